What follows belongs to an exercise in optimizing a design on an open flow for small area, a short achievable clock period and few clock cycles; a production flow would make more cautious choices.
The RTL was checked by simulation tests, not by an equivalence proof against the original design.
The runs stand in the order in which they began. Some may have run side by side, so a run need not build on the results above it, and the first need not be the original design.
Not every run is shown, and edits may drop behaviour that the tests do not exercise.

<file path="design/flow/run.sh">
#!/bin/bash
# synth_recipe.tcl (not shown) runs the flow's synth.tcl, then flattens the netlist and writes it again
# the make line also repeats each setting of config.mk as NAME=value (left out here)
make -C /OpenROAD-flow-scripts/flow DESIGN_CONFIG=/design/flow/config.mk WORK_HOME=/design/flow/orfs CLKGATE_MAP_FILE= SYNTH_SCRIPT=/design/flow/synth_recipe.tcl finish
</file>
<file path="design/flow/config.mk">
export PLATFORM = sky130hd
export DESIGN_NAME = nfb_blit
export DESIGN_NICKNAME = nfb_blit
export VERILOG_FILES = /design/flow/design.v
export SDC_FILE = /design/flow/constraint.sdc
export NUM_CORES = 4
export LEC_CHECK = 0
export CAP_MARGIN = 20
export CORE_MARGIN = 2
export CORE_UTILIZATION = 40
export SLEW_MARGIN = 20
</file>
<file path="design/flow/constraint.sdc">
create_clock -name core_clock -period 24.0 [get_ports {clk}]
set_input_delay 4.8000 -clock core_clock [delete_from_list [all_inputs] [get_ports {clk}]]
set_output_delay 4.8000 -clock core_clock [all_outputs]
set_load 0.01 [all_outputs]
</file>
<file path="design/flow/design.v">
module nfb_blit (
    input  wire        clk,
    input  wire        rst,           
    input  wire        start,         
    input  wire [15:0] start_len,     
    input  wire [1:0]  start_phase,   
    input  wire [3:0]  p_hue,         
    input  wire [9:0]  p_sat,         
    input  wire [9:0]  p_con,         
    input  wire [7:0]  p_bri,         
    input  wire [8:0]  p_sharp,       
    input  wire [8:0]  p_bleed,       
    input  wire        in_valid,
    input  wire [15:0] in_pix,
    output wire        in_ready,
    output reg         out_valid,
    output reg  [15:0] out_pix,
    output reg         done,
    output reg  [1:0]  phase_out,
    output reg         busy
);
    function signed [9:0] cos12(input [3:0] k);
        case (k)
            4'd0:  cos12 =  10'sd256;
            4'd1:  cos12 =  10'sd222;
            4'd2:  cos12 =  10'sd128;
            4'd3:  cos12 =  10'sd0;
            4'd4:  cos12 = -10'sd128;
            4'd5:  cos12 = -10'sd222;
            4'd6:  cos12 = -10'sd256;
            4'd7:  cos12 = -10'sd222;
            4'd8:  cos12 = -10'sd128;
            4'd9:  cos12 =  10'sd0;
            4'd10: cos12 =  10'sd128;
            default: cos12 = 10'sd222;
        endcase
    endfunction
    function signed [9:0] sin12(input [3:0] k);
        case (k)
            4'd0:  sin12 =  10'sd0;
            4'd1:  sin12 =  10'sd128;
            4'd2:  sin12 =  10'sd222;
            4'd3:  sin12 =  10'sd256;
            4'd4:  sin12 =  10'sd222;
            4'd5:  sin12 =  10'sd128;
            4'd6:  sin12 =  10'sd0;
            4'd7:  sin12 = -10'sd128;
            4'd8:  sin12 = -10'sd222;
            4'd9:  sin12 = -10'sd256;
            4'd10: sin12 = -10'sd222;
            default: sin12 = -10'sd128;
        endcase
    endfunction
    function [4:0] blury(input integer t);
        case (t) 0: blury = 1; 1: blury = 4; 2: blury = 6; 3: blury = 4; default: blury = 1; endcase
    endfunction
    function [4:0] delta(input integer t);
        case (t) 2: delta = 16; default: delta = 0; endcase
    endfunction
    function [4:0] narrowc(input integer t);
        case (t) 1: narrowc = 4; 2: narrowc = 8; 3: narrowc = 4; default: narrowc = 0; endcase
    endfunction
    function [4:0] blurc(input integer t);
        case (t) 0: blurc = 2; 4: blurc = 2; default: blurc = 4; endcase
    endfunction
    reg [15:0] len;
    reg [15:0] in_cnt;       
    reg [16:0] step_cnt;     
    reg [1:0]  lph;          
    reg [3:0]         hue_r;
    reg [9:0]         sat_r;
    reg [9:0]         con_r;
    reg signed [7:0]  bri_r;
    reg [13:0]        ly [0:4];    
    reg [13:0]        lc [0:4];    
    assign in_ready = busy && (in_cnt != len);
    wire   accept   = in_valid && in_ready;
    wire [4:0] r5 = in_pix[15:11];
    wire [5:0] g6 = in_pix[10:5];
    wire [4:0] b5 = in_pix[4:0];
    wire signed [9:0] r8 = {2'b00, r5, 3'b000} + {7'b0, r5[4:2]};
    wire signed [9:0] g8 = {2'b00, g6, 2'b00} + {8'b0, g6[5:4]};
    wire signed [9:0] b8 = {2'b00, b5, 3'b000} + {7'b0, b5[4:2]};
    wire signed [17:0] y0 =  77 * r8 + 150 * g8 +  29 * b8;
    wire signed [17:0] i0 = 153 * r8 -  70 * g8 -  83 * b8;
    wire signed [17:0] q0 =  54 * r8 - 134 * g8 +  80 * b8;
    wire signed [9:0]  hc = cos12(hue_r);
    wire signed [9:0]  hs = sin12(hue_r);
    wire signed [10:0] sat_s = {1'b0, sat_r};
    wire signed [10:0] con_s = {1'b0, con_r};
    wire signed [28:0] iq_i = i0 * hc - q0 * hs;
    wire signed [28:0] iq_q = i0 * hs + q0 * hc;
    wire signed [39:0] i1_full = sat_s * iq_i;
    wire signed [39:0] q1_full = sat_s * iq_q;
    wire signed [29:0] y0_con  = con_s * y0;
    wire signed [19:0] y1 = (y0_con >>> 8) + (bri_r <<< 8);
    wire signed [19:0] i1 = i1_full >>> 16;
    wire signed [19:0] q1 = q1_full >>> 16;
    reg               d_valid;
    reg signed [19:0] d_y1, d_i1, d_q1;
    reg [1:0]         d_ph;
    reg signed [31:0] carrier;
    always @(*) begin
        case (d_ph)
            2'd0:    carrier = 256 * d_i1;
            2'd1:    carrier = -128 * d_i1 + 222 * d_q1;
            default: carrier = -128 * d_i1 - 222 * d_q1;
        endcase
    end
    reg signed [31:0] ky [0:4];
    reg signed [31:0] ki [0:4];
    reg signed [31:0] kq [0:4];
    integer t;
    always @(*) begin
        for (t = 0; t < 5; t = t + 1) begin
            ky[t] = $signed({18'b0, ly[t]}) * d_y1;
            ki[t] = $signed({18'b0, lc[t]}) * d_i1;
            kq[t] = $signed({18'b0, lc[t]}) * d_q1;
        end
        ky[1] = ky[1] + 2 * carrier;
        ky[4] = ky[4] - 2 * carrier;
    end
    reg signed [31:0] way [0:3];
    reg signed [31:0] wai [0:3];
    reg signed [31:0] waq [0:3];
    wire pix_step   = d_valid;
    wire flush_step = busy && !d_valid && (step_cnt >= {1'b0, len}) &&
                      (step_cnt < {1'b0, len} + 17'd2);
    wire step       = pix_step || flush_step;
    wire emit       = step && (step_cnt >= 17'd2);
    reg               r_valid;
    reg signed [31:0] r_ay, r_ai, r_aq;
    wire signed [19:0] fy = (r_ay + 32'sd2048) >>> 12;
    wire signed [19:0] fi = (r_ai + 32'sd2048) >>> 12;
    wire signed [19:0] fq = (r_aq + 32'sd2048) >>> 12;
    wire signed [31:0] fr = 256 * fy + 245 * fi + 159 * fq;
    wire signed [31:0] fg = 256 * fy -  70 * fi - 166 * fq;
    wire signed [31:0] fb = 256 * fy - 283 * fi + 436 * fq;
    wire signed [31:0] cr = (fr + 32'sd32768) >>> 16;
    wire signed [31:0] cg = (fg + 32'sd32768) >>> 16;
    wire signed [31:0] cb = (fb + 32'sd32768) >>> 16;
    function [7:0] clamp8(input signed [31:0] v);
        if (v < 0)
            clamp8 = 8'd0;
        else if (v > 255)
            clamp8 = 8'd255;
        else
            clamp8 = v[7:0];
    endfunction
    wire [7:0] ch_r = clamp8(cr);
    wire [7:0] ch_g = clamp8(cg);
    wire [7:0] ch_b = clamp8(cb);
    wire [15:0] final_pix = {ch_r[7:3], ch_g[7:2], ch_b[7:3]};
    integer j;
    always @(posedge clk) begin
        if (rst) begin
            busy      <= 1'b0;
            done      <= 1'b0;
            d_valid   <= 1'b0;
            r_valid   <= 1'b0;
            out_valid <= 1'b0;
        end else begin
            done <= 1'b0;
            if (start && !busy) begin
                busy     <= 1'b1;
                len      <= start_len;
                in_cnt   <= 16'd0;
                step_cnt <= 17'd0;
                lph      <= start_phase;
                hue_r    <= p_hue;
                sat_r    <= p_sat;
                con_r    <= p_con;
                bri_r    <= p_bri;
                for (j = 0; j < 5; j = j + 1) begin
                    ly[j] <= (14'd256 - p_sharp) * blury(j) + p_sharp * delta(j);
                    lc[j] <= (14'd256 - p_bleed) * narrowc(j) + p_bleed * blurc(j);
                end
                for (j = 0; j < 4; j = j + 1) begin
                    way[j] <= 32'sd0;
                    wai[j] <= 32'sd0;
                    waq[j] <= 32'sd0;
                end
            end
            d_valid <= accept;
            if (accept) begin
                in_cnt <= in_cnt + 16'd1;
                d_y1   <= y1;
                d_i1   <= i1;
                d_q1   <= q1;
                d_ph   <= lph;
                lph    <= (lph == 2'd2) ? 2'd0 : lph + 2'd1;
            end
            r_valid <= emit;
            if (step) begin
                step_cnt <= step_cnt + 17'd1;
                if (pix_step) begin
                    r_ay <= way[0] + ky[0];
                    r_ai <= wai[0] + ki[0];
                    r_aq <= waq[0] + kq[0];
                    for (j = 0; j < 3; j = j + 1) begin
                        way[j] <= way[j+1] + ky[j+1];
                        wai[j] <= wai[j+1] + ki[j+1];
                        waq[j] <= waq[j+1] + kq[j+1];
                    end
                    way[3] <= ky[4];
                    wai[3] <= ki[4];
                    waq[3] <= kq[4];
                end else begin
                    r_ay <= way[0];
                    r_ai <= wai[0];
                    r_aq <= waq[0];
                    for (j = 0; j < 3; j = j + 1) begin
                        way[j] <= way[j+1];
                        wai[j] <= wai[j+1];
                        waq[j] <= waq[j+1];
                    end
                    way[3] <= 32'sd0;
                    wai[3] <= 32'sd0;
                    waq[3] <= 32'sd0;
                end
            end
            out_valid <= r_valid;
            if (r_valid)
                out_pix <= final_pix;
            if (busy && step_cnt == {1'b0, len} + 17'd2 && !r_valid) begin
                busy      <= 1'b0;
                done      <= 1'b1;
                phase_out <= lph;
            end
        end
    end
endmodule
</file>
==> flow_summary.yaml, run 1 <==
detailed_routing:
  drt-pass1-iter-count: 6
  drt_iter0_drc: 8108
  wl_um: 503000
  viasPerCell: 5.10
  vias: 138000
  drt-met1-wl_um: 225000
  drcViolationCount: 0
  dr_wl_met3_um: 23000
  wl_met2_um: 241000
  wire_per_inst_um: 18.5
  drtAntennaViolNets: 0
  route.top_layer_used: "met5"
sta:
  rsz0062_at_grt: "false"
  maxSlewHeadroom_pct: 25.1
  finalCriticalPeriod_ps: 22620
  tightest_slew_ps: 1120
  clock_skew_ps: 69.7
  finalHoldViolCount: 0
  fin_setup_tns_ps: 0
  drv_slew: 0
  setup_violations: 0
  period_share_pct: 94.3
  fmax_ghz: 0.0442
synthesis:
  synthTopCellsByArea: "fa_1 37%, ha_1 16%, edfxtp_1 10%"
  synth-seq-cells: 668
  async_flop_share_pct: 0
  netlist_instances: 20800
  synth_cell_type_count: 95
  synth_top_cell_by_area: "fa_1"
  synth_edf_count: 651
  ys.flop_type: "edfxtp_1"
  avgSynthCellArea_um2: 9.41
  synth_area_mm2: 0.195
  synth_top_cell_area_share_pct: 37.3
  ys_seq_area_share_pct: 10.2
  yosysWarningCount: 9
clock_tree:
  htree_levels: 3
  cts_tree: "done"
  numCtsBuffers: 95
  clock_latency_ps: 850
  cts_setup_buffers: 0
  clk_pin_slew_ps: 70
  cts-resized-gates: 0
  root_buffer: "clkbuf_16"
  cts.sinks: 668
  clk_path_buf_depth: 4
  holdBufCountCts: 0
job:
  cap_violations: 0
worst_setup_path:
  critPathMaxStageDelay_ps: 650
  cp.arrival_ps: 23160
  reg2reg_from: "hs[6]"
  cp_top_family: "adder cells"
  r2r-end: "d_q1[19]"
  ff2ff_setup_slack_ps: 11120
  end_kind: "flip-flop"
  slowest_stage: "clkdlybuf4s50_1"
  critPathLaunchType: "primary input"
  worstPathRequired_ps: 24540
  crit_path_max_fanout: 10
  critPathBufInv: 13
  r2r_cells: 39
  worstSetupPathType: "in2reg"
  cpMostUsedCell: "fa_1"
die:
  die_x_um: 703
  rows: 256
  core_mm2: 0.486
  io_pins: 110
  dieHeight_um: 703
  die-area_mm2: 0.494
  start_util_pct: 40.2
place:
  place_congestion: 0.882
  port_buffers: 109
  dpl.hpwl_um: 410000
outcome:
  outcome: "finished clean"
hold_path:
  hp-class: "reg2reg"
  min_from: "waq[2][1]"
  hold_depth: 1
  worstHoldEndpoint: "waq[1][1]"
global_routing:
  grt_use_total_pct: 20.7
  grt_start_max_net_pins: 150
  overflow: 0
  grt_pass1_vias: 146000
  grt_antenna_before_repair: 19
  grt_pass1_wl_um: 809000
cells_and_area:
  fillCellCount: 47600
  most-common-layout-cells: "4521 x inv_1, 3642 x fa_1, 2526 x ha_1"
  drive_above_1_share_pct: 2.87
  area_growth_syn_to_layout_pct: 6.20
  layout_commonest_cell: "inv_1"
  layout.nets: 26900
## cell usage after synthesis, types with 156 or more instances
cell type and count:
a21o_1 250, a21oi_1 617, and2_1 1615, clkbuf_1 624
edfxtp_1 651, fa_1 3642, ha_1 2526, inv_1 4522
nand2_1 1822, nand2b_1 157, nand3_1 229, nor2_1 640
nor2b_1 184, nor3_1 207, o21a_1 156, o21ai_0 600
xnor2_1 727, xor2_1 328
## flip-flops by register name (all words and copies together) (netlist names), 20 cells and up
register / count
r_aq: 21
way: 128
r_ai: 21
r_ay: 21
d_y1: 20
d_i1: 20
lc: 29
d_q1: 20
wai: 123
waq: 123
ly: 22
## final cells by class
cell class / instances / area (um2) / area share [%]
Antenna cell: 12 / 30.0 / 0.0145
Clock buffer: 114 / 2470 / 1.19
Clock inverter: 56 / 629 / 0.303
Inverter: 4524 / 17000 / 8.18
Multi-Input combinational cell: 14900 / 156000 / 75.3
Sequential cell: 668 / 19900 / 9.58
Tap cell: 6450 / 8070 / 3.89
Timing Repair Buffer: 390 / 3250 / 1.56
## per-stage QoR
| stage | setup slack (ps) | cells | hold WS (ps) | utilization [%] | area, um2 |
|---|---|---|---|---|---|
| detailed placement | 599 | 27000 | 524 | 42.0 | 204000 |
| finish | 1380 | 27100 | 526 | 42.7 | 208000 |
| global route | 333 | 27100 | 539 | 42.7 | 208000 |
| CTS | 1430 | 27100 | 528 | 42.7 | 208000 |
| global placement | 855 | 27000 | 515 | 42.0 | 204000 |
| floorplan | 2770 | 20800 | 454 | - | 195000 |
## metal layers
layer,up-vias,track usage (%)
met2,2867,35.2
met3,562,1.89
met4,4,4.96
met1,70400,28.4
met5,-,0
li1,64500,-
## worst reg2reg max path: cells and delay by family, from the launching register on
family	cells	cell delay [ps]
AOI/OAI and AO/OA	9	2370
xor gates and xnor gates	3	1170
adders and majority gates	14	6390
buffers and inverters	6	680
DFF	1	310
and+or+nand+nor	7	1720
## logic make-up (layout without fill, tap and decap cells)
group	Yosys count	count (layout)	synth area share (%)
and+or+nand+nor	5257	5257	13.5
adders and majority gates	6168	6168	53.5
muxes	68	68	0.376
other	1	15	0.00192
AOI/OAI and AO/OA	2366	2366	7.73
xor gates and xnor gates	1063	1063	4.82
buffers and inverters	5172	5084	9.94
DFF	668	668	10.2
## how the worst max path moves through the flow
stage / start / end / slack, ps / cells after the start
5_1_grt: in_pix[4] / d_i1[19] / 330 / 65
3_3_place_gp: in_pix[4] / d_q1[19] / 860 / 64
4_1_cts: in_pix[4] / d_i1[19] / 1430 / 64
6_report: in_pix[4] / d_i1[19] / 1380 / 64
3_5_place_dp: in_pix[4] / d_i1[19] / 600 / 64
2_1_floorplan: in_pix[0] / d_q1[19] / 2770 / 61
Testbench counts, summed over its fixed seeds: cycles 18,632.
Power of run 1 is left out: the tool's default activity adds up to more than one toggle a clock period on the data nets, which glitch-free logic cannot reach.
==> run 2: changes to the inputs <==
==> design/flow/design.v (replaced) <==
module nfb_blit (
    input  wire        clk,
    input  wire        rst,           
    input  wire        start,         
    input  wire [15:0] start_len,     
    input  wire [1:0]  start_phase,   
    input  wire [3:0]  p_hue,         
    input  wire [9:0]  p_sat,         
    input  wire [9:0]  p_con,         
    input  wire [7:0]  p_bri,         
    input  wire [8:0]  p_sharp,       
    input  wire [8:0]  p_bleed,       
    input  wire        in_valid,
    input  wire [15:0] in_pix,
    output wire        in_ready,
    output reg         out_valid,
    output reg  [15:0] out_pix,
    output reg         done,
    output reg  [1:0]  phase_out,
    output reg         busy
);
    reg [15:0]       len_r;
    reg [1:0]        ph_r;
    reg [3:0]        hue_r;
    reg [9:0]        sat_r;
    reg [9:0]        con_r;
    reg signed [7:0] bri_r;
    reg [8:0]        sharp_r;
    reg [8:0]        bleed_r;
    reg [8:0]        sp_r;         
    reg        st;                
    reg        rdy;               
    reg [15:0] rem;               
    reg [16:0] steps_left;        
    reg [1:0]  warm;              
    reg [1:0]  pc;                
    reg [1:0]  pe;                
    assign in_ready = rdy;
    reg        v0;
    reg [15:0] px;
    wire [4:0] r5 = px[15:11];
    wire [5:0] g6 = px[10:5];
    wire [4:0] b5 = px[4:0];
    wire [7:0] r8 = {r5, r5[4:2]};
    wire [7:0] g8 = {g6, g6[5:4]};
    wire [7:0] b8 = {b5, b5[4:2]};
    wire [15:0]        y0 = 77 * r8 + 150 * g8 + 29 * b8;
    wire signed [16:0] i0 = $signed({9'b0, r8}) * 153 - $signed({9'b0, g8}) * 70 - $signed({9'b0, b8}) * 83;
    wire signed [16:0] q0 = $signed({9'b0, r8}) * 54 - $signed({9'b0, g8}) * 134 + $signed({9'b0, b8}) * 80;
    reg [1:0] cm, sm;             
    reg       cn, sn;             
    always @(*) begin
        case (hue_r)
            4'd0:  begin cm = 3; cn = 0; sm = 0; sn = 0; end
            4'd1:  begin cm = 2; cn = 0; sm = 1; sn = 0; end
            4'd2:  begin cm = 1; cn = 0; sm = 2; sn = 0; end
            4'd3:  begin cm = 0; cn = 0; sm = 3; sn = 0; end
            4'd4:  begin cm = 1; cn = 1; sm = 2; sn = 0; end
            4'd5:  begin cm = 2; cn = 1; sm = 1; sn = 0; end
            4'd6:  begin cm = 3; cn = 1; sm = 0; sn = 0; end
            4'd7:  begin cm = 2; cn = 1; sm = 1; sn = 1; end
            4'd8:  begin cm = 1; cn = 1; sm = 2; sn = 1; end
            4'd9:  begin cm = 0; cn = 0; sm = 3; sn = 1; end
            4'd10: begin cm = 1; cn = 0; sm = 2; sn = 1; end
            default: begin cm = 2; cn = 0; sm = 1; sn = 1; end
        endcase
    end
    function signed [24:0] kmul(input [1:0] m, input signed [16:0] v);
        case (m)
            2'd0: kmul = 25'sd0;
            2'd1: kmul = v <<< 7;
            2'd2: kmul = (v <<< 8) - (v <<< 5) - (v <<< 1);
            default: kmul = v <<< 8;
        endcase
    endfunction
    wire signed [24:0] ic = kmul(cm, i0);
    wire signed [24:0] is = kmul(sm, i0);
    wire signed [24:0] qc = kmul(cm, q0);
    wire signed [24:0] qs = kmul(sm, q0);
    wire signed [24:0] xr = (cn ? -ic : ic) - (sn ? -qs : qs);
    wire signed [24:0] zr = (sn ? -is : is) + (cn ? -qc : qc);
    reg               v1;
    reg [15:0]        s1y;
    reg signed [24:0] s1x, s1z;
    wire signed [26:0] yc = $signed({1'b0, con_r}) * $signed({1'b0, s1y});
    wire signed [35:0] ix = $signed({1'b0, sat_r}) * s1x;
    wire signed [35:0] qz = $signed({1'b0, sat_r}) * s1z;
    wire signed [18:0] y1 = (yc >>> 8) + $signed({bri_r, 8'b0});
    wire signed [17:0] i1 = ix >>> 16;
    wire signed [17:0] q1 = qz >>> 16;
    reg signed [18:0] wy [0:4];
    reg signed [17:0] wi [0:4];
    reg signed [17:0] wq [0:4];
    wire flush = busy && !st && (steps_left == 17'd1 || steps_left == 17'd2);
    wire step  = v1 || flush;
    wire emit  = step && (warm == 2'd2);
    reg  ew;                      
    wire signed [21:0] dy = wy[0] + 4 * wy[1] - 10 * wy[2] + 4 * wy[3] + wy[4];
    wire signed [18:0] di = wi[1] - wi[4];
    wire signed [18:0] dq = wq[1] - wq[4];
    wire signed [19:0] ti = wi[1] + 2 * wi[2] + wi[3];
    wire signed [19:0] ui = wi[0] - 2 * wi[2] + wi[4];
    wire signed [19:0] tq = wq[1] + 2 * wq[2] + wq[3];
    wire signed [19:0] uq = wq[0] - 2 * wq[2] + wq[4];
    reg               e3;
    reg signed [21:0] s3dy;
    reg signed [18:0] s3cy;
    reg signed [18:0] s3di, s3dq;
    reg signed [19:0] s3ti, s3ui, s3tq, s3uq;
    reg [1:0]         s3p;
    reg signed [27:0] dc2;        
    always @(*) begin
        case (s3p)
            2'd0:    dc2 = 512 * s3di;
            2'd1:    dc2 = -256 * s3di + 444 * s3dq;
            default: dc2 = -256 * s3di - 444 * s3dq;
        endcase
    end
    wire signed [31:0] ay = $signed({1'b0, sp_r}) * s3dy + (s3cy <<< 12) + dc2 + 2048;
    wire signed [28:0] ai = (s3ti <<< 9) + $signed({1'b0, bleed_r}) * s3ui + 1024;
    wire signed [28:0] aq = (s3tq <<< 9) + $signed({1'b0, bleed_r}) * s3uq + 1024;
    reg               e4;
    reg signed [19:0] s4y;
    reg signed [17:0] s4i, s4q;
    wire signed [28:0] fr = 256 * s4y + 245 * s4i + 159 * s4q + 32768;
    wire signed [28:0] fg = 256 * s4y -  70 * s4i - 166 * s4q + 32768;
    wire signed [28:0] fb = 256 * s4y - 283 * s4i + 436 * s4q + 32768;
    function [7:0] clamp8(input signed [28:0] v);
        if (v[28])
            clamp8 = 8'd0;
        else if (|v[27:24])
            clamp8 = 8'd255;
        else
            clamp8 = v[23:16];
    endfunction
    wire [7:0] ch_r = clamp8(fr);
    wire [7:0] ch_g = clamp8(fg);
    wire [7:0] ch_b = clamp8(fb);
    integer k;
    always @(posedge clk) begin
        if (!busy) begin
            len_r   <= start_len;
            ph_r    <= start_phase;
            hue_r   <= p_hue;
            sat_r   <= p_sat;
            con_r   <= p_con;
            bri_r   <= p_bri;
            sharp_r <= p_sharp;
            bleed_r <= p_bleed;
        end
        px <= in_pix;
        s1y <= y0;
        s1x <= xr;
        s1z <= zr;
        if (step || st) begin
            wy[0] <= (flush || st) ? 19'sd0 : y1;
            wi[0] <= (flush || st) ? 18'sd0 : i1;
            wq[0] <= (flush || st) ? 18'sd0 : q1;
            wy[1] <= st ? 19'sd0 : wy[0];
            wi[1] <= st ? 18'sd0 : wi[0];
            wq[1] <= st ? 18'sd0 : wq[0];
        end
        if (step) begin
            for (k = 2; k < 5; k = k + 1) begin
                wy[k] <= wy[k-1];
                wi[k] <= wi[k-1];
                wq[k] <= wq[k-1];
            end
        end
        begin
            s3dy <= dy;
            s3cy <= wy[2];
            s3di <= di;
            s3dq <= dq;
            s3ti <= ti;
            s3ui <= ui;
            s3tq <= tq;
            s3uq <= uq;
            s3p  <= pe;
        end
        begin
            s4y <= ay >>> 12;
            s4i <= ai >>> 11;
            s4q <= aq >>> 11;
        end
        out_pix <= {ch_r[7:3], ch_g[7:2], ch_b[7:3]};
        if (rst) begin
            busy      <= 1'b0;
            st        <= 1'b0;
            rdy       <= 1'b0;
            v0        <= 1'b0;
            v1        <= 1'b0;
            ew        <= 1'b0;
            e3        <= 1'b0;
            e4        <= 1'b0;
            out_valid <= 1'b0;
            done      <= 1'b0;
        end else begin
            st        <= start && !busy;
            v0        <= in_valid && rdy;
            v1        <= v0;
            ew        <= emit;
            e3        <= ew;
            e4        <= e3;
            out_valid <= e4;
            done      <= 1'b0;
            if (start && !busy)
                busy <= 1'b1;
            if (st) begin
                rem        <= len_r;
                rdy        <= (len_r != 16'd0);
                pc         <= ph_r;
                pe         <= (ph_r == 2'd2) ? 2'd0 : ph_r + 2'd1;
                steps_left <= {1'b0, len_r} + 17'd2;
                warm       <= 2'd0;
                sp_r       <= 9'd256 - sharp_r;
            end else begin
                if (v0) begin
                    rem <= rem - 16'd1;
                    pc  <= (pc == 2'd2) ? 2'd0 : pc + 2'd1;
                end
                if (rdy && in_valid && (v0 ? (rem == 16'd2) : (rem == 16'd1)))
                    rdy <= 1'b0;
                if (step) begin
                    steps_left <= steps_left - 17'd1;
                    if (warm != 2'd2)
                        warm <= warm + 2'd1;
                end
                if (ew)
                    pe <= (pe == 2'd2) ? 2'd0 : pe + 2'd1;
                if (busy && steps_left == 17'd0 && !ew && !e3) begin
                    busy      <= 1'b0;
                    done      <= 1'b1;
                    phase_out <= pc;
                end
            end
        end
    end
endmodule
==> run 2 against run 1 <==
Sequential cell count rose by 54. Register-to-register slack improved by 140 ps. Count of clock-buffer cells in the layout rose by 13. Global-route usage fell by 0.97 points. Utilization rose by 0.38 points. Area after synthesis fell by 42%. First-iteration DRC count fell by 53%. Setup slack improved by 9900 ps. Final area fell by 41%. Critical endpoint is now s1z[24]. Synthesized cell count fell by 43%.
==> flow_summary.yaml, run 2 <==
outcome:
  outcome: "finished clean"
synthesis:
  synth_compound_area_share_pct: 8.59
  yosysWarningCount: 4
  avgSynthCellArea_um2: 9.68
  netlist_top_cells_count: "2435 x inv_1, 1804 x fa_1, 1571 x ha_1, 876 x nand2_1, 699 x and2_1"
  synth_comb_area_leader: "adder cells"
  synth-seq-cells: 722
  async_flop_share_pct: 0
  synth_edf_count: 393
  synthAdderAreaFrac_pct: 48.9
  synthTopCellsByArea: "fa_1 32%, ha_1 17%, edfxtp_1 10%"
  synth_simple_gate_area_share_pct: 11.8
  synth_area_mm2: 0.114
  synthXorXnorAreaFrac_pct: 5.43
  synth_mux_area_share_pct: 0.211
  ys.flop_type: "edfxtp_1"
  synth_cell_type_count: 107
  synth_top_cell_by_area: "fa_1"
  yosys.cell_count.top_type: "inv_1"
  synth_top_cell_area_share_pct: 31.6
  netlist_instances: 11800
  ys_seq_area_share_pct: 16.1
clock_tree:
  holdBufCountCts: 0
  clock_latency_ps: 820
  cts.sinks: 722
  cts-resized-gates: 0
  cts_setup_buffers: 0
  htree_levels: 3
  clk_path_buf_depth: 4
  numCtsBuffers: 96
  clk_pin_slew_ps: 70
  cts_tree: "done"
  root_buffer: "clkbuf_16"
worst_setup_path:
  cpMostUsedCell: "ha_1"
  worstSetupPathType: "reg2reg"
  worstPathRequired_ps: 24650
  critPathMaxStageDelay_ps: 820
  crit_path_start: "px[3]"
  cp.arrival_ps: 13390
  reg2reg_from: "px[3]"
  end_kind: "flip-flop"
  slowest_stage: "dfxtp_1"
  crit_path_max_fanout: 14
  critPathLaunchType: "flip-flop"
sta:
  maxSlewHeadroom_pct: 28.3
  hold_slack_ps: 415
  finalHoldViolCount: 0
  period_share_pct: 53.1
  clock_skew_ps: 71.9
  rsz0062_at_grt: "false"
  fmax_ghz: 0.0785
  tightest_slew_ps: 1080
  fin_setup_tns_ps: 0
  finalCriticalPeriod_ps: 12740
  drv_slew: 0
  setup_violations: 0
die:
  dieHeight_um: 538
  start_util_pct: 40.1
  die_x_um: 538
  io_pins: 110
  rows: 196
  die-area_mm2: 0.290
  core_mm2: 0.284
global_routing:
  grt_antenna_before_repair: 8
  overflow: 0
  grt_start_max_net_pins: 82
  grt_pass1_wl_um: 451000
  grt_pass1_vias: 82200
  grt_use_total_pct: 19.7
detailed_routing:
  wire_per_inst_um: 17.9
  drtAntennaViolNets: 0
  viasPerCell: 4.98
  drt-pass1-iter-count: 5
  drcViolationCount: 0
  vias: 77800
  drt_iter0_drc: 3820
  wl_um: 280000
job:
  cap_violations: 0
cells_and_area:
  drive_above_1_share_pct: 2.66
  most-common-layout-cells: "2433 x inv_1, 1804 x fa_1, 1571 x ha_1"
  area_growth_syn_to_layout_pct: 7.38
  largest_register: "wy"
  layout.nets: 15300
  largest_register_ff_count: 95
  largestRegisters: "wy: 95 flops, wi: 90 flops, wq: 90 flops"
  layout_commonest_cell: "inv_1"
hold_path:
  min_from: "pe[1]"
  hp-class: "reg2reg"
place:
  port_buffers: 109
  place_congestion: 0.907
  dpl.hpwl_um: 233000
[run 2: cell count changes in the layout (fill, tap and decap cells not counted), moves of 258 or more]
cell	previous run	this run
fa_1	3642	1804
and2_1	1614	699
ha_1	2526	1571
inv_1	4521	2433
nand2_1	1822	876
dfxtp_1	14	328
edfxtp_1	651	393
[run 2: cell type report]
| cell class | count | area [um2] |
|---|---|---|
| Tap cell | 3762 | 4710 |
| Fill cell | 27700 | 162000 |
| Clock inverter | 48 | 507 |
| Inverter | 2438 | 9160 |
| Sequential cell | 722 | 18400 |
| Clock buffer | 127 | 2730 |
| Timing Repair Buffer | 169 | 1540 |
| Antenna cell | 6 | 15.0 |
| Multi-Input combinational cell | 8362 | 85500 |
[run 2: kinds of logic after synthesis]
family                   Yosys count
AO/OA/AOI/OAI                   1513
XOR/XNOR                         705
adder cells (fa/ha/maj)         3375
buffers and inverters           2709
flip-flops                       722
multiplexers                      23
AND/OR/NAND/NOR                 2746
[run 2: path summary, 6_finish.rpt]
| check | endpoint | slack [ps] | cells past startpoint |
|---|---|---|---|
| max reg2reg | s1z[24] | 11260 | 50 |
| max | s1z[24] | 11260 | 50 |
| min reg2reg | s3p[1] | 410 | 0 |
| min | s3p[1] | 410 | 0 |
[run 2: worst max-delay path, delay by kind of cell (launching register included)]
family,cells,cell delay [ps]
AOI/OAI and AO/OA,9,2030
DFF,1,820
buffers and inverters,6,480
xor gates and xnor gates,9,1560
adders and majority gates,14,5600
and+or+nand+nor,12,2050
[run 2: layer usage]
| layer | track usage, % | wire length [um] |
|---|---|---|
| met5 | 0 | 0 |
| met4 | 5.65 | 8530 |
| met3 | 1.68 | 10800 |
| met2 | 34.7 | 138000 |
| met1 | 25.8 | 123000 |
[run 2: stage by stage]
step	util [%]	setup slack (ps)	cell area, um2	cells
after global placement	41.9	11400	119000	15500
final	43.1	11260	123000	15600
after global routing	43.1	10370	123000	15600
after floorplan	-	12390	114000	11800
after detailed placement	41.9	11380	119000	15500
after CTS	43.1	11280	123000	15600
Testbench counts for the RTL of run 2, summed over its fixed seeds: cycles 18,824.
Power of run 2 is left out for the same reason.
## Run 3: large edit since run 2, in outline
design/flow/design.v: 239 -> 3615 lines; modules unchanged: 0
  nfb_blit: edited, 239 -> 3615 lines, shown in part
==> module nfb_blit, changes in run 3, first 44 of 3745 lines <==
@@ -20,111 +20,3478 @@
     output reg         busy
 );
+    function [17:0] recode;       
+        input [9:0] k;
+        reg [12:0] kk;
+        integer j;
+        begin
+            kk = {2'b00, k, 1'b0};
+            for (j = 0; j < 6; j = j + 1) begin
+                recode[j]      = kk[2*j+1] ^ kk[2*j];
+                recode[6 + j]  = (kk[2*j+2] & ~kk[2*j+1] & ~kk[2*j]) | (~kk[2*j+2] & kk[2*j+1] & kk[2*j]);
+                recode[12 + j] = kk[2*j+2] & ~(kk[2*j+1] & kk[2*j]);
+            end
+        end
+    endfunction
     reg [15:0]       len_r;
     reg [1:0]        ph_r;
-    reg [3:0]        hue_r;
-    reg [9:0]        sat_r;
-    reg [9:0]        con_r;
-    reg signed [7:0] bri_r;
     reg [8:0]        sharp_r;
-    reg [8:0]        bleed_r;
-    reg [8:0]        sp_r;         
+    reg [7:0]        bri_r;
+    reg [5:0]        dcon_one, dcon_two, dcon_neg;
+    reg [5:0]        dsat_one, dsat_two, dsat_neg;
+    reg [4:0]        dbl_one, dbl_two, dbl_neg;
+    reg [4:0]        dsp_one, dsp_two, dsp_neg;      
+    reg              hc_hi, hc_lo, hc_222, hc_n;      
+    reg              hs_hi, hs_lo, hs_222, hs_n;      
+    function [7:0] hcode;         
+        input [3:0] h;
+        reg [3:0] hcode_c, hcode_s;
+        begin
+        case (h)
+            4'd0:  begin hcode_c = 4'b1000; hcode_s = 4'b0000; end    
+            4'd1:  begin hcode_c = 4'b1010; hcode_s = 4'b0100; end    
+            4'd2:  begin hcode_c = 4'b0100; hcode_s = 4'b1010; end    
+            4'd3:  begin hcode_c = 4'b0000; hcode_s = 4'b1000; end    
+            4'd4:  begin hcode_c = 4'b0101; hcode_s = 4'b1010; end    
+            4'd5:  begin hcode_c = 4'b1011; hcode_s = 4'b0100; end    
+            4'd6:  begin hcode_c = 4'b1001; hcode_s = 4'b0000; end    
==> run 3 against run 2 <==
Global-route usage is 1.0 points higher. Count of clock-buffer cells in the layout is 5 higher. Area after synthesis is 20% lower. Clock skew is 24 ps lower. Critical path type unchanged. Largest cell class unchanged.
==> flow_summary.yaml, run 3 <==
synthesis:
  synth_area_mm2: 0.0912
  yosysWarningCount: 1
  ys_seq_area_share_pct: 20.9
  synthTopCellsByArea: "fa_1 26%, edfxtp_1 13%, ha_1 11%"
  ys.flop_type: "edfxtp_1"
  synth-seq-cells: 751
  synth_top_cell_area_share_pct: 25.7
  yosys.cell_count.top_type: "inv_1"
  synth_top_cell_by_area: "fa_1"
  synth_cell_type_count: 86
  netlist_top_cells_count: "1797 x inv_1, 1170 x fa_1, 960 x xnor2_1, 831 x ha_1, 630 x a22oi_1"
  async_flop_share_pct: 0
  avgSynthCellArea_um2: 9.54
  synth_edf_count: 404
  netlist_instances: 9568
die:
  core_mm2: 0.227
  start_util_pct: 40.2
  io_pins: 110
  rows: 175
  die-area_mm2: 0.232
  dieHeight_um: 482
  die_x_um: 482
sta:
  finalHoldViolCount: 0
  period_share_pct: 29.2
  fin_setup_tns_ps: 0
  fmax_ghz: 0.143
  maxSlewHeadroom_pct: 25.6
  clock_skew_ps: 48.0
  setup_violations: 0
  rsz0062_at_grt: "false"
  layout_setup_ws_ps: 16990
  tightest_slew_ps: 1110
  drv_slew: 0
  finalCriticalPeriod_ps: 7010
cells_and_area:
  area_growth_syn_to_layout_pct: 7.27
  largest_register: "s3cy"
  layout_commonest_cell: "inv_1"
  most-common-layout-cells: "1795 x inv_1, 1170 x fa_1, 960 x xnor2_1"
  largest_register_ff_count: 30
  instances_no_fill: 12400
  largestRegisters: "s3cy: 30 flops, s1x: 24 flops, s1z: 24 flops"
  drive_above_1_share_pct: 3.20
  layout.nets: 11400
detailed_routing:
  viasPerCell: 5.26
  wire_per_inst_um: 19.4
  drt_iter0_drc: 4815
  drtAntennaViolNets: 0
  vias: 65400
  drt-pass1-iter-count: 7
  wl_um: 240000
  drcViolationCount: 0
clock_tree:
  cts.sinks: 751
  cts-resized-gates: 0
  htree_levels: 3
  clk_pin_slew_ps: 70
  clk_path_buf_depth: 3
  clock_latency_ps: 740
  cts_setup_buffers: 0
  root_buffer: "clkbuf_16"
  numCtsBuffers: 92
  cts_tree: "done"
  holdBufCountCts: 0
global_routing:
  grt_pass1_vias: 68500
  grt_antenna_before_repair: 6
  grt_pass1_wl_um: 383000
  grt_start_max_net_pins: 77
  grt_use_total_pct: 20.7
  overflow: 0
worst_setup_path:
  reg2reg_from: "pe[0]"
  crit_path_start: "pe[0]"
  end_kind: "flip-flop"
  critPathMaxStageDelay_ps: 520
  worstPathCellList: "buf_4 -> nand2b_1 -> buf_4 -> nor2_1 -> a21oi_1 -> fa_1 -> fa_1 -> inv_1 -> fa_1 -> fa_1 -> ha_1 -> and4_1 -> and3_1 -> a221oi_1 -> o21ai_0 -> a31o_2 -> a41oi_1 -> a211oi_1 -> or3_1 -> a31o_2 -> a21oi_1 -> xnor2_1"
  cp_top_family: "adder cells"
  cpMostUsedCell: "fa_1"
  cp.depth: 22
  slowest_stage: "fa_1"
  cp.arrival_ps: 7620
  worstSetupPathType: "reg2reg"
  ff2ff_setup_slack_ps: 16990
  worstPathRequired_ps: 24620
  r2r_cells: 22
  critPathBufInv: 3
  critPathLaunchType: "flip-flop"
  endpoint: "s3cy[29]"
  crit_path_max_fanout: 40
  r2r-end: "s3cy[29]"
place:
  place_congestion: 0.914
  port_buffers: 109
  post-place-ws_ps: 17160
  dpl.hpwl_um: 189000
  placed_cells: 12200
outcome:
  outcome: "finished clean"
hold_path:
  hold_depth: 0
  hp-class: "reg2reg"
job:
  cap_violations: 0
==> run 3: cell types whose count changed in the layout (fill, tap and decap cells not counted), sizes merged, moves of 57 or more <==
cell and change:
a21o -60, a22oi +610, and2 -630, fa -634
ha -740, inv -640, nand2 -463, nor2 -152
o21a -57, xnor2 +476, xor2 -75
==> run 3: cell type report <==
type | count | area, um2
Antenna cell | 1 | 2.50
Clock buffer | 132 | 2680
Clock inverter | 40 | 407
Fill cell | 21700 | 129000
Inverter | 1804 | 6770
Multi-Input combinational cell | 6492 | 63400
Sequential cell | 751 | 19100
Tap cell | 3009 | 3760
Timing Repair Buffer | 193 | 1720
==> run 3: how the worst min path moves through the flow <==
stage,from,end,slack [ps]
detailed placement,s1y0[6],s1y0b[6],310
global route,s1y0[10],s1y0b[10],330
floorplan,s1y0[10],s1y0b[10],310
global placement,s1y0[13],s1y0b[13],310
CTS,s1y0[5],s1y0b[5],320
finish,s1y0[5],s1y0b[5],320
==> run 3: kinds of logic after synthesis <==
logic type               Yosys count  share of synthesized area (%)
AO/OA/AOI/OAI                   1924                           14.1
XOR/XNOR                        1106                           10.6
adder cells (fa/ha/maj)         2001                           37.1
buffers and inverters           2325                           9.57
flip-flops                       751                           20.9
multiplexers                      14                          0.189
AND/OR/NAND/NOR                 1447                           7.56
==> run 3: per-stage QoR <==
stage / instance area, um2 / hold slack [ps] / utilization (%)
3_5_place_dp: 94800 / 312 / 41.7
5_1_grt: 97900 / 329 / 43.1
4_1_cts: 97900 / 320 / 43.1
2_1_floorplan: 91200 / 310 / -
6_report: 97900 / 320 / 43.1
3_3_place_gp: 94800 / 310 / 41.7
==> run 3: worst register-to-register path, cell delays in order, from the launching register on <==
cell,delay (ps)
edfxtp_1,320
buf_4,370
nand2b_1,520
buf_4,350
nor2_1,60
a21oi_1,370
fa_1,520
fa_1,420
inv_1,90
fa_1,450
fa_1,410
ha_1,350
and4_1,260
and3_1,220
a221oi_1,260
o21ai_0,190
a31o_2,290
a41oi_1,290
a211oi_1,160
or3_1,440
a31o_2,250
a21oi_1,160
xnor2_1,140
==> run 3: per-layer routing <==
layer,vias to the layer above,track usage [%],part of all wire (%)
met4,4,6.31,3.3
met1,32600,27.1,43
met3,327,2.30,4.5
li1,30800,-,-
met5,-,0,0.013
met2,1649,35.9,49
Testbench counts for the RTL of run 3, summed over its fixed seeds: cycles 18,888.
Power of run 3 is left out for the same reason.
## Run 4: large edit since run 3, in outline
design/flow/design.v: 3615 -> 3567 lines; modules unchanged: 0
  nfb_blit: edited, 3615 -> 3567 lines, shown in part
==> module nfb_blit as of run 4, first 50 of 3567 lines <==
module nfb_blit (
    input  wire        clk,
    input  wire        rst,           
    input  wire        start,         
    input  wire [15:0] start_len,     
    input  wire [1:0]  start_phase,   
    input  wire [3:0]  p_hue,         
    input  wire [9:0]  p_sat,         
    input  wire [9:0]  p_con,         
    input  wire [7:0]  p_bri,         
    input  wire [8:0]  p_sharp,       
    input  wire [8:0]  p_bleed,       
    input  wire        in_valid,
    input  wire [15:0] in_pix,
    output wire        in_ready,
    output reg         out_valid,
    output reg  [15:0] out_pix,
    output reg         done,
    output reg  [1:0]  phase_out,
    output reg         busy
);
    function [17:0] recode;       
        input [9:0] k;
        reg [12:0] kk;
        integer j;
        begin
            kk = {2'b00, k, 1'b0};
            for (j = 0; j < 6; j = j + 1) begin
                recode[j]      = kk[2*j+1] ^ kk[2*j];
                recode[6 + j]  = (kk[2*j+2] & ~kk[2*j+1] & ~kk[2*j]) | (~kk[2*j+2] & kk[2*j+1] & kk[2*j]);
                recode[12 + j] = kk[2*j+2] & ~(kk[2*j+1] & kk[2*j]);
            end
        end
    endfunction
    reg [15:0]       len_r;
    reg [1:0]        ph_r;
    reg [8:0]        sharp_r;
    reg [7:0]        bri_r;
    reg [5:0]        dcon_one, dcon_two, dcon_neg;
    reg [5:0]        dsat_one, dsat_two, dsat_neg;
    reg [4:0]        dbl_one, dbl_two, dbl_neg;
    reg [4:0]        dsp_one, dsp_two, dsp_neg;      
    reg              hc_hi, hc_lo, hc_222, hc_n;      
    reg              hs_hi, hs_lo, hs_222, hs_n;      
    function [7:0] hcode;         
        input [3:0] h;
        reg [3:0] hcode_c, hcode_s;
        begin
        case (h)
            4'd0:  begin hcode_c = 4'b1000; hcode_s = 4'b0000; end    
==> run 4 against run 3 <==
Synthesized cell count up 0.14%. Final area up 0.28%. Fmax up 3.3%. Register-to-register slack better by 220 ps. Die area about the same. Global-route usage up 0.41 points. Critical path type unchanged. Clock skew up 24 ps. Non-clock buffer count down 7. Setup slack better by 220 ps.
==> flow_summary.yaml, run 4 <==
outcome:
  outcome: "finished clean"
global_routing:
  grt_antenna_before_repair: 4
  grt_pass1_wl_um: 388000
  grt_pass1_vias: 68000
  overflow: 0
  grt_use_total_pct: 21.1
  grt_start_max_net_pins: 77
synthesis:
  netlist_instances: 9581
  synth_area_mm2: 0.0913
  synth_top_cell_by_area: "fa_1"
  ys.flop_type: "edfxtp_1"
  ys_seq_area_share_pct: 20.9
  synthXorXnorAreaFrac_pct: 10.7
  synth_cell_type_count: 85
  netlist_top_cells_count: "1769 x inv_1, 1173 x fa_1, 952 x xnor2_1, 827 x ha_1, 635 x a22oi_1"
  async_flop_share_pct: 0
  synthTopCellsByArea: "fa_1 26%, edfxtp_1 13%, ha_1 11%"
  avgSynthCellArea_um2: 9.52
  synth_simple_gate_area_share_pct: 7.69
  synth_top_cell_area_share_pct: 25.7
  synth_mux_area_share_pct: 0.166
  yosysWarningCount: 1
  synthAdderAreaFrac_pct: 37.1
  synth_compound_area_share_pct: 14.0
  synth-seq-cells: 751
  synth_comb_area_leader: "adder cells"
  synth_edf_count: 404
  yosys.cell_count.top_type: "inv_1"
cells_and_area:
  layout.nets: 11400
  final_core_util_pct: 43.2
  largest_register: "s3cy"
  fillCellCount: 21800
  instances_no_fill: 12400
  drive_above_1_share_pct: 3.09
  most-common-layout-cells: "1768 x inv_1, 1173 x fa_1, 952 x xnor2_1"
  multi_input_area_mm2: 0.0636
  n_antenna_cell: 0
  area_growth_syn_to_layout_pct: 7.56
  largestRegisters: "s3cy: 30 flops, s1x: 24 flops, s1z: 24 flops"
  largest_register_ff_count: 30
  final-seq-area_mm2: 0.0191
  layout_commonest_cell: "inv_1"
die:
  io_pins: 110
  die_x_um: 482
  core_mm2: 0.227
  die-area_mm2: 0.232
  rows: 175
  dieHeight_um: 482
  start_util_pct: 40.2
clock_tree:
  htree_levels: 3
  cts_setup_buffers: 0
  cts.sinks: 751
  cts-resized-gates: 0
  clk_pin_slew_ps: 60
  root_buffer: "clkbuf_16"
  cts_tree: "done"
  holdBufCountCts: 0
  clock_latency_ps: 780
  numCtsBuffers: 94
  clk_path_buf_depth: 3
worst_setup_path:
  critPathBufInv: 4
  worstPathRequired_ps: 24620
  worstSetupPathType: "reg2reg"
  ff2ff_setup_slack_ps: 17210
  worstPathCellList: "buf_4 -> nor2_1 -> inv_2 -> a21oi_1 -> ha_1 -> fa_1 -> fa_1 -> inv_1 -> fa_1 -> inv_1 -> fa_1 -> ha_1 -> a21o_1 -> a211o_1 -> a31oi_1 -> a31oi_1 -> and2_1 -> a221o_1 -> nand2_1 -> o21ai_1 -> nor4_1 -> nor3_1 -> xor2_1"
  end_kind: "flip-flop"
  cp_top_family: "adder cells"
  crit_path_max_fanout: 73
  cpMostUsedCell: "fa_1"
  slowest_stage: "inv_2"
  cp.arrival_ps: 7400
  critPathLaunchType: "flip-flop"
  critPathMaxStageDelay_ps: 770
sta:
  clock_skew_ps: 72.3
  drv_slew: 0
  fin_setup_tns_ps: 0
  rsz0062_at_grt: "false"
  tightest_slew_ps: 1160
  maxSlewHeadroom_pct: 21.5
  hold_slack_ps: 327
  finalHoldViolCount: 0
  fmax_ghz: 0.147
  period_share_pct: 28.3
  finalCriticalPeriod_ps: 6790
  setup_violations: 0
job:
  cap_violations: 0
detailed_routing:
  drcViolationCount: 0
  wl_um: 245000
  wire_per_inst_um: 19.7
  vias: 65700
  drt-pass1-iter-count: 6
  drt_iter0_drc: 5028
  viasPerCell: 5.28
  drtAntennaViolNets: 0
place:
  placed_cells: 12300
  dpl.hpwl_um: 194000
  place_congestion: 0.918
  port_buffers: 109
hold_path:
  hp-class: "reg2reg"
run 4: cell count changes in the layout (fill, tap and decap cells not counted), moves of 13 or more:
cell / change
inv_1: -27
xor2_1: +14
nand2_1: +33
a21oi_1: -29
o21ai_1: +20
nor2_1: +30
and3_1: -13
run 4: kinds of logic (layout without fill, tap and decap cells):
family,after synthesis,after routing
flops,751,751
mux,13,13
simple gates,1492,1492
xor+xnor,1112,1112
buf+inv,2300,2140
fa+ha+maj,2000,2000
compound gates,1913,1913
run 4: final timing paths:
| check | startpoint | end | cells after the start |
|---|---|---|---|
| setup / recovery | pe[1] | s3cy[29] | 23 |
| hold / removal | s1y0[10] | s1y0b[10] | 0 |
| setup reg to reg | pe[1] | s3cy[29] | 23 |
| hold reg to reg | s1y0[10] | s1y0b[10] | 0 |
run 4: metal layers:
| layer | vias up | track usage (%) | part of all wire [%] |
|---|---|---|---|
| li1 | 30800 | - | - |
| met1 | 32700 | 27.3 | 42 |
| met4 | 6 | 7.78 | 4.0 |
| met2 | 1741 | 36.3 | 49 |
| met5 | - | 0 | 0.018 |
| met3 | 358 | 2.35 | 4.5 |
run 4: stage by stage:
| step | instance area [um2] | setup slack (ps) |
|---|---|---|
| CTS | 98200 | 17240 |
| global placement | 94700 | 17310 |
| finish | 98200 | 17210 |
| floorplan | 91300 | 17810 |
| global route | 98200 | 16760 |
| detailed placement | 94700 | 17310 |
run 4: area by class of cell:
cell class / count / share of cell area, %
well taps: 3009 / 3.84
multi-input cells: 6530 / 64.7
flip-flops and latches: 751 / 19.4
repair buffers: 186 / 1.70
clock inverters: 46 / 0.710
inverters: 1776 / 6.79
clock buffers: 132 / 2.76
Testbench counts for the RTL of run 4, summed over its fixed seeds: cycles 18,888.
Power of run 4 is left out for the same reason.
## Run 5: large edit since run 4, in outline
design/flow/design.v: 3567 -> 3772 lines; modules unchanged: 0
  nfb_blit: edited, 3567 -> 3772 lines, shown in part
==> module nfb_blit, changes in run 5, first 32 of 1429 lines <==
@@ -73,5 +73,6 @@
     reg [15:0] rem;               
     reg [1:0]  pc;                
-    reg [1:0]  pe;                
+    reg        pe0, pe1, pe2;     
+    reg        pen;               
     reg [1:0]  warm;              
     reg        fl1, fl2;          
@@ -94,289 +95,424 @@
     wire emit  = step && (warm == 2'd2);
     reg  ew;                      
-    wire p0 = (pe == 2'd0);
-    wire pn = !p0;
-    wire pq = !p0;
-    wire qnp = (pe == 2'd2);
-    wire qnm = (pe == 2'd1);
+    wire p0 = pe0;
+    wire pn = pen;
+    wire pq = pen;
+    wire qnp = pe2;
+    wire qnm = pe1;
     reg               e3, e4;
     reg signed [21:0] s3dy;
-    reg signed [31:0] s3cy;
+    reg [31:0]        s3cya, s3cyb;    
     reg signed [19:0] s3ti, s3ui, s3tq, s3uq;
     reg signed [19:0] s4y;
     reg signed [17:0] s4i, s4q;
-    wire [4:0] ryr_in = px[15:11];
-    wire [14:0] ryr;
-    assign ryr[0] = (ryr_in == 5'd4) | (ryr_in == 5'd5) | (ryr_in == 5'd6) | (ryr_in == 5'd7) | (ryr_in == 5'd12) | (ryr_in == 5'd13) | (ryr_in == 5'd14) | (ryr_in == 5'd15) | (ryr_in == 5'd20) | (ryr_in == 5'd21) | (ryr_in == 5'd22) | (ryr_in == 5'd23) | (ryr_in == 5'd28) | (ryr_in == 5'd29) | (ryr_in == 5'd30) | (ryr_in == 5'd31);
-    assign ryr[1] = (ryr_in == 5'd8) | (ryr_in == 5'd9) | (ryr_in == 5'd10) | (ryr_in == 5'd11) | (ryr_in == 5'd12) | (ryr_in == 5'd13) | (ryr_in == 5'd14) | (ryr_in == 5'd15) | (ryr_in == 5'd24) | (ryr_in == 5'd25) | (ryr_in == 5'd26) | (ryr_in == 5'd27) | (ryr_in == 5'd28) | (ryr_in == 5'd29) | (ryr_in == 5'd30) | (ryr_in == 5'd31);
==> run 5 against run 4 <==
Hold slack got worse by 1.5 ps. Fmax increased by 4.1%. Count of clock-buffer cells in the layout increased by 2. Still clean on timing, DRC and antenna. Critical endpoint is now busy. First-iteration DRC count down 19%.
==> flow_summary.yaml, run 5 <==
worst_setup_path:
  endpoint: "busy"
  crit_path_start: "busy"
  cp.depth: 1
  end_kind: "primary output"
  cp_top_family: "buffers and inverters"
  r2r-end: "s1x[24]"
  cp.arrival_ps: 1720
  ff2ff_setup_slack_ps: 17510
  worstPathCellList: "clkdlybuf4s50_1"
  critPathLaunchType: "flip-flop"
  r2r_cells: 20
  worstSetupPathType: "reg2out"
  critPathMaxStageDelay_ps: 570
  crit_path_max_fanout: 3
  reg2reg_from: "hc_n"
  worstPathRequired_ps: 19200
  critPathBufInv: 1
  slowest_stage: "clkdlybuf4s50_1"
detailed_routing:
  wl_um: 234000
  drtAntennaViolNets: 0
  drcViolationCount: 0
  drt-pass1-iter-count: 6
  vias: 62000
  viasPerCell: 5.13
  drt_iter0_drc: 4051
  wire_per_inst_um: 19.3
place:
  port_buffers: 109
  dpl.hpwl_um: 186000
  placed_cells: 11900
  place_congestion: 0.898
sta:
  rsz0062_at_grt: "false"
  fin_setup_tns_ps: 0
  setup_violations: 0
  drv_slew: 0
  tightest_slew_ps: 1090
  clock_skew_ps: 52.3
  finalCriticalPeriod_ps: 6520
  finalHoldViolCount: 0
  maxSlewHeadroom_pct: 27.0
  hold_slack_ps: 325
  period_share_pct: 27.2
  fmax_ghz: 0.153
clock_tree:
  htree_levels: 3
  root_buffer: "clkbuf_16"
  cts_setup_buffers: 0
  numCtsBuffers: 96
  clk_path_buf_depth: 3
  cts-resized-gates: 0
  cts_tree: "done"
  holdBufCountCts: 0
  cts.sinks: 782
  clock_latency_ps: 760
  clk_pin_slew_ps: 60
die:
  rows: 175
  dieHeight_um: 483
  core_mm2: 0.228
  die_x_um: 483
  start_util_pct: 40.3
  die-area_mm2: 0.233
  io_pins: 110
cells_and_area:
  layout_commonest_cell: "inv_1"
  fillCellCount: 21700
  area_growth_syn_to_layout_pct: 7.84
  instances_no_fill: 12100
  most-common-layout-cells: "1972 x inv_1, 1310 x fa_1, 932 x xnor2_1"
  largestRegisters: "s3cya: 29 flops, s3cyb: 29 flops"
  drive_above_1_share_pct: 3.27
  final_core_util_pct: 43.5
  layout.nets: 11200
synthesis:
  synth_edf_count: 406
  yosysWarningCount: 1
  synth_top_cell_by_area: "fa_1"
  yosys.cell_count.top_type: "inv_1"
  synth_cell_type_count: 96
  synth-seq-cells: 782
  netlist_instances: 9130
  synth_top_cell_area_share_pct: 28.6
  avgSynthCellArea_um2: 10.1
  netlist_top_cells_count: "1973 x inv_1, 1310 x fa_1, 932 x xnor2_1, 840 x ha_1, 632 x a22oi_1"
  synthTopCellsByArea: "fa_1 29%, edfxtp_1 13%, ha_1 11%"
  ys.flop_type: "edfxtp_1"
  async_flop_share_pct: 0
  synth_area_mm2: 0.0918
  ys_seq_area_share_pct: 21.5
job:
  cap_violations: 0
global_routing:
  grt_pass1_wl_um: 372000
  grt_start_max_net_pins: 78
  grt_pass1_vias: 65600
  grt_antenna_before_repair: 9
  overflow: 0
  grt_use_total_pct: 20.0
outcome:
  outcome: "finished clean"
hold_path:
  hp-class: "reg2reg"
==> run 5: changes by cell type after synthesis, moves of 29 or more <==
cell	delta
o21ai_0	-171
mux2i_1	+29
clkbuf_1	-88
and2_1	-40
nand2_1	-122
dfxtp_1	+29
fa_1	+137
a21oi_1	-131
nor2_1	-170
inv_1	+204
xor2_1	+57
==> run 5: through the flow <==
| step | setup slack [ps] | area (um2) |
|---|---|---|
| finish | 17480 | 99000 |
| global route | 17060 | 99000 |
| CTS | 17420 | 99000 |
| detailed placement | 17360 | 95600 |
| global placement | 17410 | 95600 |
| floorplan | 17810 | 91800 |
==> run 5: how the worst min path moves through the flow <==
stage | startpoint | to | cells after the start | slack, ps
after floorplan | s1y0[10] | s1y0b[10] | 0 | 310
after global placement | s1y0[4] | s1y0b[4] | 0 | 310
after detailed placement | s1y0[15] | s1y0b[15] | 0 | 310
after CTS | s1y0[15] | s1y0b[15] | 0 | 330
after global routing | s1y0[12] | s1y0b[12] | 0 | 330
final | s1y0[12] | s1y0b[12] | 0 | 330
==> run 5: layout make-up <==
class / instances / area (um2) / area share [%]
diodes: 3 / 7.51 / 0.00758
clock buffers: 134 / 2880 / 2.91
clock inverters: 48 / 543 / 0.548
inverters: 1978 / 7430 / 7.50
multi-input cells: 5947 / 63100 / 63.7
flip-flops and latches: 782 / 19700 / 19.9
well taps: 3009 / 3760 / 3.80
repair buffers: 176 / 1590 / 1.61
==> run 5: routing by layer <==
| layer | vias to the layer above | global-route usage, % | share of wire, % |
|---|---|---|---|
| met4 | 0 | 5.08 | 2.4 |
| met2 | 1448 | 34.1 | 49 |
| met1 | 31300 | 27.0 | 44 |
| met5 | - | 0 | 0 |
| met3 | 245 | 2.28 | 4.6 |
| li1 | 29000 | - | - |
==> run 5: logic make-up (layout without fill, tap and decap cells) <==
| logic type | Yosys count | after routing | share of synthesized area (%) |
|---|---|---|---|
| flip-flops | 782 | 782 | 21.5 |
| adder cells (fa/ha/maj) | 2150 | 2150 | 40.0 |
| multiplexers | 43 | 43 | 0.481 |
| AO/OA/AOI/OAI | 1454 | 1454 | 11.0 |
| XOR/XNOR | 1149 | 1149 | 11.0 |
| other | 0 | 3 | 0 |
| AND/OR/NAND/NOR | 1151 | 1151 | 6.17 |
| buffers and inverters | 2401 | 2336 | 9.85 |
Testbench counts for the RTL of run 5, summed over its fixed seeds: cycles 18,888.
Power of run 5 is left out for the same reason.
==> run 6: changes to the inputs <==
==> design/flow/flow/run.sh (new file) <==
#!/bin/bash
# The standard layout (standard.sh, unchanged synthesis and steps),
# with ORFS's timing repair aiming for a setup slack of SETUP_SLACK_MARGIN ns
# at the design's clock period, i.e. for a shorter achieved period. The
# clock period and constraints are the design's. make's output goes to
# flow_make.log; each ORFS step writes its own log under orfs/logs/.
set -euo pipefail
cd "$(dirname "$0")/.."
bash standard.sh SETUP_SLACK_MARGIN=18 finish > flow_make.log 2>&1
==> design/flow/standard.sh (new file) <==
#!/bin/bash
# synth_recipe.tcl (not shown) runs the flow's synth.tcl, then flattens the netlist and writes it again
# the make line also repeats each setting of config.mk as NAME=value (left out here)
make -C /OpenROAD-flow-scripts/flow DESIGN_CONFIG=/design/flow/config.mk WORK_HOME=/design/flow/orfs CLKGATE_MAP_FILE= SYNTH_SCRIPT=/design/flow/synth_recipe.tcl "${@:-finish}"
removed: design/flow/run.sh
==> run 6 against run 5 <==
Wire length increased by 1.1%. Clock skew increased by 4.5 ps. Register-to-register slack improved by 680 ps. Sequential cell count unchanged. Setup slack improved by 440 ps. Global-route usage increased by 0.16 points. Final area increased by 0.68%. Highest routed layer is now met5.
==> flow_summary.yaml, run 6 <==
sta:
  drv_slew: 0
  layout_setup_ws_ps: 17920
  rsz0062_at_grt: "true"
  period_share_pct: 25.3
  finalHoldViolCount: 0
  setup_violations: 0
  finalCriticalPeriod_ps: 6080
  clock_skew_ps: 56.9
  fin_setup_tns_ps: 0
  maxSlewHeadroom_pct: 18.1
  tightest_slew_ps: 1220
  fmax_ghz: 0.165
synthesis:
  synth_edf_count: 406
  synthTopCellsByArea: "fa_1 29%, edfxtp_1 13%, ha_1 11%"
  yosysWarningCount: 1
  ys.flop_type: "edfxtp_1"
  yosys.cell_count.top_type: "inv_1"
  synth-seq-cells: 782
  avgSynthCellArea_um2: 10.1
  async_flop_share_pct: 0
  ys_seq_area_share_pct: 21.5
  synth_top_cell_area_share_pct: 28.6
  synth_top_cell_by_area: "fa_1"
  synth_area_mm2: 0.0918
  synth_cell_type_count: 96
  netlist_instances: 9130
  netlist_top_cells_count: "1973 x inv_1, 1310 x fa_1, 932 x xnor2_1, 840 x ha_1, 632 x a22oi_1"
detailed_routing:
  wire_per_inst_um: 19.5
  drcViolationCount: 0
  viasPerCell: 5.16
  wl_um: 236000
  drt_iter0_drc: 4392
  drt-pass1-iter-count: 6
  drtAntennaViolNets: 0
  vias: 62600
worst_setup_path:
  cp_top_family: "flip-flops"
  crit_path_start: "phase_out[0]"
  slowest_stage: "edfxtp_1"
  r2r-end: "s4y[19]"
  worstPathCellList: "buf_2"
  worstSetupPathType: "reg2out"
  cp.depth: 1
  critPathBufInv: 1
  crit_path_max_fanout: 1
  critPathMaxStageDelay_ps: 370
  reg2reg_from: "dsp_one[0]"
  end_kind: "primary output"
  worstPathRequired_ps: 19200
  ff2ff_setup_slack_ps: 18190
  endpoint: "phase_out[0]"
  r2r_cells: 21
  cp.arrival_ps: 1280
  critPathLaunchType: "flip-flop"
clock_tree:
  cts_tree: "done"
  root_buffer: "clkbuf_16"
  clock_latency_ps: 760
  cts.sinks: 782
  numCtsBuffers: 96
  clk_pin_slew_ps: 70
  holdBufCountCts: 0
  htree_levels: 3
  clk_path_buf_depth: 3
global_routing:
  grt_pass1_vias: 66100
  grt_start_max_net_pins: 78
  overflow: 0
  grt_use_total_pct: 20.2
  grt_antenna_before_repair: 7
  grt_pass1_wl_um: 374000
die:
  rows: 175
  die-area_mm2: 0.233
  die_x_um: 483
  dieHeight_um: 483
  start_util_pct: 40.3
  core_mm2: 0.228
  io_pins: 110
cells_and_area:
  layout_commonest_cell: "inv_1"
  area_growth_syn_to_layout_pct: 8.57
  most-common-layout-cells: "1968 x inv_1, 1310 x fa_1, 932 x xnor2_1"
  instances_no_fill: 12100
  fillCellCount: 21700
  layout.nets: 11300
  largestRegisters: "s3cya: 29 flops, s3cyb: 29 flops"
  drive_above_1_share_pct: 4.85
  final_core_util_pct: 43.8
job:
  cap_violations: 0
place:
  port_buffers: 109
  place_congestion: 0.915
  placed_cells: 11900
  dpl.hpwl_um: 185000
  post-place-ws_ps: 17200
hold_path:
  hp-class: "reg2reg"
outcome:
  outcome: "finished clean"
-- run 6: how the worst min path moves through the flow --
stage / startpoint / endpoint / slack, ps / cells past startpoint
final: s1y0[4] / s1y0b[4] / 320 / 0
after CTS: s1y0[4] / s1y0b[4] / 310 / 0
after floorplan: s1y0[10] / s1y0b[10] / 310 / 0
after global placement: s1y0[8] / s1y0b[8] / 310 / 0
after global routing: s1y0[4] / s1y0b[4] / 320 / 0
after detailed placement: s1y0[1] / s1y0b[1] / 310 / 0
-- run 6: what timing repair did --
item                       4_1_cts  5_1_grt
setup endpoints to repair       87       64
setup buffers                   19       54
pin swaps                        0        4
resized for setup              134       73
cloned                           0        0
-- run 6: layout make-up --
cell class                 instances  area [um2]  area share, %
inverter                        1978        7460           7.48
clock inverter                    62         656          0.658
sequential                       782       19800           19.8
multi-input combinational       5947       63200           63.4
antenna                            1        2.50        0.00251
timing repair buffer             247        2210           2.22
clock buffer                     118        2590           2.60
tap                             3009        3760           3.78
-- run 6: logic make-up after synthesis --
group | Yosys count | synth area share (%)
AOI/OAI and AO/OA | 1454 | 11.0
muxes | 43 | 0.481
buffers and inverters | 2401 | 9.85
adders and majority gates | 2150 | 40.0
DFF | 782 | 21.5
and+or+nand+nor | 1151 | 6.17
xor gates and xnor gates | 1149 | 11.0
-- run 6: through the flow --
stage | hold slack [ps] | instance area [um2]
2_1_floorplan | 310 | 91800
3_3_place_gp | 313 | 95600
3_5_place_dp | 312 | 95600
4_1_cts | 315 | 99000
5_1_grt | 323 | 99700
6_report | 316 | 99700
-- run 6: per-layer routing --
metal  global-route usage [%]  share of wire, %  vias to the layer above
li1                         -                 -                    29100
met1                     26.9                44                    31600
met2                     34.3                48                     1594
met3                     2.49               4.8                      331
met4                     5.73               3.0                        4
met5                        0            0.0085                        -
Power of run 6 is left out for the same reason.
==> run 7: changes to the inputs <==
--- a/design/flow/design.v
+++ b/design/flow/design.v
@@ -33,6 +33,5 @@
         end
     endfunction
-    reg [15:0]       len_r;
-    reg [1:0]        ph_r;
+    reg              empty_r;      
     reg [8:0]        sharp_r;
     reg [7:0]        bri_r;
@@ -3663,6 +3662,4 @@
     always @(posedge clk) begin
         if (!busy) begin
-            len_r    <= start_len;
-            ph_r     <= start_phase;
             sharp_r  <= p_sharp;
             bri_r    <= p_bri;
@@ -3743,5 +3740,5 @@
             if (start && !busy)
                 busy <= 1'b1;
-            if (v0)
+            if (v0 && busy)
                 pc <= (pc == 2'd2) ? 2'd0 : pc + 2'd1;
             if (ew)
@@ -3749,22 +3746,23 @@
             if (step && warm != 2'd2)
                 warm <= warm + 2'd1;
-            if (st) begin
-                rem  <= len_r;
-                rdy  <= (len_r != 16'd0);
-                pc   <= ph_r;
-                pe0  <= (ph_r == 2'd2);
-                pe1  <= (ph_r == 2'd0);
-                pe2  <= (ph_r == 2'd1);
-                pen  <= (ph_r != 2'd2);
+            if (start && !busy) begin
+                rem  <= start_len;
+                rdy  <= (start_len != 16'd0);
+                pc   <= start_phase;
+                pe0  <= (start_phase == 2'd2);
+                pe1  <= (start_phase == 2'd0);
+                pe2  <= (start_phase == 2'd1);
+                pen  <= (start_phase != 2'd2);
                 warm <= 2'd0;
+                empty_r <= (start_len == 16'd0);
             end else if (v0) begin
                 rem <= rem - 16'd1;
             end
-            if (!st && rdy && in_valid && (v0 ? (rem == 16'd2) : (rem == 16'd1)))
+            if (rdy && in_valid && (v0 ? (rem == 16'd2) : (rem == 16'd1)))
                 rdy <= 1'b0;
-            if ((st && len_r == 16'd0) || l4) begin
+            if ((st && empty_r) || l4) begin
                 busy      <= 1'b0;
                 done      <= 1'b1;
-                phase_out <= (st ? ph_r : pc);
+                phase_out <= pc;
             end
         end
==> run 7 against run 6 <==
Cell count is 0.26% lower. Fmax about the same. Critical path type unchanged. Count of clock-buffer cells in the layout unchanged. Clock skew rose by 13 ps. Setup slack got worse by 3.6 ps. First-iteration DRC count decreased by 8.4%. Critical path depth is the same. Area after synthesis is 0.93% lower. Synthesized cell count shrank 0.78%. Global-route usage decreased by 0.29 points. Hold slack improved by 7.7 ps. Final area down 0.42%.
==> flow_summary.yaml, run 7 <==
cells_and_area:
  area_growth_syn_to_layout_pct: 9.14
  layout.nets: 11300
  drive_above_1_share_pct: 5.65
  largestRegisters: "s3cya: 29 flops, s3cyb: 29 flops"
  layout_commonest_cell: "inv_1"
  fillCellCount: 21600
  most-common-layout-cells: "1985 x inv_1, 1310 x fa_1, 912 x xnor2_1"
die:
  dieHeight_um: 481
  start_util_pct: 40.1
  die-area_mm2: 0.231
  die_x_um: 481
  core_mm2: 0.227
  rows: 175
  io_pins: 110
worst_setup_path:
  critPathLaunchType: "flip-flop"
  cp_top_family: "flip-flops"
  crit_path_max_fanout: 1
  end_kind: "primary output"
  worstSetupPathType: "reg2out"
  critPathMaxStageDelay_ps: 390
  worstPathCellList: "buf_6"
  reg2reg_from: "s1x[12]"
  cp.arrival_ps: 1280
  critPathBufInv: 1
  worstPathRequired_ps: 19200
  crit_path_start: "phase_out[0]"
  slowest_stage: "edfxtp_1"
synthesis:
  synth_area_mm2: 0.0909
  synthTopCellsByArea: "fa_1 29%, edfxtp_1 13%, ha_1 12%"
  netlist_instances: 9059
  yosys.cell_count.top_type: "inv_1"
  yosysWarningCount: 1
  synth_cell_type_count: 86
  synth_top_cell_by_area: "fa_1"
  avgSynthCellArea_um2: 10.0
  async_flop_share_pct: 0
  netlist_top_cells_count: "1994 x inv_1, 1310 x fa_1, 915 x xnor2_1, 840 x ha_1, 630 x a22oi_1"
  ys_seq_area_share_pct: 21.1
  synth_top_cell_area_share_pct: 28.8
  ys.flop_type: "edfxtp_1"
  synth_edf_count: 389
  synth-seq-cells: 765
hold_path:
  min_from: "s1y0[6]"
  hp-class: "reg2reg"
detailed_routing:
  drt_iter0_drc: 4024
  drcViolationCount: 0
  drt-pass1-iter-count: 5
  viasPerCell: 5.08
  wire_per_inst_um: 18.9
  wl_um: 229000
  drtAntennaViolNets: 0
  vias: 61500
sta:
  rsz0062_at_grt: "true"
  period_share_pct: 25.3
  finalCriticalPeriod_ps: 6080
  clock_skew_ps: 69.4
  fmax_ghz: 0.164
  finalHoldViolCount: 0
  maxSlewHeadroom_pct: 32.5
  fin_setup_tns_ps: 0
  drv_slew: 0
  tightest_slew_ps: 1010
  setup_violations: 0
global_routing:
  overflow: 0
  grt_pass1_vias: 65500
  grt_use_total_pct: 19.9
  grt_start_max_net_pins: 78
  grt_antenna_before_repair: 10
  grt_pass1_wl_um: 364000
outcome:
  outcome: "finished clean"
place:
  port_buffers: 109
  dpl.hpwl_um: 181000
  place_congestion: 0.884
clock_tree:
  clk_pin_slew_ps: 60
  numCtsBuffers: 92
  root_buffer: "clkbuf_16"
  clock_latency_ps: 760
  cts.sinks: 765
  cts_tree: "done"
  htree_levels: 3
  clk_path_buf_depth: 3
job:
  cap_violations: 0
run 7: worst register-to-register path, stage by stage (launching register included):
cell	delay, ps
dfxtp_1	630
a22oi_1	190
xnor2_1	160
ha_1	280
inv_1	50
fa_1	490
inv_1	50
fa_1	470
inv_1	50
fa_1	500
inv_1	40
ha_1	210
or4_1	500
a221o_1	270
a311o_1	300
a31o_2	280
a41oi_2	270
a21oi_2	130
and3_1	230
a41oi_2	200
xor2_1	160
nor2_1	50
run 7: layout make-up:
class | instances | area (um2) | area share, %
Antenna cell | 4 | 10.0 | 0.0101
Inverter | 1999 | 7540 | 7.60
Clock buffer | 118 | 2540 | 2.56
Clock inverter | 56 | 612 | 0.616
Sequential cell | 765 | 19300 | 19.4
Tap cell | 3009 | 3760 | 3.79
Multi-Input combinational cell | 5872 | 62900 | 63.4
Timing Repair Buffer | 289 | 2620 | 2.64
run 7: path summary, 6_finish.rpt:
kind                   to  slack, ps  cells after the start
max          phase_out[0]      17920                      1
min              s1y0b[6]        320                      0
max reg2reg       wi0[16]      18210                     21
min reg2reg      s1y0b[6]        320                      0
run 7: timing repair:
item / in CTS / in global routing
setup endpoints to repair: 59 / 67
hold buffers: 0 / 0
setup buffers: 18 / 92
pin swaps: 0 / 7
gates resized for setup: 135 / 111
cloned: 0 / 2
run 7: per-stage QoR:
stage / std cells / worst slack, ps / hold slack (ps) / util (%) / cell area [um2]
6_report: 12100 / 17920 / 323 / 43.8 / 99300
5_1_grt: 12100 / 17860 / 332 / 43.8 / 99300
4_1_cts: 12000 / 17860 / 325 / 43.3 / 98100
3_5_place_dp: 11800 / 17300 / 312 / 41.8 / 94700
3_3_place_gp: 11800 / 17360 / 312 / 41.8 / 94700
2_1_floorplan: 9059 / 18050 / 310 / - / 91000
run 7: logic make-up after synthesis:
family,after synthesis,share of synthesized area [%]
AOI/OAI and AO/OA,1472,11.3
xor gates and xnor gates,1143,11.0
adders and majority gates,2150,40.4
buffers and inverters,2422,10.0
DFF,765,21.1
muxes,44,0.498
and+or+nand+nor,1063,5.68
run 7: per-layer routing:
layer	wire [um]	vias to the layer above	global-route usage, %
li1	-	28800	-
met1	97800	31000	25.5
met2	114000	1385	34.6
met3	9620	338	2.30
met4	7940	4	6.65
met5	23	-	0
Testbench counts for the RTL of run 7, summed over its fixed seeds: cycles 18,824.
Power of run 7 is left out for the same reason.
==> run 8: changes to the inputs <==
--- a/design/flow/config.mk
+++ b/design/flow/config.mk
@@ -8,4 +8,6 @@
 export CAP_MARGIN = 20
 export CORE_MARGIN = 2
-export CORE_UTILIZATION = 40
+export CORE_UTILIZATION = 55
+export CTS_CLUSTER_DIAMETER = 100
+export CTS_CLUSTER_SIZE = 30
 export SLEW_MARGIN = 20
==> run 8 against run 7 <==
Still clean. Die area shrank 27%. Cell count shrank 7.8%. Area after synthesis is the same. Critical endpoint is now phase_out[1].
==> flow_summary.yaml, run 8 <==
outcome:
  outcome: "finished clean"
hold_path:
  hold_depth: 0
  hp-class: "reg2reg"
synthesis:
  avgSynthCellArea_um2: 10.0
  netlist_instances: 9059
  synthTopCellsByArea: "fa_1 29%, edfxtp_1 13%, ha_1 12%"
  synth-seq-cells: 765
  synth_top_cell_by_area: "fa_1"
  netlist_top_cells_count: "1994 x inv_1, 1310 x fa_1, 915 x xnor2_1, 840 x ha_1, 630 x a22oi_1"
  synth_edf_count: 389
  yosys.cell_count.top_type: "inv_1"
  yosysWarningCount: 1
  synth_cell_type_count: 86
  synth_area_mm2: 0.0909
  ys_seq_area_share_pct: 21.1
  ys.flop_type: "edfxtp_1"
  async_flop_share_pct: 0
  synth_top_cell_area_share_pct: 28.8
sta:
  clock_skew_ps: 67.0
  maxSlewHeadroom_pct: 30.6
  finalCriticalPeriod_ps: 6050
  tightest_slew_ps: 1040
  fmax_ghz: 0.165
  finalHoldViolCount: 0
  drv_slew: 0
  rsz0062_at_grt: "true"
  fin_setup_tns_ps: 0
  setup_violations: 0
  period_share_pct: 25.2
worst_setup_path:
  worstPathRequired_ps: 19200
  worstPathCellList: "buf_2"
  slowest_stage: "edfxtp_1"
  crit_path_max_fanout: 1
  r2r_cells: 18
  critPathBufInv: 1
  cp.depth: 1
  critPathMaxStageDelay_ps: 390
  critPathLaunchType: "flip-flop"
  cp.arrival_ps: 1250
  end_kind: "primary output"
  cp_top_family: "flip-flops"
  ff2ff_setup_slack_ps: 18210
  worstSetupPathType: "reg2out"
detailed_routing:
  drt-pass1-iter-count: 6
  drcViolationCount: 0
  wl_um: 228000
  wire_per_inst_um: 20.4
  drtAntennaViolNets: 0
  viasPerCell: 5.47
  drt_iter0_drc: 3734
  vias: 61100
place:
  port_buffers: 109
  dpl.hpwl_um: 181000
  placed_cells: 11000
  place_congestion: 0.878
  post_dp_cell_area_mm2: 0.0937
clock_tree:
  clk_pin_slew_ps: 110
  cts.sinks: 765
  numCtsBuffers: 44
  clock_latency_ps: 710
  cts_tree: "done"
  clk_path_buf_depth: 3
  htree_levels: 2
  root_buffer: "clkbuf_16"
die:
  core_mm2: 0.165
  die-area_mm2: 0.169
  die_x_um: 411
  rows: 149
  dieHeight_um: 411
  start_util_pct: 55.2
  io_pins: 110
job:
  cap_violations: 0
cells_and_area:
  area_growth_syn_to_layout_pct: 5.92
  layout.nets: 11200
  final_cell_area_mm2: 0.0963
  drive_above_1_share_pct: 4.34
  instances_no_fill: 11200
  layout_commonest_cell: "inv_1"
  largestRegisters: "s3cya: 29 flops, s3cyb: 29 flops"
  most-common-layout-cells: "1988 x inv_1, 1310 x fa_1, 914 x xnor2_1"
global_routing:
  grt_pass1_vias: 64100
  grt_antenna_before_repair: 5
  grt_pass1_wl_um: 361000
  met1_usage_pct: 35.0
  grt_use_total_pct: 27.2
  grt_util_met2_pct: 48.3
  top_usage_layer: "met2"
  grt_start_max_net_pins: 69
  overflow: 0
  grt_use_met3_pct: 2.67
[run 8: repair_timing]
item	in CTS	in global routing
setup buffers	18	60
endpoints found under the hold margin	0	0
cloned	0	2
hold buffers	0	0
pin swaps	0	8
setup endpoints to repair	77	80
resized for setup	132	94
[run 8: cell type report]
class / instances / area [um2]
Clock buffer: 49 / 1120
Inverter: 1999 / 7520
Multi-Input combinational cell: 5872 / 62900
Sequential cell: 765 / 19300
Tap cell: 2189 / 2740
Clock inverter: 32 / 475
Antenna cell: 2 / 5.00
Timing Repair Buffer: 254 / 2320
Fill cell: 14400 / 68300
[run 8: routing by layer]
| layer | wire length, um | up-vias |
|---|---|---|
| met5 | 0 | - |
| met4 | 7990 | 0 |
| met3 | 8720 | 270 |
| met2 | 116000 | 1263 |
| met1 | 95300 | 30900 |
| li1 | - | 28600 |
[run 8: final timing paths]
path | startpoint | to
hold / removal | s1y0[3] | s1y0b[3]
setup reg to reg | s4y[4] | out_pix[14]
setup / recovery | phase_out[1] | phase_out[1]
hold reg to reg | s1y0[3] | s1y0b[3]
[run 8: per-stage QoR]
step | worst slack [ps] | utilization [%] | hold WS [ps]
2_1_floorplan | 18050 | - | 310
3_3_place_gp | 17060 | 56.9 | 311
3_5_place_dp | 17350 | 56.9 | 312
4_1_cts | 17890 | 58.0 | 333
5_1_grt | 17890 | 58.5 | 341
6_report | 17950 | 58.5 | 324
[run 8: logic make-up after synthesis]
| family | Yosys count | share of synthesized area [%] |
|---|---|---|
| AO/OA/AOI/OAI | 1472 | 11.3 |
| XOR/XNOR | 1143 | 11.0 |
| adder cells (fa/ha/maj) | 2150 | 40.4 |
| buffers and inverters | 2422 | 10.0 |
| flip-flops | 765 | 21.1 |
| multiplexers | 44 | 0.498 |
| AND/OR/NAND/NOR | 1063 | 5.68 |
Power of run 8 is left out for the same reason.
==> run 9: changes to the inputs <==
--- a/design/flow/config.mk
+++ b/design/flow/config.mk
@@ -8,6 +8,6 @@
 export CAP_MARGIN = 20
 export CORE_MARGIN = 2
-export CORE_UTILIZATION = 55
+export CORE_UTILIZATION = 65
 export CTS_CLUSTER_DIAMETER = 100
-export CTS_CLUSTER_SIZE = 30
+export CTS_CLUSTER_SIZE = 24
 export SLEW_MARGIN = 20
==> run 9 against run 8 <==
Still clean on timing, DRC and antenna. Highest routed layer is now met5. Global-route usage grew 5.1 points. Cell count is 2.6% lower. Count of clock-buffer cells in the layout increased by 16. Utilization rose by 11 points. Critical path depth did not move. Register-to-register slack lost 50 ps. Non-clock buffer count increased by 16. Fmax grew 0.68%.
==> flow_summary.yaml, run 9 <==
outcome:
  outcome: "finished clean"
synthesis:
  netlist_top_cells_count: "1994 x inv_1, 1310 x fa_1, 915 x xnor2_1, 840 x ha_1, 630 x a22oi_1"
  async_flop_share_pct: 0
  ys_seq_area_share_pct: 21.1
  synth-seq-cells: 765
  synth_top_cell_by_area: "fa_1"
  yosys.cell_count.top_type: "inv_1"
  synthTopCellsByArea: "fa_1 29%, edfxtp_1 13%, ha_1 12%"
  avgSynthCellArea_um2: 10.0
  synth_cell_type_count: 86
  netlist_instances: 9059
  ys.flop_type: "edfxtp_1"
  synth_area_mm2: 0.0909
  synth_edf_count: 389
  synth_top_cell_area_share_pct: 28.8
  yosysWarningCount: 1
clock_tree:
  root_buffer: "clkbuf_16"
  cts.sinks: 765
  clk_pin_slew_ps: 100
  clock_latency_ps: 710
  htree_levels: 2
  clk_path_buf_depth: 3
  cts_tree: "done"
  numCtsBuffers: 49
  holdBufCountCts: 0
die:
  die-area_mm2: 0.143
  die_x_um: 378
  start_util_pct: 65.3
  dieHeight_um: 378
  rows: 137
  core_mm2: 0.139
  io_pins: 110
sta:
  finalCriticalPeriod_ps: 6010
  fin_setup_tns_ps: 0
  drv_slew: 0
  clock_skew_ps: 52.9
  tightest_slew_ps: 1090
  finalHoldViolCount: 0
  setup_violations: 0
  fmax_ghz: 0.166
  rsz0062_at_grt: "true"
  period_share_pct: 25.0
  maxSlewHeadroom_pct: 27.4
job:
  cap_violations: 0
global_routing:
  grt_antenna_before_repair: 6
  grt_pass1_vias: 64700
  grt_pass1_wl_um: 359000
  overflow: 0
  grt_use_total_pct: 32.3
  grt_start_max_net_pins: 90
place:
  place_congestion: 0.930
  port_buffers: 109
  dpl.hpwl_um: 180000
  placed_cells: 10700
cells_and_area:
  largestRegisters: "s3cya: 29 flops, s3cyb: 29 flops"
  drive_above_1_share_pct: 4.63
  instances_no_fill: 10900
  fillCellCount: 10900
  area_growth_syn_to_layout_pct: 5.92
  multi_input_area_mm2: 0.0629
  final-seq-area_mm2: 0.0193
  layout.nets: 11200
  most-common-layout-cells: "1988 x inv_1, 1310 x fa_1, 915 x xnor2_1"
  layout_commonest_cell: "inv_1"
worst_setup_path:
  critPathMaxStageDelay_ps: 360
  cp.arrival_ps: 1210
  slowest_stage: "edfxtp_1"
  worstPathCellList: "buf_2"
  critPathLaunchType: "flip-flop"
  worstPathRequired_ps: 19200
  crit_path_max_fanout: 1
  end_kind: "primary output"
  worstSetupPathType: "reg2out"
  critPathBufInv: 1
  cp_top_family: "flip-flops"
detailed_routing:
  viasPerCell: 5.71
  wire_per_inst_um: 20.9
  drcViolationCount: 0
  drt_iter0_drc: 4001
  vias: 62100
  wl_um: 227000
  drt-pass1-iter-count: 6
  drtAntennaViolNets: 0
hold_path:
  hp-class: "reg2reg"
-- run 9: through the flow --
step	instance area [um2]	worst slack [ps]	util [%]	hold WS [ps]
3_5_place_dp	93300	17340	67.0	312
4_1_cts	95500	17820	68.6	334
5_1_grt	96300	17900	69.2	337
2_1_floorplan	91000	18050	-	310
3_3_place_gp	93300	17380	67.0	310
6_report	96300	17990	69.2	332
-- run 9: worst paths after layout --
path	start	endpoint	slack (ps)	cells after the start
max	phase_out[0]	phase_out[0]	17990	1
min	s1y0[11]	s1y0b[11]	330	0
max reg2reg	s4y[4]	out_pix[14]	18160	18
min reg2reg	s1y0[11]	s1y0b[11]	330	0
-- run 9: area by class of cell --
| cell class | count | area share, % |
|---|---|---|
| repair buffers | 270 | 2.62 |
| clock buffers | 65 | 1.36 |
| multi-input cells | 5872 | 65.3 |
| well taps | 1876 | 2.44 |
| clock inverters | 26 | 0.448 |
| diodes | 4 | 0.0104 |
| inverters | 1999 | 7.82 |
| flip-flops and latches | 765 | 20.0 |
-- run 9: worst register-to-register path, stage by stage, from the launching register on --
cell,delay (ps)
dfxtp_1,540
fa_1,540
fa_1,530
fa_1,520
inv_1,50
fa_1,510
inv_1,50
ha_1,310
and3_1,220
nand3_1,260
a2111oi_2,510
a311oi_2,170
a21oi_2,320
a31oi_2,180
nor2_1,210
a211o_1,190
nor4_1,80
o32a_4,430
a21oi_1,170
-- run 9: timing repair --
item                       in CTS  in global routing
setup buffers                  45                 44
pin swaps                       0                  4
gates resized for setup       158                 99
setup endpoints to repair      66                 77
gates cloned                    0                  3
-- run 9: cells by family (layout without fill, tap and decap cells) --
family / count (synthesis) / count (layout) / synth area share [%]
fa+ha+maj: 2150 / 2150 / 40.4
mux: 44 / 44 / 0.498
buf+inv: 2422 / 2360 / 10.0
flops: 765 / 765 / 21.1
compound gates: 1472 / 1472 / 11.3
simple gates: 1063 / 1063 / 5.68
xor+xnor: 1143 / 1143 / 11.0
other cells: 0 / 4 / 0
-- run 9: layer usage --
layer  wire length, um  GRT usage, %
met5                13             0
met4             11300          13.8
met3             10600          3.10
met2            115000          56.9
met1             90000          40.6
Power of run 9 is left out for the same reason.
==> run 10: changes to the inputs <==
--- a/design/flow/config.mk
+++ b/design/flow/config.mk
@@ -8,5 +8,5 @@
 export CAP_MARGIN = 20
 export CORE_MARGIN = 2
-export CORE_UTILIZATION = 65
+export CORE_UTILIZATION = 55
 export CTS_CLUSTER_DIAMETER = 100
 export CTS_CLUSTER_SIZE = 24
==> run 10 against run 9 <==
Via count shrank 1.6%. Critical path type unchanged. Count of clock-buffer cells in the layout shrank 3. Clock skew grew 8.0 ps. Register-to-register slack gained 50 ps. Area after synthesis is the same. Final area is essentially flat.
==> flow_summary.yaml, run 10 <==
synthesis:
  netlist_instances: 9059
  avgSynthCellArea_um2: 10.0
  yosysWarningCount: 1
  synth_area_mm2: 0.0909
  synth_edf_count: 389
  synth_top_cell_by_area: "fa_1"
  async_flop_share_pct: 0
  synthTopCellsByArea: "fa_1 29%, edfxtp_1 13%, ha_1 12%"
  synth_top_cell_area_share_pct: 28.8
  yosys.cell_count.top_type: "inv_1"
  synth-seq-cells: 765
  synth_cell_type_count: 86
  ys.flop_type: "edfxtp_1"
  ys_seq_area_share_pct: 21.1
  netlist_top_cells_count: "1994 x inv_1, 1310 x fa_1, 915 x xnor2_1, 840 x ha_1, 630 x a22oi_1"
sta:
  period_share_pct: 25.1
  fin_setup_tns_ps: 0
  finalHoldViolCount: 0
  clock_skew_ps: 60.9
  setup_violations: 0
  rsz0062_at_grt: "true"
  fmax_ghz: 0.166
  maxSlewHeadroom_pct: 30.2
  drv_slew: 0
  tightest_slew_ps: 1050
  finalCriticalPeriod_ps: 6030
clock_tree:
  root_buffer: "clkbuf_16"
  numCtsBuffers: 48
  cts.sinks: 765
  clk_path_buf_depth: 3
  holdBufCountCts: 0
  cts_tree: "done"
  clk_pin_slew_ps: 90
  htree_levels: 2
  clock_latency_ps: 720
worst_setup_path:
  reg2reg_from: "hs_n"
  critPathMaxStageDelay_ps: 390
  ff2ff_setup_slack_ps: 18210
  worstPathCellList: "buf_2"
  crit_path_max_fanout: 1
  worstSetupPathType: "reg2out"
  end_kind: "primary output"
  cp_top_family: "flip-flops"
  crit_path_start: "phase_out[1]"
  slowest_stage: "edfxtp_1"
  worstPathRequired_ps: 19200
  r2r_cells: 18
  r2r-end: "s1z[24]"
  critPathBufInv: 1
  critPathLaunchType: "flip-flop"
  cp.arrival_ps: 1230
job:
  cap_violations: 0
hold_path:
  hold_depth: 0
  hp-class: "reg2reg"
  min_from: "s1y0[12]"
  worstHoldEndpoint: "s1y0b[12]"
global_routing:
  grt_pass1_vias: 64100
  grt_use_total_pct: 27.2
  grt_start_max_net_pins: 69
  overflow: 0
  grt_pass1_wl_um: 361000
  grt_antenna_before_repair: 3
die:
  core_mm2: 0.165
  rows: 149
  start_util_pct: 55.2
  die_x_um: 411
  io_pins: 110
  dieHeight_um: 411
  die-area_mm2: 0.169
outcome:
  outcome: "finished clean"
cells_and_area:
  layout_commonest_cell: "inv_1"
  multi_input_area_mm2: 0.0629
  layout.nets: 11200
  area_growth_syn_to_layout_pct: 5.98
  fillCellCount: 14400
  most-common-layout-cells: "1988 x inv_1, 1310 x fa_1, 914 x xnor2_1"
  drive_above_1_share_pct: 4.22
  final-seq-area_mm2: 0.0193
  largestRegisters: "s3cya: 29 flops, s3cyb: 29 flops"
detailed_routing:
  wl_um: 228000
  drcViolationCount: 0
  drtAntennaViolNets: 0
  viasPerCell: 5.47
  drt_iter0_drc: 3829
  vias: 61100
  drt-pass1-iter-count: 6
  wire_per_inst_um: 20.4
place:
  port_buffers: 109
  dpl.hpwl_um: 181000
  place_congestion: 0.878
run 10: cell types whose count changed in the layout (fill, tap and decap cells not counted), sizes merged:
cell	previous run	this run
clkbuf	70	64
inv	2009	2003
diode	4	1
buf	178	163
clkinv	9	16
bufinv	2	1
run 10: worst max path at each step:
stage                   endpoint  slack (ps)  cells past startpoint
floorplan                wi0[16]       18050                     23
global placement             pen       17060                      4
CTS                 phase_out[1]       17910                      1
finish              phase_out[1]       17970                      1
detailed placement       rem[10]       17350                      3
global route             s1z[24]       17850                     19
run 10: cells by family after synthesis:
| group | count (synthesis) | share of synthesized area, % |
|---|---|---|
| fa+ha+maj | 2150 | 40.4 |
| xor+xnor | 1143 | 11.0 |
| mux | 44 | 0.498 |
| flops | 765 | 21.1 |
| compound gates | 1472 | 11.3 |
| buf+inv | 2422 | 10.0 |
| simple gates | 1063 | 5.68 |
run 10: timing repair:
action,in CTS,in global routing
gates cloned,0,1
pin swaps,0,8
setup buffers,15,62
endpoints found under the setup margin,76,87
gates resized for setup,134,83
endpoints found under the hold margin,0,0
run 10: worst register-to-register path: cells and delay by family (launching register included):
kind | cells | cell delay (ps)
compound gates | 9 | 2250
fa+ha+maj | 4 | 1870
buf+inv | 3 | 670
xor+xnor | 2 | 560
flops | 1 | 370
run 10: stage by stage:
stage	worst slack [ps]	util, %	hold slack [ps]	instance area, um2	instances
global placement	17060	56.9	311	93700	11000
finish	17970	58.6	324	96400	11200
floorplan	18050	-	310	91000	9059
global route	17850	58.6	340	96400	11200
detailed placement	17350	56.9	312	93700	11000
CTS	17910	58.0	324	95500	11100
run 10: cell type report:
cell class | instances | share of cell area, %
multi-input combinational | 5872 | 65.2
sequential | 765 | 20.0
inverter | 1999 | 7.81
tap | 2189 | 2.84
timing repair buffer | 252 | 2.40
clock buffer | 62 | 1.31
clock inverter | 26 | 0.432
antenna | 1 | 0.00260
run 10: routing by layer:
metal / track usage [%] / vias up / routed length (um) / part of all wire, %
met4: 8.68 / 0 / 8030 / 3.5
met1: 35.1 / 30900 / 95600 / 42
met3: 2.54 / 289 / 8370 / 3.7
met2: 48.3 / 1287 / 116000 / 51
met5: 0 / - / 0 / 0
li1: - / 28600 / - / -
Power of run 10 is left out for the same reason.
==> run 11: changes to the inputs <==
--- a/design/flow/design.v
+++ b/design/flow/design.v
@@ -3703,4 +3703,5 @@
         s4q  <= aq[28:11];
         out_pix <= {ch_r[7:3], ch_g[7:2], ch_b[7:3]};
+        phase_out <= pc;        
         if (rst) begin
             busy      <= 1'b0;
@@ -3764,5 +3765,4 @@
                 busy      <= 1'b0;
                 done      <= 1'b1;
-                phase_out <= pc;
             end
         end
==> run 11 against run 10 <==
Sequential share of layout area fell by 0.16 points. First-iteration DRC count rose by 3.7%. Utilization rose by 0.35 points. Setup slack improved by 67 ps. Fmax rose by 1.1%. Final area rose by 0.82%. Synthesized cell count rose by 1.4%.
==> flow_summary.yaml, run 11 <==
clock_tree:
  clk_pin_slew_ps: 100
  root_buffer: "clkbuf_16"
  cts_tree: "done"
  clock_latency_ps: 720
  htree_levels: 2
  cts.sinks: 765
  clk_path_buf_depth: 3
  holdBufCountCts: 0
  numCtsBuffers: 48
sta:
  maxSlewHeadroom_pct: 34.5
  tightest_slew_ps: 982
  fin_setup_tns_ps: 0
  period_share_pct: 24.8
  layout_setup_ws_ps: 18040
  finalHoldViolCount: 0
  setup_violations: 0
  drv_slew: 0
  rsz0062_at_grt: "true"
  finalCriticalPeriod_ps: 5960
  fmax_ghz: 0.168
  clock_skew_ps: 63.0
detailed_routing:
  drcViolationCount: 0
  wire_per_inst_um: 20.6
  wl_um: 233000
  route.top_layer_used: "met4"
  drt-pass1-iter-count: 6
  wl_met2_um: 117000
  viasPerCell: 5.50
  drt-met1-wl_um: 96500
  dr_wl_met3_um: 10500
  drtAntennaViolNets: 0
  drt_iter0_drc: 3971
  vias: 62200
cells_and_area:
  largestRegisters: "s3cya: 29 flops, s3cyb: 29 flops"
  final_core_util_pct: 58.9
  drive_above_1_share_pct: 4.68
  layout.nets: 11300
  area_growth_syn_to_layout_pct: 6.31
  final_cell_area_mm2: 0.0972
  layout_commonest_cell: "inv_1"
  n_antenna_cell: 0
  most-common-layout-cells: "2024 x inv_1, 1310 x fa_1, 903 x xnor2_1"
synthesis:
  synth_edf_count: 387
  netlist_top_cells_count: "2032 x inv_1, 1310 x fa_1, 903 x xnor2_1, 840 x ha_1, 633 x a22oi_1"
  async_flop_share_pct: 0
  synth_top_cell_by_area: "fa_1"
  synthTopCellsByArea: "fa_1 29%, edfxtp_1 13%, ha_1 11%"
  synth_top_cell_area_share_pct: 28.7
  netlist_instances: 9183
  yosys.cell_count.top_type: "inv_1"
  ys_seq_area_share_pct: 21.0
  synth_cell_type_count: 78
  ys.flop_type: "edfxtp_1"
  yosysWarningCount: 1
  synth_area_mm2: 0.0914
  avgSynthCellArea_um2: 9.95
  synth-seq-cells: 765
worst_setup_path:
  worstPathRequired_ps: 19200
  slowest_stage: "dfxtp_4"
  r2r_cells: 22
  r2r-end: "s4y[19]"
  critPathBufInv: 1
  endpoint: "busy"
  cp.depth: 1
  crit_path_max_fanout: 2
  crit_path_start: "busy"
  end_kind: "primary output"
  critPathLaunchType: "flip-flop"
  cp.arrival_ps: 1160
  worstPathCellList: "buf_6"
  critPathMaxStageDelay_ps: 350
  cp_top_family: "flip-flops"
  ff2ff_setup_slack_ps: 18100
  reg2reg_from: "dsp_one[0]"
  worstSetupPathType: "reg2out"
global_routing:
  grt_use_total_pct: 27.8
  grt_antenna_before_repair: 2
  grt_start_max_net_pins: 74
  grt_pass1_wl_um: 369000
  grt_pass1_vias: 66000
  overflow: 0
die:
  die-area_mm2: 0.169
  rows: 149
  start_util_pct: 55.4
  core_mm2: 0.165
  dieHeight_um: 412
  die_x_um: 412
  io_pins: 110
place:
  port_buffers: 109
  post-place-ws_ps: 17150
  dpl.hpwl_um: 185000
  post_dp_cell_area_mm2: 0.0942
  place_congestion: 0.906
outcome:
  outcome: "finished clean"
job:
  cap_violations: 0
hold_path:
  hp-class: "reg2reg"
run 11: changes by cell type after synthesis, sizes merged, moves of 8 or more:
cell | previous run | this run
nand3 | 56 | 64
clkbuf | 336 | 344
xnor2 | 915 | 903
a21oi | 218 | 233
nor3 | 75 | 101
o21ai | 192 | 201
a31oi | 18 | 28
inv | 1999 | 2036
o21a | 70 | 58
a21o | 115 | 91
nand4 | 15 | 23
nand2b | 54 | 43
nand2 | 315 | 334
or2 | 15 | 26
run 11: per-layer routing:
metal	vias to the layer above	GRT usage, %
met5	-	0
met4	0	9.27
met3	296	2.99
met2	1412	49.3
met1	31400	35.3
li1	29100	-
run 11: kinds of logic after synthesis:
group / count (synthesis) / share of synthesized area [%]
buffers and inverters: 2461 / 10.1
adders and majority gates: 2150 / 40.2
AOI/OAI and AO/OA: 1485 / 11.2
and+or+nand+nor: 1148 / 6.17
xor gates and xnor gates: 1131 / 10.8
DFF: 765 / 21.0
muxes: 43 / 0.486
run 11: area by class of cell:
class                           instances  area (um2)
Inverter                             2037        7670
Tap cell                             2189        2740
Sequential cell                       765       19300
Timing Repair Buffer                  273        2520
Multi-Input combinational cell       5957       63300
Clock inverter                         25         387
Clock buffer                           62        1280
Fill cell                           14300       67800
run 11: stage by stage:
step,hold slack [ps],instances
2_1_floorplan,310,9183
3_3_place_gp,311,11100
3_5_place_dp,312,11100
4_1_cts,317,11200
5_1_grt,315,11300
6_report,315,11300
run 11: worst min path at each step:
stage | slack (ps) | endpoint | start | cells after the start
after floorplan | 310 | s1y0b[10] | s1y0[10] | 0
after global placement | 310 | s1y0b[15] | s1y0[15] | 0
after detailed placement | 310 | s1y0b[10] | s1y0[10] | 0
after CTS | 320 | s1y0b[15] | s1y0[15] | 0
after global routing | 320 | s1y0b[15] | s1y0[15] | 0
final | 310 | s1y0b[15] | s1y0[15] | 0
run 11: worst reg2reg max path: stages (launching register included):
cell and delay (ps):
edfxtp_1 500, buf_4 210, a22oi_1 210, xnor2_1 130
fa_1 560, inv_1 60, fa_1 470, inv_1 50
fa_1 470, inv_1 50, fa_1 490, inv_1 40
ha_1 350, a21o_1 190, a31o_2 240, a21oi_1 200
o31a_1 240, o221ai_2 160, o41ai_2 340, o2111ai_2 230
o31a_1 310, a21oi_1 180, xnor2_1 150
run 11: timing repair:
item                                    CTS  global route
endpoints found under the setup margin   81            85
gates cloned                              0             6
setup buffers                            36            53
resized for setup                       139           112
pin swaps                                 1             6
Testbench counts for the RTL of run 11, summed over its fixed seeds: cycles 18,824.
Power of run 11 is left out for the same reason.
--- run 12: outline of the changes from run 11 ---
design/flow/design.v: 3770 -> 3750 lines; modules unchanged: 0
  nfb_blit: edited, 3770 -> 3750 lines, shown in part
==> module nfb_blit, changes in run 12, first 21 of 912 lines <==
@@ -86,5 +86,5 @@
     reg [15:0]        s1y0b;
     wire [16:0]       s1y0x = {1'b0, s1y0b};
-    reg signed [24:0] s1x, s1z;
+    reg signed [23:0] s1x, s1z;    
     reg signed [18:0] wy0, wy1, wy2, wy3, wy4;
     reg signed [17:0] wi0, wi1, wi2, wi3, wi4;
@@ -685,7 +685,7 @@
     wire xr_w168 = xr_w119 ^ xr_w120;
     wire xr_w169 = xr_w119 | xr_w120;
-    wire [24:0] xr_a = {xr_w167, xr_w165, xr_w163, xr_w161, xr_w159, xr_w157, xr_w155, xr_w153, xr_w151, xr_w149, xr_w147, xr_w145, xr_w143, xr_w141, xr_w139, xr_w137, xr_w135, xr_w133, xr_w131, xr_w129, xr_w127, xr_w125, xr_w123, xr_w122, 1'b0};
-    wire [24:0] xr_b = {~xr_w168, ~xr_w166, xr_w164, xr_w162, xr_w160, xr_w158, xr_w156, xr_w154, xr_w152, xr_w150, xr_w148, xr_w146, xr_w144, xr_w142, xr_w140, xr_w138, xr_w136, xr_w134, xr_w132, xr_w130, xr_w128, xr_w126, xr_w124, ~hsq_n, 1'b0};
-    wire [24:0] xr = xr_a + xr_b;
+    wire [23:0] xr_a = {xr_w167, xr_w165, xr_w163, xr_w161, xr_w159, xr_w157, xr_w155, xr_w153, xr_w151, xr_w149, xr_w147, xr_w145, xr_w143, xr_w141, xr_w139, xr_w137, xr_w135, xr_w133, xr_w131, xr_w129, xr_w127, xr_w125, xr_w123, xr_w122};
+    wire [23:0] xr_b = {~xr_w168, ~xr_w166, xr_w164, xr_w162, xr_w160, xr_w158, xr_w156, xr_w154, xr_w152, xr_w150, xr_w148, xr_w146, xr_w144, xr_w142, xr_w140, xr_w138, xr_w136, xr_w134, xr_w132, xr_w130, xr_w128, xr_w126, xr_w124, ~hsq_n};
+    wire [23:0] xr = xr_a + xr_b;
     wire zr_w0 = (((hsi_hi & 1'b0) | (hsi_lo & s1i0[0])) ^ hsi_n) ^ hsi_n ^ ((hsi_222 & s1i0[2]) ^ ~hsi_n);
     wire zr_w1 = ((((hsi_hi & 1'b0) | (hsi_lo & s1i0[0])) ^ hsi_n) & hsi_n) | (((hsi_222 & s1i0[2]) ^ ~hsi_n) & ((((hsi_hi & 1'b0) | (hsi_lo & s1i0[0])) ^ hsi_n) ^ hsi_n));
@@ -858,7 +858,7 @@
     wire zr_w168 = zr_w119 ^ zr_w120;
     wire zr_w169 = zr_w119 | zr_w120;
==> run 12 against run 11 <==
Via count shrank 2.7%. Utilization down 0.21 points. Cell count fell by 2.2%. Clock skew down 12 ps. Setup slack worse by 15 ps. Hold slack improved by 14 ps. First-iteration DRC count decreased by 11%. Synthesized cell count is 2.3% lower. Area after synthesis decreased by 1.1%. Critical path depth stayed put. Non-clock buffer count fell by 34.
==> flow_summary.yaml, run 12 <==
global_routing:
  grt_pass1_vias: 64400
  grt_start_max_net_pins: 69
  grt_use_total_pct: 26.5
  grt_antenna_before_repair: 6
  overflow: 0
  grt_pass1_wl_um: 354000
clock_tree:
  clk_pin_slew_ps: 100
  cts_tree: "done"
  htree_levels: 2
  clock_latency_ps: 710
  cts.sinks: 765
  root_buffer: "clkbuf_16"
  holdBufCountCts: 0
  numCtsBuffers: 47
  clk_path_buf_depth: 3
synthesis:
  synth_top_cell_area_share_pct: 28.9
  synth_edf_count: 387
  synth-seq-cells: 765
  synthTopCellsByArea: "fa_1 29%, edfxtp_1 13%, ha_1 12%"
  yosysWarningCount: 1
  yosys.cell_count.top_type: "inv_1"
  ys.flop_type: "edfxtp_1"
  netlist_instances: 8969
  async_flop_share_pct: 0
  netlist_top_cells_count: "1985 x inv_1, 1306 x fa_1, 950 x xnor2_1, 832 x ha_1, 629 x a22oi_1"
  avgSynthCellArea_um2: 10.1
  ys_seq_area_share_pct: 21.2
  synth_area_mm2: 0.0904
  synth_top_cell_by_area: "fa_1"
  synth_cell_type_count: 86
cells_and_area:
  area_growth_syn_to_layout_pct: 5.80
  drive_above_1_share_pct: 3.99
  instances_no_fill: 11100
  most-common-layout-cells: "1978 x inv_1, 1306 x fa_1, 950 x xnor2_1"
  final_cell_area_mm2: 0.0956
  layout_commonest_cell: "inv_1"
  final_core_util_pct: 58.7
  largestRegisters: "s3cya: 29 flops, s3cyb: 29 flops"
  layout.nets: 11100
detailed_routing:
  drcViolationCount: 0
  vias: 60500
  viasPerCell: 5.47
  wire_per_inst_um: 19.8
  drtAntennaViolNets: 0
  wl_um: 219000
  drt_iter0_drc: 3553
  drt-pass1-iter-count: 6
place:
  port_buffers: 109
  dpl.hpwl_um: 174000
  place_congestion: 0.892
  post_dp_cell_area_mm2: 0.0932
  placed_cells: 10900
worst_setup_path:
  slowest_stage: "dfxtp_2"
  cp.arrival_ps: 1180
  worstPathCellList: "buf_6"
  worstSetupPathType: "reg2out"
  critPathLaunchType: "flip-flop"
  critPathMaxStageDelay_ps: 370
  crit_path_max_fanout: 2
  end_kind: "primary output"
  cp_top_family: "flip-flops"
  worstPathRequired_ps: 19200
  critPathBufInv: 1
sta:
  setup_violations: 0
  rsz0062_at_grt: "true"
  maxSlewHeadroom_pct: 28.4
  drv_slew: 0
  fmax_ghz: 0.167
  finalHoldViolCount: 0
  period_share_pct: 24.9
  clock_skew_ps: 50.5
  tightest_slew_ps: 1070
  finalCriticalPeriod_ps: 5980
  fin_setup_tns_ps: 0
die:
  rows: 148
  io_pins: 110
  die-area_mm2: 0.168
  start_util_pct: 55.5
  core_mm2: 0.163
  die_x_um: 409
  dieHeight_um: 409
job:
  cap_violations: 0
hold_path:
  hp-class: "reg2reg"
outcome:
  outcome: "finished clean"
-- run 12: worst paths after layout --
path / from / to / slack [ps] / depth (start not counted)
setup / recovery: rdy / in_ready / 18020 / 1
hold / removal: s1y0[8] / s1y0b[8] / 330 / 0
setup reg to reg: dbl_neg[0] / s4i[17] / 18190 / 17
hold reg to reg: s1y0[8] / s1y0b[8] / 330 / 0
-- run 12: layout make-up --
cell class	count	area [um2]
diodes	1	2.50
clock buffers	65	1320
clock inverters	23	382
fillers	14200	67300
inverters	1992	7510
multi-input cells	5795	62300
flip-flops and latches	765	19200
well taps	2175	2720
repair buffers	239	2150
-- run 12: logic make-up (layout without fill, tap and decap cells) --
family	Yosys count	after routing	synth area share [%]
other	0	1	0
flip-flops	765	765	21.2
XOR/XNOR	1126	1126	10.9
AO/OA/AOI/OAI	1451	1451	11.3
adder cells (fa/ha/maj)	2138	2138	40.4
AND/OR/NAND/NOR	1036	1036	5.61
buffers and inverters	2409	2319	10.0
multiplexers	44	44	0.501
-- run 12: through the flow --
stage | hold slack [ps] | setup slack, ps
3_3_place_gp | 313 | 17100
2_1_floorplan | 310 | 18180
3_5_place_dp | 312 | 17260
5_1_grt | 336 | 17970
6_report | 329 | 18020
4_1_cts | 332 | 17940
-- run 12: timing repair --
action                                  in CTS  in global routing
resized for setup                          136                 65
setup buffers                               12                 47
pin swaps                                    1                  3
endpoints found under the setup margin      57                 74
cloned                                       0                  1
-- run 12: metal layers --
metal | share of wire (%) | global-route usage [%] | up-vias
met4 | 2.4 | 6.50 | 0
met3 | 3.6 | 2.14 | 254
li1 | - | - | 28400
met2 | 52 | 47.9 | 1324
met5 | 0 | 0 | -
met1 | 42 | 34.4 | 30500
Testbench counts for the RTL of run 12, summed over its fixed seeds: cycles 18,824.
Power of run 12 is left out for the same reason.

-- what the ideal ports hide --
How much do the figures lean on ideal ports? The routed layouts below were timed once more, with nothing changed but the port constraints.
Step 1 sets driving cells, clkbuf_16 on the clock port and buf_2 on the other inputs (assumed; they add their load-dependent delay and slew).
Step 2 adds t to the input delays and takes it off the output delays; t is the mean of the earliest and latest rising clock arrival at the registers after step 1. Input paths then give back, and output paths get back, about the clock's delay inside the block.
a / b / c = ideal / step 1 / step 2; a / b = the first two.
| run | t (ns) | setup slack, ns | worst setup path at the end | slew at the worst register clock pin (ns) | pins driven straight from the clock port |
|---|---|---|---|---|---|
| run 1 | 0.929 | 1.377 / 1.458 / 0.529 | input to register | 0.07 / 0.07 | 1 |
| run 2 | 0.879 | 11.263 / 11.263 / 11.263 | register to register | 0.07 / 0.07 | 1 |
| run 3 | 0.800 | 16.993 / 16.993 / 16.993 | register to register | 0.07 / 0.07 | 1 |
| run 4 | 0.831 | 17.215 / 17.215 / 17.215 | register to register | 0.07 / 0.07 | 1 |
| run 5 | 0.827 | 17.481 / 17.393 / 17.410 | input to register | 0.07 / 0.07 | 1 |
| run 6 | 0.820 | 17.921 / 17.831 / 17.484 | input to register | 0.07 / 0.07 | 1 |
| run 7 | 0.814 | 17.917 / 17.830 / 17.349 | input to register | 0.07 / 0.07 | 1 |
| run 8 | 0.764 | 17.953 / 17.870 / 17.429 | input to register | 0.12 / 0.12 | 1 |
| run 9 | 0.770 | 17.994 / 17.914 / 17.482 | input to register | 0.10 / 0.10 | 1 |
| run 10 | 0.776 | 17.970 / 17.885 / 17.429 | input to register | 0.10 / 0.10 | 1 |
| run 11 | 0.770 | 18.037 / 17.956 / 17.472 | input to register | 0.11 / 0.11 | 1 |
| run 12 | 0.770 | 18.021 / 17.931 / 17.440 | input to register | 0.11 / 0.11 | 1 |
After both steps every run listed still meets setup and hold. The setup slack of run 1, which loses most, moves by +0.081 ns with the drivers and by -0.848 ns with both steps.
